Source: an optimization exercise on an open RTL-to-GDS flow (aim: a short achievable clock period and few clock cycles). Production flows keep margins and buffers that such runs may drop.
Where RTL was checked, it was by simulation tests only, not by an equivalence proof against the original.
Order is by start time. A run may have started before the one above it ended, and the first run may already hold edits.
Some runs may be left out. An edit can pass the tests and still lose a function that they never use.
No functional check of the RTL was part of run 1.

$ cat config.mk
export PLATFORM = sky130hd
export DESIGN_NAME = abac_enc
export DESIGN_NICKNAME = abac_enc
export VERILOG_FILES = /design/flow/design.v
export SDC_FILE = /design/flow/constraint.sdc
export NUM_CORES = 4
export LEC_CHECK = 0
export CAP_MARGIN = 20
export CORE_MARGIN = 2
export CORE_UTILIZATION = 40
export PLACE_DENSITY = 0.6
export SLEW_MARGIN = 20
$ cat constraint.sdc
create_clock -name core_clock -period 11.0 [get_ports {clk}]
set_input_delay 2.2000 -clock core_clock [delete_from_list [all_inputs] [get_ports {clk}]]
set_output_delay 2.2000 -clock core_clock [all_outputs]
set_load 0.01 [all_outputs]
$ cat design.v
module abac_enc (
    input  wire       clk,
    input  wire       rst_n,
    input  wire       cmd_valid,
    output wire       cmd_ready,
    input  wire [2:0] cmd_op,
    input  wire [5:0] cmd_ctx,
    input  wire       cmd_sym,
    input  wire [9:0] cmd_c0,
    input  wire [9:0] cmd_c1,
    output reg        out_valid,
    input  wire       out_ready,
    output reg  [7:0] out_byte,
    output reg        rsp_valid,
    output reg  [9:0] rsp_c0,
    output reg  [9:0] rsp_c1
);
    localparam [2:0] OP_ENC_INIT    = 3'd0;
    localparam [2:0] OP_ENC_SYM     = 3'd1;
    localparam [2:0] OP_ENC_FLUSH   = 3'd2;
    localparam [2:0] OP_CTX_SET     = 3'd3;
    localparam [2:0] OP_CTX_GET     = 3'd4;
    localparam [2:0] OP_CTX_HALVE   = 3'd5;
    localparam [2:0] OP_TBL_RESCALE = 3'd6;
    localparam [2:0] OP_TBL_INIT    = 3'd7;
    localparam [3:0] S_IDLE   = 4'd0;
    localparam [3:0] S_LOAD   = 4'd1;   
    localparam [3:0] S_DIV    = 4'd2;   
    localparam [3:0] S_NARROW = 4'd3;   
    localparam [3:0] S_RENORM = 4'd4;   
    localparam [3:0] S_UFL    = 4'd5;   
    localparam [3:0] S_FLB    = 4'd6;   
    localparam [3:0] S_FLU    = 4'd7;   
    localparam [3:0] S_PAD    = 4'd8;   
    localparam [3:0] S_RESC   = 4'd9;   
    reg  [3:0]  state;
    reg  [9:0]  ctx_c0 [0:63];
    reg  [9:0]  ctx_c1 [0:63];
    reg         open;        
    reg  [15:0] low;
    reg  [15:0] high;
    reg  [15:0] ufl;         
    reg  [5:0]  cur_ctx;
    reg         cur_sym;
    reg  [10:0] div_w;       
    reg  [9:0]  div_rem;     
    reg  [16:0] div_num;     
    reg  [16:0] div_q;       
    reg  [4:0]  div_cnt;
    reg         pend_bit;    
    reg  [7:0]  obuf;        
    reg  [2:0]  obits;       
    wire [16:0] range = {1'b0, high} - {1'b0, low} + 17'd1;
    wire [9:0]  rd_c0 = ctx_c0[cur_ctx];
    wire [9:0]  rd_c1 = ctx_c1[cur_ctx];
    wire [10:0] rd_w  = {1'b0, rd_c0} + {1'b0, rd_c1};
    wire [26:0] prod  = range * rd_c0;
    wire [10:0] upd_c0 = {1'b0, rd_c0} + {10'd0, ~cur_sym};
    wire [10:0] upd_c1 = {1'b0, rd_c1} + {10'd0,  cur_sym};
    wire        upd_halve = (upd_c0 + upd_c1) >= 11'd1024;
    wire [9:0]  new_c0 = upd_halve ? (upd_c0[10:1] + 10'd1) : upd_c0[9:0];
    wire [9:0]  new_c1 = upd_halve ? (upd_c1[10:1] + 10'd1) : upd_c1[9:0];
    wire [10:0] div_try = {div_rem, div_num[16]};
    wire        div_ge  = div_try >= div_w;
    wire [10:0] div_sub = div_try - div_w;
    wire        ren_emit  = (low[15] == high[15]);
    wire        ren_defer = low[14] & ~high[14];
    wire        can_put = !(obits == 3'd7 && out_valid);
    wire [9:0]  cmd_rd_c0 = ctx_c0[cmd_ctx];
    wire [9:0]  cmd_rd_c1 = ctx_c1[cmd_ctx];
    wire [5:0]  resc_idx  = cur_ctx;
    wire [9:0]  rs_c0     = ctx_c0[resc_idx];
    wire [9:0]  rs_c1     = ctx_c1[resc_idx];
    wire [10:0] rs_w      = {1'b0, rs_c0} + {1'b0, rs_c1};
    assign cmd_ready = (state == S_IDLE);
    wire   cmd_fire  = cmd_valid && cmd_ready;
    task put_bit(input b);
        begin
            if (obits == 3'd7) begin
                out_byte  <= {obuf[6:0], b};
                out_valid <= 1'b1;
                obits     <= 3'd0;
            end else begin
                obuf  <= {obuf[6:0], b};
                obits <= obits + 3'd1;
            end
        end
    endtask
    integer i;
    always @(posedge clk) begin
        if (!rst_n) begin
            state     <= S_IDLE;
            open      <= 1'b0;
            low       <= 16'h0000;
            high      <= 16'hFFFF;
            ufl       <= 16'd0;
            cur_ctx   <= 6'd0;
            cur_sym   <= 1'b0;
            div_w     <= 11'd0;
            div_rem   <= 10'd0;
            div_num   <= 17'd0;
            div_q     <= 17'd0;
            div_cnt   <= 5'd0;
            pend_bit  <= 1'b0;
            obuf      <= 8'd0;
            obits     <= 3'd0;
            out_valid <= 1'b0;
            out_byte  <= 8'd0;
            rsp_valid <= 1'b0;
            rsp_c0    <= 10'd0;
            rsp_c1    <= 10'd0;
            for (i = 0; i < 64; i = i + 1) begin
                ctx_c0[i] <= 10'd1;
                ctx_c1[i] <= 10'd1;
            end
        end else begin
            rsp_valid <= 1'b0;
            if (out_valid && out_ready)
                out_valid <= 1'b0;
            case (state)
            S_IDLE: begin
                if (cmd_fire) begin
                    case (cmd_op)
                    OP_ENC_INIT: begin
                        open <= 1'b1;
                        low  <= 16'h0000;
                        high <= 16'hFFFF;
                        ufl  <= 16'd0;
                    end
                    OP_ENC_SYM: begin
                        if (open) begin
                            cur_ctx <= cmd_ctx;
                            cur_sym <= cmd_sym;
                            state   <= S_LOAD;
                        end
                    end
                    OP_ENC_FLUSH: begin
                        if (open)
                            state <= S_FLB;
                    end
                    OP_CTX_SET: begin
                        ctx_c0[cmd_ctx] <= cmd_c0;
                        ctx_c1[cmd_ctx] <= cmd_c1;
                    end
                    OP_CTX_GET: begin
                        rsp_valid <= 1'b1;
                        rsp_c0    <= cmd_rd_c0;
                        rsp_c1    <= cmd_rd_c1;
                    end
                    OP_CTX_HALVE: begin
                        ctx_c0[cmd_ctx] <= (cmd_rd_c0 >> 1) + 10'd1;
                        ctx_c1[cmd_ctx] <= (cmd_rd_c1 >> 1) + 10'd1;
                    end
                    OP_TBL_RESCALE: begin
                        cur_ctx <= 6'd0;
                        state   <= S_RESC;
                    end
                    OP_TBL_INIT: begin
                        for (i = 0; i < 64; i = i + 1) begin
                            ctx_c0[i] <= 10'd1;
                            ctx_c1[i] <= 10'd1;
                        end
                    end
                    endcase
                end
            end
            S_LOAD: begin
                div_w   <= rd_w;
                div_rem <= prod[26:17];
                div_num <= prod[16:0];
                div_q   <= 17'd0;
                div_cnt <= 5'd0;
                ctx_c0[cur_ctx] <= new_c0;
                ctx_c1[cur_ctx] <= new_c1;
                state   <= S_DIV;
            end
            S_DIV: begin
                div_rem <= div_ge ? div_sub[9:0] : div_try[9:0];
                div_num <= {div_num[15:0], 1'b0};
                div_q   <= {div_q[15:0], div_ge};
                div_cnt <= div_cnt + 5'd1;
                if (div_cnt == 5'd16)
                    state <= S_NARROW;
            end
            S_NARROW: begin
                if (!cur_sym)
                    high <= low + div_q[15:0] - 16'd1;
                else
                    low  <= low + div_q[15:0];
                state <= S_RENORM;
            end
            S_RENORM: begin
                if (ren_emit) begin
                    if (can_put) begin
                        put_bit(high[15]);
                        pend_bit <= ~high[15];
                        if (ufl == 16'd0) begin
                            low  <= {low[14:0], 1'b0};
                            high <= {high[14:0], 1'b1};
                        end else begin
                            state <= S_UFL;
                        end
                    end
                end else if (ren_defer) begin
                    ufl  <= ufl + 16'd1;
                    low  <= {1'b0, low[13:0], 1'b0};
                    high <= {1'b1, high[13:0], 1'b1};
                end else begin
                    state <= S_IDLE;
                end
            end
            S_UFL: begin
                if (can_put) begin
                    put_bit(pend_bit);
                    ufl <= ufl - 16'd1;
                    if (ufl == 16'd1) begin
                        low   <= {low[14:0], 1'b0};
                        high  <= {high[14:0], 1'b1};
                        state <= S_RENORM;
                    end
                end
            end
            S_FLB: begin
                if (can_put) begin
                    put_bit(low[14]);
                    pend_bit <= ~low[14];
                    ufl      <= ufl + 16'd1;
                    state    <= S_FLU;
                end
            end
            S_FLU: begin
                if (can_put) begin
                    put_bit(pend_bit);
                    ufl <= ufl - 16'd1;
                    if (ufl == 16'd1)
                        state <= S_PAD;
                end
            end
            S_PAD: begin
                if (obits == 3'd0) begin
                    open  <= 1'b0;
                    state <= S_IDLE;
                end else if (!out_valid) begin
                    out_byte  <= obuf << (4'd8 - {1'b0, obits});
                    out_valid <= 1'b1;
                    obits     <= 3'd0;
                    open      <= 1'b0;
                    state     <= S_IDLE;
                end
            end
            S_RESC: begin
                if (rs_w > 11'd16) begin
                    ctx_c0[resc_idx] <= (rs_c0 >> 1) + 10'd1;
                    ctx_c1[resc_idx] <= (rs_c1 >> 1) + 10'd1;
                end
                cur_ctx <= cur_ctx + 6'd1;
                if (cur_ctx == 6'd63)
                    state <= S_IDLE;
            end
            default: state <= S_IDLE;
            endcase
        end
    end
endmodule
$ cat run.sh
#!/bin/bash
# synth_recipe.tcl (not shown) runs the flow's synth.tcl, then flattens the netlist and writes it again
# the make line also repeats each setting of config.mk as NAME=value (left out here)
make -C /OpenROAD-flow-scripts/flow DESIGN_CONFIG=/design/flow/config.mk WORK_HOME=/design/flow/orfs CLKGATE_MAP_FILE= SYNTH_SCRIPT=/design/flow/synth_recipe.tcl finish
==> impl_metrics.toml, run 1 <==
[sta]
min_period_over_period_pct = 89.4
fin_tns_setup_ns = 0
relSlewSlack_pct = 19.3
achievable-frequency_ghz = 0.102
setup_viol = 0
worstMarginPinSlew_ns = 1.21
finalHoldViolations = 0
fin_crit_ns = 9.84
finClkSkew_ns = 0.0674
rsz0062_at_grt = "false"
setup_slack_ns = 1.16
maxSlewViolCount = 0

[clocking]
worstSkewPairLatency_ns = 0.87
cts_buffers = 163
cts.sinks = 1447
root_buffer = "clkbuf_16"
cts_buffer_depth = 3
htree_num_levels = 4
ctsHoldBuffers = 0
post-cts-setup-buffers = 0
cts_tree = "built"
cts_resized = 0
clk_pin_slew_worst_paths_ns = 0.06

[global_routing]
grt_pass1_vias = 60578
grt.total_usage_pct = 29.3
overflow = 0
antenna_found_initial = 18
grt_pass1_wl_um = 454000
grt_start_max_net_pins = 89

[synthesis]
synth_warnings = 1
synth_cell_types = 99
synth-simple-area-share_pct = 11.0
synthesis.nets = 6958
seq_area_frac_synth_pct = 49.4
avgSynthCellArea_sq_um = 12.7
synth_comb_area_leader = "multiplexers"
synth_compound_area_share_pct = 7.29
muxShareOfSynthArea_pct = 21.2
synth_fa_ha_area_share_pct = 5.30
synth_ff_type = "edfxtp_1"
synth-xor-area-share_pct = 1.36
synth-seq-cells = 1447
synthArstFlopShare_pct = 0
synth-edff-count = 1280
synth_area_sq_um = 84500
syn_inst = 6640

[routing]
drt_first_pass_iters = 6
vias_per_cell = 6.57
drtAntennaViolNets = 0
drt_first_iter_violations = 10421
avgRoutedWirePerCell_um = 33.5
remaining_drc_errors = 0
vias = 62579
drt-total-wl_um = 319000

[worst_setup_path]
path_max_fanout = 22
crit_path_frequent_cell = "fa_1"
setup.worst_path.class = "reg -> reg"
required_ns = 11.70
critPathMaxStageDelay_ns = 0.84
startpoint_type = "flop"
end_kind = "flop"
crit_arrival_ns = 10.54
slowest_stage = "o41ai_1"

[run_status]
outcome = "no timing/DRC/antenna violations"

[finish]
nNetsFinal = 6903
fill_cells = 18924
area_growth_pct = 11.4
postLayoutCellArea_sq_um = 94200
drive_gt1_share_pct = 21.2

[placed_design]
gp_congestion = 0.988
placed_area_sq_um = 88800
dpl_worst_slack_ns = 1.30
place.port_buffers = 64
place_hpwl_um = 216000

[floorplanning]
initial_core_util_pct = 40.3
die_y_um = 464
io_pins = 65
num_rows = 168
core_area_sq_um = 210000
die_area_sq_um = 215000
die_x_um = 464

[worst_hold_path]
holdCritPathClass = "reg -> reg"

[job]
drv_cap = 0
## cell families (layout without fill, tap and decap cells)
family	count (synthesis)	after routing
buf+inv	798	875
xor+xnor	130	130
simple gates	2144	2144
mux	865	865
fa+ha+maj	284	284
other cells	0	5
compound gates	972	972
flops	1447	1447
## cells in the final DEF, fill, tap and decap left out, types with 30 or more instances in the layout
| cell | count |
|---|---|
| edfxtp_1 | 1280 |
| nor2_1 | 1115 |
| mux4_2 | 709 |
| nand2_1 | 448 |
| a21oi_1 | 445 |
| buf_4 | 265 |
| nand3_1 | 208 |
| inv_1 | 207 |
| clkbuf_16 | 163 |
| ha_1 | 161 |
| dfxtp_1 | 161 |
| fa_1 | 123 |
| mux2i_1 | 114 |
| a22oi_1 | 91 |
| o21ai_0 | 87 |
| xnor2_1 | 83 |
| nor2_2 | 62 |
| nor3_1 | 59 |
| clkdlybuf4s50_1 | 57 |
| o22ai_1 | 45 |
| xor2_1 | 45 |
| a211oi_1 | 44 |
| clkinv_1 | 37 |
| nand2b_1 | 36 |
| and2_1 | 35 |
| buf_12 | 35 |
| nor2b_1 | 34 |
| clkbuf_1 | 30 |
## area by class of cell
type	count	area, sq um	share of cell area [%]
repair buffers	364	3330	3.54
clock buffers	195	4220	4.48
inverters	214	806	0.856
diodes	5	12.5	0.0133
well taps	2805	3510	3.73
flip-flops and latches	1447	41800	44.4
clock inverters	102	1110	1.18
multi-input cells	4395	39400	41.8
## critical path, delay by kind of cell, from the launching register on
kind	cells	cell delay, ns
compound gates	15	4.21
fa+ha+maj	8	3.44
simple gates	7	1.21
buf+inv	5	0.46
flops	1	0.37
## synth_stat cells, drive strengths merged (7+ instances only)
cell type / instances / area [sq um]
o31ai: 23 / 173
nand2: 448 / 1680
a22oi: 91 / 683
xor2: 47 / 427
o22ai: 48 / 300
and2: 40 / 250
a221oi: 15 / 179
nand3b: 10 / 75.1
dfxtp: 167 / 3340
nor3: 63 / 320
and3: 22 / 138
or3: 12 / 75.1
a31oi: 21 / 131
nand3: 208 / 1040
nand2b: 36 / 225
nor4: 18 / 134
buf: 282 / 1810
o21a: 9 / 67.6
ha: 161 / 2010
nor3b: 7 / 57.6
o211ai: 22 / 165
or4: 9 / 67.6
edfxtp: 1280 / 38400
a21oi: 453 / 2290
o311ai: 7 / 61.3
a211o: 9 / 78.8
a41oi: 8 / 77.6
inv: 208 / 781
mux2i: 115 / 1150
xnor2: 83 / 727
o21ai: 100 / 515
nor2: 1179 / 4580
mux2: 18 / 203
a211oi: 45 / 343
nand4: 27 / 169
a22o: 11 / 96.3
o21bai: 12 / 90.1
a2111oi: 9 / 91.3
o221ai: 9 / 110
clkbuf: 302 / 1140
a21o: 23 / 173
mux4: 732 / 16600
fa: 123 / 2460
or2: 12 / 75.1
nor2b: 34 / 213
## final timing paths
check	from	end	slack [ns]	cells past startpoint
worst max-delay path	low[2]$_SDFFE_PN0P_	div_rem[9]$_SDFFE_PN0P_	1.16	35
worst min-delay path	div_num[3]$_SDFFE_PN0P_	div_num[3]$_SDFFE_PN0P_	0.46	2
worst max register to register	low[2]$_SDFFE_PN0P_	div_rem[9]$_SDFFE_PN0P_	1.16	35
worst min register to register	div_num[3]$_SDFFE_PN0P_	div_num[3]$_SDFFE_PN0P_	0.46	2
## through the flow
step                util, %  hold WS, ns  instances
floorplan                 -        0.436       6640
global placement       42.3        0.446       9224
detailed placement     42.3        0.451       9225
CTS                    44.9        0.459       9522
global route           44.9        0.480       9524
finish                 44.9        0.458       9527
## registers in the layout, indices dropped and copies added, names as in the netlist, 6 cells and up, named ones only
| register | count |
|---|---|
| ctx_c0 | 640 |
| ctx_c1 | 640 |
| div_num | 17 |
| div_q | 16 |
| high | 16 |
| low | 16 |
| ufl | 16 |
| div_w | 11 |
| div_rem | 10 |
| rsp_c0 | 10 |
| rsp_c1 | 10 |
| obuf | 8 |
| out_byte | 8 |
| cur_ctx | 6 |
## per-layer routing
metal	vias to the layer above	routed length [um]	GRT usage, %
li1	25022	-	-
met1	31825	115000	38.8
met2	4822	138000	42.6
met3	894	47500	10.3
met4	16	18500	14.3
met5	-	268	0
Power of run 1 is left out: the tool's default activity adds up to more than one toggle a clock period on the data nets, which glitch-free logic cannot reach.
==> run 2, diff against run 1 <==
==> design.v (replaced) <==
module abac_enc (
    input  wire       clk,
    input  wire       rst_n,
    input  wire       cmd_valid,
    output reg        cmd_ready,
    input  wire [2:0] cmd_op,
    input  wire [5:0] cmd_ctx,
    input  wire       cmd_sym,
    input  wire [9:0] cmd_c0,
    input  wire [9:0] cmd_c1,
    output wire       out_valid,
    input  wire       out_ready,
    output wire [7:0] out_byte,
    output reg        rsp_valid,
    output reg  [9:0] rsp_c0,
    output reg  [9:0] rsp_c1
);
    localparam [2:0] OP_ENC_INIT    = 3'd0;
    localparam [2:0] OP_ENC_SYM     = 3'd1;
    localparam [2:0] OP_ENC_FLUSH   = 3'd2;
    localparam [2:0] OP_CTX_SET     = 3'd3;
    localparam [2:0] OP_CTX_GET     = 3'd4;
    localparam [2:0] OP_CTX_HALVE   = 3'd5;
    localparam [2:0] OP_TBL_RESCALE = 3'd6;
    localparam [2:0] OP_TBL_INIT    = 3'd7;
    localparam [1:0] K_NONE  = 2'd0;
    localparam [1:0] K_SYM   = 2'd1;
    localparam [1:0] K_INIT  = 2'd2;
    localparam [1:0] K_FLUSH = 2'd3;
    integer i;
    reg stall;
    reg rs_act;         
    reg [29:0] cq [0:3];
    reg [1:0]  cq_wp, cq_rp;
    reg [2:0]  cq_cnt;
    wire       cq_push = cmd_valid & cmd_ready;
    wire       cq_pop  = (cq_cnt != 3'd0) & ~stall & ~rs_act;
    wire [2:0] cq_cnt_n = cq_cnt + {2'd0, cq_push} - {2'd0, cq_pop};
    wire [29:0] hd    = cq[cq_rp];
    wire [2:0]  h_op  = hd[29:27];
    wire [5:0]  h_ctx = hd[26:21];
    wire        h_sym = hd[20];
    wire [9:0]  h_c0  = hd[19:10];
    wire [9:0]  h_c1  = hd[9:0];
    always @(posedge clk) begin
        if (!rst_n) begin
            cq_wp     <= 2'd0;
            cq_rp     <= 2'd0;
            cq_cnt    <= 3'd0;
            cmd_ready <= 1'b0;
        end else begin
            if (cq_push) begin
                cq[cq_wp] <= {cmd_op, cmd_ctx, cmd_sym, cmd_c0, cmd_c1};
                cq_wp     <= cq_wp + 2'd1;
            end
            if (cq_pop)
                cq_rp <= cq_rp + 2'd1;
            cq_cnt    <= cq_cnt_n;
            cmd_ready <= (cq_cnt_n != 3'd4);
        end
    end
    reg  [639:0] tc0;            
    reg  [639:0] tc1;
    reg          open_c;
    reg  [5:0]   rs_idx;
    wire [5:0]  a_ctx = rs_act ? rs_idx : h_ctx;
    wire [9:0]  rd_c0 = tc0[a_ctx*10 +: 10];
    wire [9:0]  rd_c1 = tc1[a_ctx*10 +: 10];
    wire [10:0] rd_w  = {1'b0, rd_c0} + {1'b0, rd_c1};
    wire [9:0]  hv_c0 = {1'b0, rd_c0[9:1]} + 10'd1;
    wire [9:0]  hv_c1 = {1'b0, rd_c1[9:1]} + 10'd1;
    wire [9:0]  in_c0 = rd_c0 + {9'd0, ~h_sym};
    wire [9:0]  in_c1 = rd_c1 + {9'd0,  h_sym};
    wire        full  = (rd_w == 11'd1023);
    reg  [9:0]  wr_c0, wr_c1;
    reg         wr_en;
    always @(*) begin
        wr_c0 = hv_c0;
        wr_c1 = hv_c1;
        wr_en = 1'b0;
        if (rs_act) begin
            wr_en = (rd_w > 11'd16);
        end else if (cq_pop) begin
            case (h_op)
            OP_CTX_SET: begin
                wr_c0 = h_c0;
                wr_c1 = h_c1;
                wr_en = 1'b1;
            end
            OP_CTX_HALVE: begin
                wr_en = 1'b1;
            end
            OP_ENC_SYM: begin
                wr_c0 = full ? ((in_c0 >> 1) + 10'd1) : in_c0;
                wr_c1 = full ? ((in_c1 >> 1) + 10'd1) : in_c1;
                wr_en = open_c;
            end
            default: ;
            endcase
        end
    end
    reg  [1:0]  c_kind;
    reg         c_sym;
    reg  [9:0]  c_c0;
    reg  [9:0]  c_w;
    always @(posedge clk) begin
        if (!rst_n) begin
            open_c    <= 1'b0;
            rs_act    <= 1'b0;
            rs_idx    <= 6'd0;
            c_kind    <= K_NONE;
            rsp_valid <= 1'b0;
            for (i = 0; i < 64; i = i + 1) begin
                tc0[10*i +: 10] <= 10'd1;
                tc1[10*i +: 10] <= 10'd1;
            end
        end else begin
            rsp_valid <= 1'b0;
            if (!stall) begin
                c_kind <= K_NONE;
                c_sym  <= h_sym;
                c_c0   <= rd_c0;
                c_w    <= rd_w[9:0];
            end
            if (rs_act) begin
                rs_idx <= rs_idx + 6'd1;
                if (rs_idx == 6'd63)
                    rs_act <= 1'b0;
            end
            if (cq_pop) begin
                case (h_op)
                OP_ENC_INIT: begin
                    open_c <= 1'b1;
                    c_kind <= K_INIT;
                end
                OP_ENC_SYM: begin
                    if (open_c)
                        c_kind <= K_SYM;
                end
                OP_ENC_FLUSH: begin
                    if (open_c) begin
                        open_c <= 1'b0;
                        c_kind <= K_FLUSH;
                    end
                end
                OP_CTX_GET: begin
                    rsp_valid <= 1'b1;
                    rsp_c0    <= rd_c0;
                    rsp_c1    <= rd_c1;
                end
                OP_TBL_RESCALE: begin
                    rs_act <= 1'b1;
                    rs_idx <= 6'd0;
                end
                default: ;
                endcase
            end
            for (i = 0; i < 64; i = i + 1) begin
                if (cq_pop && h_op == OP_TBL_INIT) begin
                    tc0[10*i +: 10] <= 10'd1;
                    tc1[10*i +: 10] <= 10'd1;
                end else if (wr_en && a_ctx == i[5:0]) begin
                    tc0[10*i +: 10] <= wr_c0;
                    tc1[10*i +: 10] <= wr_c1;
                end
            end
        end
    end
    localparam integer DSTEP = 2;
    localparam integer NDST  = (26 + DSTEP - 1) / DSTEP;
    wire [2*(NDST+1)-1:0]  dk_v;
    wire [NDST:0]          ds_v;
    wire [10*(NDST+1)-1:0] dw_v;
    wire [10*(NDST+1)-1:0] dl_v;    
    wire [10*(NDST+1)-1:0] dr_v;
    wire [26*(NDST+1)-1:0] dq_v;
    assign dk_v[1:0]  = c_kind;
    assign ds_v[0]    = c_sym;
    assign dw_v[9:0]  = c_w;
    assign dl_v[9:0]  = c_w - 10'd1;
    assign dr_v[9:0]  = c_c0;
    assign dq_v[25:0] = 26'd0;
    genvar gs;
    generate
        for (gs = 0; gs < NDST; gs = gs + 1) begin : g_div
            wire [9:0]  w_in  = dw_v[10*gs +: 10];
            wire [9:0]  l_in  = dl_v[10*gs +: 10];
            reg  [9:0]  rem;
            reg  [25:0] q;
            reg  [10:0] t;
            reg  [11:0] df;
            integer     k, bitn;
            always @(*) begin
                rem = dr_v[10*gs +: 10];
                q   = dq_v[26*gs +: 26];
                t   = 11'd0;
                df  = 12'd0;
                for (k = 0; k < DSTEP; k = k + 1) begin
                    bitn = 25 - (gs * DSTEP + k);
                    if (bitn >= 0) begin
                        t  = {rem, (bitn < 10) ? l_in[bitn % 10] : 1'b0};
                        df = {1'b0, t} - {2'b00, w_in};
                        if (!df[11]) begin
                            rem = df[9:0];
                            q   = {q[24:0], 1'b1};
                        end else begin
                            rem = t[9:0];
                            q   = {q[24:0], 1'b0};
                        end
                    end
                end
            end
            reg  [1:0]  r_kind;
            reg         r_sym;
            reg  [9:0]  r_w, r_l, r_rem;
            reg  [25:0] r_q;
            always @(posedge clk) begin
                if (!rst_n) begin
                    r_kind <= K_NONE;
                end else if (!stall) begin
                    r_kind <= dk_v[2*gs +: 2];
                    r_sym  <= ds_v[gs];
                    r_w    <= w_in;
                    r_l    <= l_in;
                    r_rem  <= rem;
                    r_q    <= q;
                end
            end
            assign dk_v[2*(gs+1) +: 2]   = r_kind;
            assign ds_v[gs+1]            = r_sym;
            assign dw_v[10*(gs+1) +: 10] = r_w;
            assign dl_v[10*(gs+1) +: 10] = r_l;
            assign dr_v[10*(gs+1) +: 10] = r_rem;
            assign dq_v[26*(gs+1) +: 26] = r_q;
        end
    endgenerate
    wire [25:0] dv_p    = dq_v[26*NDST +: 26];
    wire [1:0]  dv_kind = dk_v[2*NDST +: 2];
    wire        dv_sym  = ds_v[NDST];
    reg  [1:0]   m_kind;
    reg          m_sym;
    reg  [509:0] m_mul;          
    reg  [509:0] m_neg;
    reg  [25:0]  m_inc;
    always @(posedge clk) begin
        if (!rst_n) begin
            m_kind <= K_NONE;
        end else if (!stall) begin
            m_kind <= dv_kind;
            m_sym  <= dv_sym;
            m_inc  <= dv_sym ? (26'd0 - dv_p) : dv_p;
            for (i = 0; i <= 16; i = i + 1) begin
                m_mul[30*i +: 30] <= dv_p * i;
                m_neg[30*i +: 30] <= (dv_p * i) ^ {30{dv_sym}};
            end
        end
    end
    reg  [15:0] lo_r;
    reg  [15:0] hi_r;
    reg         hm1_r;
    reg  [16:0] nr_r;        
    reg  [16:0] nrx_r;       
    reg         inc_r;
    reg  [15:0] ufl;
    wire [15:0] hi_e = hi_r - {15'd0, hm1_r};
    wire [15:0] dif = lo_r ^ hi_e;
    wire [15:0] und = lo_r & ~hi_e;
    reg  [15:0] pre;                     
    reg  [14:0] yv;
    reg  [12:0] noh;                     
    reg  [3:0]  nsh;                     
    reg  [3:0]  esh;                     
    reg         fnd, fnd2;
    integer     j;
    always @(*) begin
        pre[15] = dif[15];
        for (j = 14; j >= 0; j = j - 1)
            pre[j] = pre[j+1] | dif[j];
        for (j = 0; j < 15; j = j + 1)
            yv[j] = pre[j+1] & ~und[j];
        nsh = 4'd0;
        noh = 13'd0;
        fnd = 1'b0;
        for (j = 14; j >= 2; j = j - 1) begin
            if (!fnd && yv[j]) begin
                nsh = 14 - j;
                noh[14-j] = 1'b1;
                fnd = 1'b1;
            end
        end
        esh = 4'd0;
        fnd2 = 1'b0;
        for (j = 15; j >= 3; j = j - 1) begin
            if (!fnd2 && dif[j]) begin
                esh = 15 - j;
                fnd2 = 1'b1;
            end
        end
    end
    wire [3:0]  ush  = nsh - esh;        
    wire        emit = (esh != 4'd0);
    wire [15:0] lo_n  = {1'b0, lo_r[14:0] << nsh};
    wire [15:0] hi_n  = {1'b1, ~((~hi_e[14:0]) << nsh)};
    wire [16:0] nr_e  = nr_r + {16'd0, inc_r};
    wire [16:0] nr_n  = nr_e << nsh;
    wire [15:0] ufl_n = (emit ? 16'd0 : ufl) + {12'd0, ush};
    wire        lo_tb = lo_r[15 - nsh];      
    function [29:0] msel;
        input [509:0] tab;
        input [3:0]   d;
        begin
            msel = tab[30*d +: 30];
        end
    endfunction
    wire        s1 = m_sym;
    wire [29:0] sm0 = msel(m_mul, nr_r[3:0]);
    wire [29:0] sm1 = msel(m_mul, nr_r[7:4]);
    wire [29:0] sm2 = msel(m_mul, nr_r[11:8]);
    wire [29:0] sm3 = msel(m_mul, nr_r[15:12]) | (m_mul[480 +: 30] & {30{nr_r[16]}});
    wire [29:0] sn0 = msel(m_neg, ~nrx_r[3:0]);
    wire [29:0] sn1 = msel(m_neg, ~nrx_r[7:4]);
    wire [29:0] sn2 = msel(m_neg, ~nrx_r[11:8]);
    wire [29:0] sn3 = nrx_r[16] ? msel(m_neg, ~nrx_r[15:12]) : m_neg[480 +: 30];
    localparam integer TW = 44;
    wire [TW-1:0] ra0 = {14'd0, sm0};
    wire [TW-1:0] ra1 = {10'd0, sm1, 4'd0};
    wire [TW-1:0] ra2 = {6'd0,  sm2, 8'd0};
    wire [TW-1:0] ra3 = {2'd0,  sm3, 12'd0};
    wire [TW-1:0] ra4 = {18'd0, m_mul[30 +: 26] & {26{inc_r}}};
    wire [TW-1:0] ra5 = {2'd0, lo_r, 26'd0};
    wire [TW-1:0] rb0 = {{14{s1}}, sn0};
    wire [TW-1:0] rb1 = {{10{s1}}, sn1, {4{s1}}};
    wire [TW-1:0] rb2 = {{6{s1}},  sn2, {8{s1}}};
    wire [TW-1:0] rb3 = {{2{s1}},  sn3, {12{s1}}};
    wire [TW-1:0] rb4 = {18'd0, m_inc & {26{inc_r}}};
    wire [TW-1:0] rb5 = s1 ? {1'b0, nr_r, 26'd3} : {TW{1'b0}};
    function [2*TW-1:0] csa;
        input [TW-1:0] a, b, c;
        reg   [TW-1:0] s, cy;
        begin
            s   = a ^ b ^ c;
            cy  = (a & b) | (a & c) | (b & c);
            csa = {cy[TW-2:0], 1'b0, s};
        end
    endfunction
    wire [2*TW-1:0] a1 = csa(ra0, ra1, ra2);
    wire [2*TW-1:0] a2 = csa(ra3, ra4, ra5);
    wire [2*TW-1:0] a3 = csa(a1[TW-1:0], a1[2*TW-1:TW], a2[TW-1:0]);
    wire [2*TW-1:0] a4 = csa(a3[TW-1:0], a3[2*TW-1:TW], a2[2*TW-1:TW]);
    wire [TW-1:0]   suma = a4[TW-1:0] + a4[2*TW-1:TW];
    wire [2*TW-1:0] b1 = csa(rb0, rb1, rb2);
    wire [2*TW-1:0] b2 = csa(rb3, rb4, rb5);
    wire [2*TW-1:0] b3 = csa(b1[TW-1:0], b1[2*TW-1:TW], b2[TW-1:0]);
    wire [2*TW-1:0] b4 = csa(b3[TW-1:0], b3[2*TW-1:TW], b2[2*TW-1:TW]);
    wire [TW-1:0]   sumb = b4[TW-1:0] + b4[2*TW-1:TW];
    reg  [15:0] na, nb;
    integer     w;
    always @(*) begin
        na = 16'd0;
        nb = 16'd0;
        for (w = 0; w <= 12; w = w + 1) begin
            na = na | (suma[26-w +: 16] & {16{noh[w]}});
            nb = nb | (sumb[26-w +: 16] & {16{noh[w]}});
        end
        na[15] = na[15] ^ lo_tb;
    end
    localparam integer DW = 33;
    wire          e_push1 = !stall && emit;
    wire [DW-1:0] e_desc1 = {hi_e[15], ufl, hi_e[14:4], esh - 4'd1, 1'b0};
    wire          e_push2 = !stall && (m_kind == K_FLUSH);
    wire [DW-1:0] e_desc2 = {lo_n[14], ufl_n + 16'd1, 11'd0, 4'd0, 1'b1};
    always @(posedge clk) begin
        if (!rst_n) begin
            lo_r  <= 16'h0000;
            hi_r  <= 16'hFFFF;
            hm1_r <= 1'b0;
            nr_r  <= 17'h10000;
            nrx_r <= ~17'h10000;
            inc_r <= 1'b0;
            ufl   <= 16'd0;
        end else if (!stall) begin
            case (m_kind)
            K_INIT: begin
                lo_r  <= 16'h0000;
                hi_r  <= 16'hFFFF;
                hm1_r <= 1'b0;
                nr_r  <= 17'h10000;
                nrx_r <= ~17'h10000;
                inc_r <= 1'b0;
                ufl   <= 16'd0;
            end
            K_SYM: begin
                lo_r  <= s1 ? na : lo_n;
                hi_r  <= s1 ? hi_n : na;
                hm1_r <= ~s1;
                nr_r  <= {1'b0, nb};
                nrx_r <= ~{1'b0, nb};
                inc_r <= s1;
                ufl   <= ufl_n;
            end
            default: begin
                lo_r  <= lo_n;
                hi_r  <= hi_n;
                hm1_r <= 1'b0;
                nr_r  <= nr_n;
                nrx_r <= ~nr_n;
                inc_r <= 1'b0;
                ufl   <= (m_kind == K_FLUSH) ? 16'd0 : ufl_n;
            end
            endcase
        end
    end
    reg [DW-1:0] dq [0:7];
    reg [2:0]    dq_wp, dq_rp;
    reg [3:0]    dq_cnt;
    reg          s_valid;
    reg          s_fp;           
    reg          s_first;
    reg  [15:0]  s_cnt;          
    reg  [10:0]  s_tail;
    reg  [3:0]   s_tlen;
    reg          s_pad;
    reg  [63:0]  acc;            
    reg  [6:0]   alen;
    reg  [7:0]   bq [0:3];
    reg  [1:0]   bq_wp, bq_rp;
    reg  [2:0]   bq_cnt;
    wire         s_last = (s_cnt <= 16'd16);
    wire [4:0]   s_k    = s_last ? s_cnt[4:0] : 5'd16;
    wire [4:0]   s_clen = {4'd0, s_fp} + s_k + (s_last ? {1'b0, s_tlen} : 5'd0);
    wire [10:0]  tlmask = ~(11'h7FF >> s_tlen);
    wire [27:0]  ch_first = {s_fp & s_first, 27'd0};
    wire [27:0]  ch_comp  = s_first ? 28'd0 : ((~(28'hFFFFFFF >> s_k)) >> s_fp);
    wire [27:0]  ch_tail  = s_last ? ({s_tail & tlmask, 17'd0} >> ({4'd0, s_fp} + s_k)) : 28'd0;
    wire [27:0]  chunk    = ch_first | ch_comp | ch_tail;
    wire         b_pop  = (alen >= 7'd8) && (bq_cnt != 3'd4);
    wire [63:0]  acc1   = b_pop ? {acc[55:0], 8'd0} : acc;
    wire [6:0]   alen1  = b_pop ? alen - 7'd8 : alen;
    wire         do_app = s_valid && (alen1 <= 7'd36);
    wire [63:0]  acc2   = do_app ? (acc1 | ({chunk, 36'd0} >> alen1)) : acc1;
    wire [6:0]   alen2a = alen1 + {2'd0, s_clen};
    wire [6:0]   alen2  = !do_app ? alen1 :
                          (s_last && s_pad) ? ((alen2a + 7'd7) & 7'h78) : alen2a;
    wire         s_done = do_app && s_last;
    wire         s_take = (!s_valid || s_done) && (dq_cnt != 4'd0);
    wire [DW-1:0] dqh   = dq[dq_rp];
    wire [3:0]   dq_cnt_n = dq_cnt + {3'd0, e_push1} + {3'd0, e_push2} - {3'd0, s_take};
    wire         b_out  = (bq_cnt != 3'd0) && out_ready;
    assign out_valid = (bq_cnt != 3'd0);
    assign out_byte  = bq[bq_rp];
    always @(posedge clk) begin
        if (!rst_n) begin
            dq_wp   <= 3'd0;
            dq_rp   <= 3'd0;
            dq_cnt  <= 4'd0;
            stall   <= 1'b0;
            s_valid <= 1'b0;
            acc     <= 64'd0;
            alen    <= 7'd0;
            bq_wp   <= 2'd0;
            bq_rp   <= 2'd0;
            bq_cnt  <= 3'd0;
        end else begin
            if (e_push1 && e_push2) begin
                dq[dq_wp]        <= e_desc1;
                dq[dq_wp + 3'd1] <= e_desc2;
                dq_wp            <= dq_wp + 3'd2;
            end else if (e_push1 || e_push2) begin
                dq[dq_wp] <= e_push1 ? e_desc1 : e_desc2;
                dq_wp     <= dq_wp + 3'd1;
            end
            if (s_take)
                dq_rp <= dq_rp + 3'd1;
            dq_cnt <= dq_cnt_n;
            stall  <= (dq_cnt_n >= 4'd6);
            if (s_take) begin
                s_valid <= 1'b1;
                s_fp    <= 1'b1;
                {s_first, s_cnt, s_tail, s_tlen, s_pad} <= dqh;
            end else if (s_done) begin
                s_valid <= 1'b0;
            end else if (do_app) begin
                s_fp  <= 1'b0;
                s_cnt <= s_cnt - 16'd16;
            end
            acc  <= acc2;
            alen <= alen2;
            if (b_pop) begin
                bq[bq_wp] <= acc[63:56];
                bq_wp     <= bq_wp + 2'd1;
            end
            if (b_out)
                bq_rp <= bq_rp + 2'd1;
            bq_cnt <= bq_cnt + {2'd0, b_pop} - {2'd0, b_out};
        end
    end
endmodule
--- a/config.mk
+++ b/config.mk
@@ -9,4 +9,5 @@
 export CORE_MARGIN = 2
 export CORE_UTILIZATION = 40
 export PLACE_DENSITY = 0.6
+export SETUP_SLACK_MARGIN = 4
 export SLEW_MARGIN = 20
==> run 2 against run 1 <==
- design area rose by 130%
- sequential cell count rose by 1543
- sequential share of layout area fell by 11 points
- global-route usage fell by 2.7 points
- area after synthesis rose by 120%
- register-to-register slack improved by 2.3 ns
- non-clock buffer count rose by 682
- first-iteration DRC count rose by 94%
- via count rose by 150%
- cell count rose to 2.6 times the previous value
- worst setup slack improved by 2.3 ns
- hold slack got worse by 0.12 ns
- critical endpoint is now dq[6][31]$_DFFE_PP_
==> impl_metrics.toml, run 2 <==
[placed_design]
place_hpwl_um = 421000
place.port_buffers = 64
gp_congestion = 0.927

[floorplanning]
num_rows = 251
io_pins = 65
initial_core_util_pct = 40.2
core_area_sq_um = 468000
die_y_um = 690
die_x_um = 690
die_area_sq_um = 476000

[synthesis]
muxShareOfSynthArea_pct = 17.8
synthesis.nets = 19731
synth-seq-cells = 2990
syn_inst = 18600
synth_cell_types = 116
synth_compound_area_share_pct = 14.2
avgSynthCellArea_sq_um = 10.1
synth_ff_type = "dfxtp_1"
synth_warnings = 1
synth-simple-area-share_pct = 11.6
synth_fa_ha_area_share_pct = 8.60
synth_most_common_cell = "nand2_1"
synth-xor-area-share_pct = 3.46
synth_common_cells = "1977 x nand2_1, 1668 x nor2_1, 1636 x dfxtp_1"
synth.top_cells.by_area = "edfxtp_1 22%, dfxtp_1 17%, mux4_2 13%"
yosysTopAreaCell = "edfxtp_1"
synthArstFlopShare_pct = 0
synth-edff-count = 1354
synth_comb_area_leader = "multiplexers"
synth_area_sq_um = 188000
seq_area_frac_synth_pct = 39.0
synth_top_area_share_pct = 21.6

[finish]
drive_gt1_share_pct = 20.1
nNetsFinal = 19670
final_common_cell = "nand2_1"
final_cell_mix = "1890 x nand2_1, 1593 x dfxtp_1, 1561 x nor2_1, 1354 x edfxtp_1, 1237 x o21ai_0"
area_growth_pct = 16.2
top_regs = "tc0 x640, tc1 x640, dq x264"
fill_cells = 42872

[global_routing]
grt_start_max_net_pins = 243
grt_pass1_wl_um = 964000
grt.total_usage_pct = 26.6
overflow = 0
grt_pass1_vias = 144538
antenna_found_initial = 47

[routing]
avgRoutedWirePerCell_um = 26.7
drt-total-wl_um = 669000
vias = 154538
vias_per_cell = 6.17
drt_first_pass_iters = 6
remaining_drc_errors = 0
drt_first_iter_violations = 20247
drtAntennaViolNets = 0

[worst_setup_path]
regToRegEndpoint = "dq[6][31]$_DFFE_PP_"
slowest_stage = "fa_2"
r2r_start = "hi_r[7]$_SDFFE_PN1N_"
crit_end = "dq[6][31]$_DFFE_PP_"
startpoint_type = "flop"
rrSetupSlack_ns = 3.43
required_ns = 11.68
reg2reg_depth = 31
crit_arrival_ns = 8.25
setup.worst_path.class = "reg -> reg"
cp-startpoint = "hi_r[7]$_SDFFE_PN1N_"
path_max_fanout = 8
critPathMaxStageDelay_ns = 0.65
end_kind = "flop"

[worst_hold_path]
holdCritPathClass = "reg -> reg"

[clocking]
cts_tree = "built"
cts_buffers = 336
cts_buffer_depth = 4
root_buffer = "clkbuf_16"
ctsHoldBuffers = 0
cts.sinks = 2990
worstSkewPairLatency_ns = 1.06
clk_pin_slew_worst_paths_ns = 0.06
htree_num_levels = 5

[sta]
maxSlewViolCount = 0
relSlewSlack_pct = 11.3
fin_tns_setup_ns = 0
fin_crit_ns = 7.57
worstMarginPinSlew_ns = 1.32
rsz0062_at_grt = "true"
achievable-frequency_ghz = 0.132
min_period_over_period_pct = 68.8
finalHoldViolations = 0
finClkSkew_ns = 0.168
setup_viol = 0

[job]
drv_cap = 0

[run_status]
outcome = "no timing/DRC/antenna violations"
[run 2: cell types whose count changed after synthesis, sizes merged, moves of 355 or more]
| cell | previous run | this run |
|---|---|---|
| nand2 | 448 | 1977 |
| dfxtp | 167 | 1636 |
| o21ai | 100 | 1408 |
| inv | 208 | 1060 |
| clkbuf | 302 | 1086 |
| ha | 161 | 771 |
| a21oi | 453 | 982 |
| nor2 | 1179 | 1669 |
| mux2i | 115 | 510 |
| mux4 | 732 | 1087 |
[run 2: area by class of cell]
cell class              count  area, sq um  share of cell area, %
multi-input cells       13101       110000                   50.2
flip-flops and latches   2990        73500                   33.7
inverters                1064         4060                   1.86
clock inverters           139         1770                  0.811
diodes                     23         57.6                 0.0263
clock buffers             473         9460                   4.33
well taps                6198         7750                   3.55
repair buffers           1046        12200                   5.60
[run 2: worst min path at each step]
stage                                 from                     endpoint  slack, ns  cells past startpoint
2_1_floorplan              c_sym$_DFFE_PP_     g_div[0].r_sym$_DFFE_PP_       0.40                      0
3_3_place_gp   g_div[10].r_q[14]$_DFFE_PP_  g_div[11].r_q[16]$_DFFE_PP_       0.40                      0
3_5_place_dp     g_div[9].r_q[8]$_DFFE_PP_  g_div[10].r_q[10]$_DFFE_PP_       0.40                      0
4_1_cts          g_div[7].r_l[7]$_DFFE_PP_    g_div[8].r_l[7]$_DFFE_PP_       0.34                      0
5_1_grt          g_div[7].r_l[7]$_DFFE_PP_    g_div[8].r_l[7]$_DFFE_PP_       0.36                      0
6_report       g_div[11].r_q[17]$_DFFE_PP_  g_div[12].r_q[19]$_DFFE_PP_       0.34                      0
[run 2: logic make-up after synthesis]
kind of cell,count (synthesis)
adders and majority gates,1097
and+or+nand+nor,5052
DFF,2990
AOI/OAI and AO/OA,4250
muxes,1940
buffers and inverters,2529
xor gates and xnor gates,742
[run 2: repair_timing]
item                                    in CTS  in global routing
endpoints found under the setup margin    1761               1720
setup buffers                              360                202
pin swaps                                  173                213
gates cloned                                53                 41
resized for setup                          706                494
[run 2: critical path: cells and delay by family, from the launching register on]
family                     cells  cell delay, ns
and+or+nand+nor               15            3.39
adders and majority gates      4            1.31
AOI/OAI and AO/OA              5            1.19
xor gates and xnor gates       3            0.43
DFF                            1            0.34
muxes                          1            0.34
buffers and inverters          3            0.27
[run 2: per-stage QoR]
stage	hold slack (ns)	utilization [%]	setup WS (ns)	area (sq um)	instances
after global routing	0.356	46.7	3.20	218000	25014
after floorplan	0.400	-	3.23	188000	18600
after CTS	0.341	45.7	3.55	214000	24766
final	0.339	46.7	3.43	218000	25034
after global placement	0.400	41.5	1.58	194000	23738
after detailed placement	0.405	41.5	1.66	194000	23741
[run 2: layer usage]
layer	share of wire [%]	GRT usage [%]	up-vias
met4	5.8	12.6	28
met3	12	6.90	1934
met1	40	36.2	75573
li1	-	-	67655
met2	43	39.5	9348
met5	0.022	0	-
Testbench counts for the RTL of run 2, summed over its fixed seeds: cycles 16,830.
Power of run 2 is left out for the same reason.
==> run 3, diff against run 2 <==
==> design.v (replaced) <==
module abac_enc (
    input  wire       clk,
    input  wire       rst_n,
    input  wire       cmd_valid,
    output reg        cmd_ready,
    input  wire [2:0] cmd_op,
    input  wire [5:0] cmd_ctx,
    input  wire       cmd_sym,
    input  wire [9:0] cmd_c0,
    input  wire [9:0] cmd_c1,
    output wire       out_valid,
    input  wire       out_ready,
    output wire [7:0] out_byte,
    output reg        rsp_valid,
    output reg  [9:0] rsp_c0,
    output reg  [9:0] rsp_c1
);
    localparam [2:0] OP_ENC_INIT    = 3'd0;
    localparam [2:0] OP_ENC_SYM     = 3'd1;
    localparam [2:0] OP_ENC_FLUSH   = 3'd2;
    localparam [2:0] OP_CTX_SET     = 3'd3;
    localparam [2:0] OP_CTX_GET     = 3'd4;
    localparam [2:0] OP_CTX_HALVE   = 3'd5;
    localparam [2:0] OP_TBL_RESCALE = 3'd6;
    localparam [2:0] OP_TBL_INIT    = 3'd7;
    localparam [1:0] K_NONE  = 2'd0;
    localparam [1:0] K_SYM   = 2'd1;
    localparam [1:0] K_INIT  = 2'd2;
    localparam [1:0] K_FLUSH = 2'd3;
    integer i;
    reg stall;
    reg rs_act;          
    reg rst_q;
    always @(posedge clk)
        rst_q <= rst_n;
    localparam integer CW = 30 + 64;
    reg  [CW-1:0] cq0, cq1, cq2, cq3;
    reg  [2:0]    cq_cnt;
    wire          cq_push = cmd_valid & cmd_ready;
    wire          cq_pop  = (cq_cnt != 3'd0) & ~stall & ~rs_act;
    wire [2:0]    cq_cnt_n = cq_cnt + {2'd0, cq_push} - {2'd0, cq_pop};
    wire [2:0]    cq_wpos  = cq_cnt - {2'd0, cq_pop};
    wire [CW-1:0] cq_in    = {cmd_op, cmd_ctx, cmd_sym, cmd_c0, cmd_c1, 64'd1 << cmd_ctx};
    wire [CW-1:0] cq0_n    = (cq_push && cq_wpos == 3'd0) ? cq_in : (cq_pop ? cq1 : cq0);
    always @(posedge clk) begin
        if (!rst_n) begin
            cq_cnt    <= 3'd0;
            cmd_ready <= 1'b0;
        end else begin
            cq0 <= cq0_n;
            cq1 <= (cq_push && cq_wpos == 3'd1) ? cq_in : (cq_pop ? cq2 : cq1);
            cq2 <= (cq_push && cq_wpos == 3'd2) ? cq_in : (cq_pop ? cq3 : cq2);
            cq3 <= (cq_push && cq_wpos == 3'd3) ? cq_in : cq3;
            cq_cnt    <= cq_cnt_n;
            cmd_ready <= (cq_cnt_n != 3'd4);
        end
    end
    wire [2:0]  h_op  = cq0[93:91];
    wire        h_sym = cq0[84];
    wire [9:0]  h_c0  = cq0[83:74];
    wire [9:0]  h_c1  = cq0[73:64];
    reg  [639:0] tc0;            
    reg  [639:0] tc1;
    reg          open_c;
    reg  [63:0]  a_oh;           
    reg          pend_v;
    reg  [63:0]  pend_oh;
    reg  [9:0]   pend_c0, pend_c1;
    reg  [9:0]  tr_c0, tr_c1;
    always @(*) begin
        tr_c0 = 10'd0;
        tr_c1 = 10'd0;
        for (i = 0; i < 64; i = i + 1) begin
            tr_c0 = tr_c0 | (tc0[10*i +: 10] & {10{a_oh[i]}});
            tr_c1 = tr_c1 | (tc1[10*i +: 10] & {10{a_oh[i]}});
        end
    end
    wire        fwd   = pend_v & |(pend_oh & a_oh);
    wire [9:0]  rd_c0 = fwd ? pend_c0 : tr_c0;
    wire [9:0]  rd_c1 = fwd ? pend_c1 : tr_c1;
    wire [10:0] rd_w  = {1'b0, rd_c0} + {1'b0, rd_c1};
    wire [9:0]  hv_c0 = {1'b0, rd_c0[9:1]} + 10'd1;
    wire [9:0]  hv_c1 = {1'b0, rd_c1[9:1]} + 10'd1;
    wire [9:0]  in_c0 = rd_c0 + {9'd0, ~h_sym};
    wire [9:0]  in_c1 = rd_c1 + {9'd0,  h_sym};
    wire [9:0]  ih_c0 = {1'b0, rd_c0[9:1]} + 10'd1 + {9'd0, ~h_sym & rd_c0[0]};
    wire [9:0]  ih_c1 = {1'b0, rd_c1[9:1]} + 10'd1 + {9'd0,  h_sym & rd_c1[0]};
    wire        full  = &(rd_c0 ^ rd_c1);
    wire [5:0]  lo_w  = {1'b0, rd_c0[4:0]} + {1'b0, rd_c1[4:0]};
    wire        big_w = (rd_c0 > 10'd16) | (rd_c1 > 10'd16) | (lo_w > 6'd16);
    reg  [9:0]  wr_c0, wr_c1;
    reg         wr_en;
    always @(*) begin
        wr_c0 = hv_c0;
        wr_c1 = hv_c1;
        wr_en = 1'b0;
        if (rs_act) begin
            wr_en = big_w;
        end else if (cq_pop) begin
            case (h_op)
            OP_CTX_SET: begin
                wr_c0 = h_c0;
                wr_c1 = h_c1;
                wr_en = 1'b1;
            end
            OP_CTX_HALVE: begin
                wr_en = 1'b1;
            end
            OP_ENC_SYM: begin
                wr_c0 = full ? ih_c0 : in_c0;
                wr_c1 = full ? ih_c1 : in_c1;
                wr_en = open_c;
            end
            default: ;
            endcase
        end
    end
    wire        tbl_init = cq_pop && (h_op == OP_TBL_INIT);
    wire        rs_start = cq_pop && (h_op == OP_TBL_RESCALE);
    wire        rs_act_n = rs_start | (rs_act & ~a_oh[63]);
    always @(posedge clk) begin
        for (i = 0; i < 64; i = i + 1) begin
            if (!rst_q || tbl_init) begin
                tc0[10*i +: 10] <= 10'd1;
                tc1[10*i +: 10] <= 10'd1;
            end else if (pend_v && pend_oh[i]) begin
                tc0[10*i +: 10] <= pend_c0;
                tc1[10*i +: 10] <= pend_c1;
            end
        end
        pend_oh <= a_oh;
        pend_c0 <= wr_c0;
        pend_c1 <= wr_c1;
        a_oh    <= rs_start ? 64'd1 : (rs_act_n ? {a_oh[62:0], 1'b0} : cq0_n[63:0]);
    end
    reg  [1:0]  c_kind;
    reg         c_sym;
    reg  [9:0]  c_c0;
    reg  [9:0]  c_c1;
    reg  [9:0]  c_w;
    always @(posedge clk) begin
        if (!rst_n) begin
            open_c    <= 1'b0;
            rs_act    <= 1'b0;
            pend_v    <= 1'b0;
            c_kind    <= K_NONE;
            rsp_valid <= 1'b0;
        end else begin
            rsp_valid <= 1'b0;
            pend_v    <= wr_en && !tbl_init;
            rs_act    <= rs_act_n;
            if (!stall) begin
                c_kind <= K_NONE;
                c_sym  <= h_sym;
                c_c0   <= rd_c0;
                c_c1   <= rd_c1;
                c_w    <= rd_w[9:0];
            end
            if (cq_pop) begin
                case (h_op)
                OP_ENC_INIT: begin
                    open_c <= 1'b1;
                    c_kind <= K_INIT;
                end
                OP_ENC_SYM: begin
                    if (open_c)
                        c_kind <= K_SYM;
                end
                OP_ENC_FLUSH: begin
                    if (open_c) begin
                        open_c <= 1'b0;
                        c_kind <= K_FLUSH;
                    end
                end
                OP_CTX_GET: begin
                    rsp_valid <= 1'b1;
                    rsp_c0    <= rd_c0;
                    rsp_c1    <= rd_c1;
                end
                default: ;
                endcase
            end
        end
    end
    localparam integer NDIG = 13;        
    localparam integer DPS  = 1;         
    localparam integer NDST = (NDIG + DPS - 1) / DPS;
    reg  [1:0]  v_kind;
    reg         v_sym;
    reg  [9:0]  v_w;
    reg  [11:0] v_w3;
    reg  [9:0]  v_l;
    reg  [9:0]  v_rem;
    always @(posedge clk) begin
        if (!rst_n) begin
            v_kind <= K_NONE;
        end else if (!stall) begin
            v_kind <= c_kind;
            v_sym  <= c_sym;
            v_w    <= c_w;
            v_w3   <= {2'd0, c_w} + {1'b0, c_w, 1'b0};
            v_l    <= c_sym ? 10'd0 : c_w - 10'd1;
            v_rem  <= c_sym ? c_c1 : c_c0;
        end
    end
    wire [2*(NDST+1)-1:0]  dk_v;
    wire [NDST:0]          ds_v;
    wire [10*(NDST+1)-1:0] dw_v;
    wire [12*(NDST+1)-1:0] d3_v;
    wire [10*(NDST+1)-1:0] dl_v;
    wire [10*(NDST+1)-1:0] dr_v;
    wire [26*(NDST+1)-1:0] dq_v;
    assign dk_v[1:0]  = v_kind;
    assign ds_v[0]    = v_sym;
    assign dw_v[9:0]  = v_w;
    assign d3_v[11:0] = v_w3;
    assign dl_v[9:0]  = v_l;
    assign dr_v[9:0]  = v_rem;
    assign dq_v[25:0] = 26'd0;
    genvar gs;
    generate
        for (gs = 0; gs < NDST; gs = gs + 1) begin : g_div
            wire [9:0]  w_in  = dw_v[10*gs +: 10];
            wire [11:0] w3_in = d3_v[12*gs +: 12];
            wire [9:0]  l_in  = dl_v[10*gs +: 10];
            reg  [9:0]  rem;
            reg  [25:0] q;
            reg  [11:0] t;
            reg  [12:0] e1, e2, e3;
            integer     k, bitn;
            always @(*) begin
                rem = dr_v[10*gs +: 10];
                q   = dq_v[26*gs +: 26];
                t   = 12'd0;
                e1  = 13'd0;
                e2  = 13'd0;
                e3  = 13'd0;
                for (k = 0; k < DPS; k = k + 1) begin
                    bitn = 25 - 2 * (gs * DPS + k);
                    if (bitn >= 1) begin
                        t  = {rem, (bitn < 10) ? l_in[bitn % 10] : 1'b0,
                                   (bitn - 1 < 10) ? l_in[(bitn - 1) % 10] : 1'b0};
                        e1 = {1'b0, t} - {3'b000, w_in};
                        e2 = {1'b0, t} - {2'b00, w_in, 1'b0};
                        e3 = {1'b0, t} - {1'b0, w3_in};
                        if (!e3[12]) begin
                            rem = e3[9:0];
                            q   = {q[23:0], 2'd3};
                        end else if (!e2[12]) begin
                            rem = e2[9:0];
                            q   = {q[23:0], 2'd2};
                        end else if (!e1[12]) begin
                            rem = e1[9:0];
                            q   = {q[23:0], 2'd1};
                        end else begin
                            rem = t[9:0];
                            q   = {q[23:0], 2'd0};
                        end
                    end
                end
            end
            reg  [1:0]  r_kind;
            reg         r_sym;
            reg  [9:0]  r_w, r_l, r_rem;
            reg  [11:0] r_w3;
            reg  [25:0] r_q;
            always @(posedge clk) begin
                if (!rst_n) begin
                    r_kind <= K_NONE;
                end else if (!stall) begin
                    r_kind <= dk_v[2*gs +: 2];
                    r_sym  <= ds_v[gs];
                    r_w    <= w_in;
                    r_w3   <= w3_in;
                    r_l    <= l_in;
                    r_rem  <= rem;
                    r_q    <= q;
                end
            end
            assign dk_v[2*(gs+1) +: 2]   = r_kind;
            assign ds_v[gs+1]            = r_sym;
            assign dw_v[10*(gs+1) +: 10] = r_w;
            assign d3_v[12*(gs+1) +: 12] = r_w3;
            assign dl_v[10*(gs+1) +: 10] = r_l;
            assign dr_v[10*(gs+1) +: 10] = r_rem;
            assign dq_v[26*(gs+1) +: 26] = r_q;
        end
    endgenerate
    wire [25:0] dv_b    = dq_v[26*NDST +: 26];
    wire [1:0]  dv_kind = dk_v[2*NDST +: 2];
    wire        dv_sym  = ds_v[NDST];
    reg  [1:0]   p_kind;
    reg          p_sym;
    reg  [25:0]  p_b;
    reg  [25:0]  p_bm;           
    reg  [209:0] p_odd;          
    always @(posedge clk) begin
        if (!rst_n) begin
            p_kind <= K_NONE;
        end else if (!stall) begin
            p_kind <= dv_kind;
            p_sym  <= dv_sym;
            p_b    <= dv_b;
            p_bm   <= dv_b - {25'd0, dv_sym};
            for (i = 0; i < 7; i = i + 1)
                p_odd[30*i +: 30] <= dv_b * (2 * i + 3);
        end
    end
    wire [29:0] pb1 = {4'd0, p_b};
    function [29:0] mulb;
        input [4:0] d;
        begin
            case (d)
            5'd0:  mulb = 30'd0;
            5'd1:  mulb = pb1;
            5'd2:  mulb = pb1 << 1;
            5'd3:  mulb = p_odd[0 +: 30];
            5'd4:  mulb = pb1 << 2;
            5'd5:  mulb = p_odd[30 +: 30];
            5'd6:  mulb = p_odd[0 +: 30] << 1;
            5'd7:  mulb = p_odd[60 +: 30];
            5'd8:  mulb = pb1 << 3;
            5'd9:  mulb = p_odd[90 +: 30];
            5'd10: mulb = p_odd[30 +: 30] << 1;
            5'd11: mulb = p_odd[120 +: 30];
            5'd12: mulb = p_odd[0 +: 30] << 2;
            5'd13: mulb = p_odd[150 +: 30];
            5'd14: mulb = p_odd[60 +: 30] << 1;
            5'd15: mulb = p_odd[180 +: 30];
            default: mulb = pb1 << 4;
            endcase
        end
    endfunction
    reg  [1:0]   m_kind;
    reg          m_sym;
    reg  [509:0] mt;             
    reg  [495:0] mt0;            
    wire         inc_next = (m_kind == K_SYM) & m_sym;
    reg  [30:0]  tk [0:16];      
    integer      md;
    always @(*) begin
        tk[0] = {31{p_sym}};
        for (md = 1; md <= 16; md = md + 1)
            tk[md] = {1'b0, mulb(md - 1)} + {5'd0, p_bm};
    end
    always @(posedge clk) begin
        if (!rst_n) begin
            m_kind <= K_NONE;
        end else if (!stall) begin
            m_kind <= p_kind;
            m_sym  <= p_sym;
            for (md = 0; md <= 16; md = md + 1)
                mt[30*md +: 30] <= mulb(md);
            for (md = 0; md < 16; md = md + 1)
                mt0[31*md +: 31] <= inc_next ? tk[md + 1] : tk[md];
        end
    end
    reg  [15:0] e_r;
    reg         es_r;
    reg  [16:0] nr_r;
    reg  [15:0] oh0_r, oh1_r, oh2_r, oh3_r;      
    reg  [15:0] ufl_r;
    reg         pe_r;
    reg  [3:0]  pn_r, pm_r;
    wire [3:0]  pu    = pn_r - pm_r;
    wire [15:0] ufl_c = pe_r ? {12'd0, pu} : (ufl_r + {12'd0, pu});
    wire [15:0] lo_d = es_r ? (e_r - nr_r[15:0]) : e_r;
    wire [15:0] hi_d = es_r ? e_r : (e_r + nr_r[15:0] - 16'd1);
    wire [15:0] dif = lo_d ^ hi_d;
    wire [15:0] und = lo_d & ~hi_d;
    reg  [15:0] pre;                     
    reg  [14:0] yv;
    reg  [12:0] noh;                     
    reg  [3:0]  nsh;                     
    reg  [3:0]  esh;                     
    reg         fnd, fnd2;
    integer     j;
    always @(*) begin
        pre[15] = dif[15];
        for (j = 14; j >= 0; j = j - 1)
            pre[j] = pre[j+1] | dif[j];
        for (j = 0; j < 15; j = j + 1)
            yv[j] = pre[j+1] & ~und[j];
        nsh = 4'd0;
        noh = 13'd0;
        fnd = 1'b0;
        for (j = 14; j >= 2; j = j - 1) begin
            if (!fnd && yv[j]) begin
                nsh = 14 - j;
                noh[14-j] = 1'b1;
                fnd = 1'b1;
            end
        end
        esh = 4'd0;
        fnd2 = 1'b0;
        for (j = 15; j >= 3; j = j - 1) begin
            if (!fnd2 && dif[j]) begin
                esh = 15 - j;
                fnd2 = 1'b1;
            end
        end
    end
    wire [3:0]  ush  = nsh - esh;        
    wire        emit = (esh != 4'd0);
    wire [15:0] lo_n  = {1'b0, lo_d[14:0] << nsh};
    wire [15:0] hi_n  = {1'b1, ~((~hi_d[14:0]) << nsh)};
    wire [16:0] nr_n  = (nr_r + {16'd0, es_r}) << nsh;
    reg  [30:0] s0;
    reg  [29:0] s1, s2, s3;
    integer     dd;
    always @(*) begin
        s0 = 31'd0;
        s1 = 30'd0;
        s2 = 30'd0;
        s3 = mt[480 +: 30] & {30{nr_r[16]}};
        for (dd = 0; dd < 16; dd = dd + 1) begin
            s0 = s0 | (mt0[31*dd +: 31] & {31{oh0_r[dd]}});
            s1 = s1 | (mt[30*dd +: 30]  & {30{oh1_r[dd]}});
            s2 = s2 | (mt[30*dd +: 30]  & {30{oh2_r[dd]}});
            s3 = s3 | (mt[30*dd +: 30]  & {30{oh3_r[dd]}});
        end
    end
    localparam integer TW = 44;
    wire [TW-1:0] r0 = {{13{s0[30]}}, s0};
    wire [TW-1:0] r1 = {10'd0, s1, 4'd0};
    wire [TW-1:0] r2 = {6'd0,  s2, 8'd0};
    wire [TW-1:0] r3 = {2'd0,  s3, 12'd0};
    function [2*TW-1:0] csa;
        input [TW-1:0] a, b, c;
        reg   [TW-1:0] s, cy;
        begin
            s   = a ^ b ^ c;
            cy  = (a & b) | (a & c) | (b & c);
            csa = {cy[TW-2:0], 1'b0, s};
        end
    endfunction
    wire [2*TW-1:0] c1 = csa(r0, r1, r2);
    wire [2*TW-1:0] c2 = csa(c1[TW-1:0], c1[2*TW-1:TW], r3);
    wire [TW-1:0]   sum = c2[TW-1:0] + c2[2*TW-1:TW];
    wire        k_sym  = (m_kind == K_SYM);
    wire        k_init = (m_kind == K_INIT);
    wire        k_oth  = !k_sym && !k_init;
    reg  [16:0] nr_d;
    integer     w;
    always @(*) begin
        nr_d = {k_init, 16'd0} | (nr_n & {17{k_oth}});
        for (w = 0; w <= 12; w = w + 1)
            nr_d[15:0] = nr_d[15:0] | (sum[26-w +: 16] & {16{noh[w] & k_sym}});
    end
    always @(posedge clk) begin
        if (!rst_n) begin
            e_r   <= 16'h0000;
            es_r  <= 1'b0;
            nr_r  <= 17'h10000;
            oh0_r <= 16'd1;
            oh1_r <= 16'd1;
            oh2_r <= 16'd1;
            oh3_r <= 16'd1;
            ufl_r <= 16'd0;
            pe_r  <= 1'b1;
            pn_r  <= 4'd0;
            pm_r  <= 4'd0;
        end else if (!stall) begin
            case (m_kind)
            K_INIT: begin
                e_r   <= 16'h0000;
                es_r  <= 1'b0;
            end
            K_SYM: begin
                e_r   <= m_sym ? hi_n : lo_n;
                es_r  <= m_sym;
            end
            default: begin
                e_r   <= lo_n;
                es_r  <= 1'b0;
            end
            endcase
            nr_r  <= nr_d;
            oh0_r <= 16'd1 << nr_d[3:0];
            oh1_r <= 16'd1 << nr_d[7:4];
            oh2_r <= 16'd1 << nr_d[11:8];
            oh3_r <= 16'd1 << nr_d[15:12];
            if (m_kind == K_INIT || m_kind == K_FLUSH) begin
                ufl_r <= 16'd0;
                pe_r  <= 1'b1;
                pn_r  <= 4'd0;
                pm_r  <= 4'd0;
            end else begin
                ufl_r <= ufl_c;
                pe_r  <= emit;
                pn_r  <= nsh;
                pm_r  <= esh;
            end
        end
    end
    localparam integer DW = 33;
    reg          pd1_v;
    reg          pd1_first;
    reg  [15:0]  pd1_cnt;
    reg  [10:0]  pd1_tail;
    reg  [3:0]   pd1_esh;
    reg          pd2_v;
    reg          pd2_first;
    reg  [15:0]  pd2_ufl;
    reg          pd2_emit;
    reg  [3:0]   pd2_n, pd2_e;
    always @(posedge clk) begin
        if (!rst_n) begin
            pd1_v <= 1'b0;
            pd2_v <= 1'b0;
        end else begin
            pd1_v     <= !stall && emit;
            pd1_first <= hi_d[15];
            pd1_cnt   <= ufl_c;
            pd1_tail  <= hi_d[14:4];
            pd1_esh   <= esh;
            pd2_v     <= !stall && (m_kind == K_FLUSH);
            pd2_first <= lo_n[14];
            pd2_ufl   <= ufl_c;
            pd2_emit  <= emit;
            pd2_n     <= nsh;
            pd2_e     <= esh;
        end
    end
    wire [3:0]    pd2_u   = pd2_n - pd2_e;
    wire [15:0]   pd2_cnt = (pd2_emit ? {12'd0, pd2_u} : (pd2_ufl + {12'd0, pd2_u})) + 16'd1;
    wire [DW-1:0] e_desc1 = {pd1_first, pd1_cnt, pd1_tail, pd1_esh - 4'd1, 1'b0};
    wire [DW-1:0] e_desc2 = {pd2_first, pd2_cnt, 11'd0, 4'd0, 1'b1};
    reg [DW-1:0] dq [0:7];
    reg [2:0]    dq_wp, dq_rp;
    reg [3:0]    dq_cnt;
    reg          s_valid;
    reg          s_fp;           
    reg          s_first;
    reg  [15:0]  s_cnt;          
    reg  [10:0]  s_tail;
    reg  [3:0]   s_tlen;
    reg          s_pad;
    reg          k_valid;
    reg  [27:0]  k_chunk;        
    reg  [4:0]   k_len;
    reg          k_pad;          
    reg  [63:0]  acc;            
    reg  [6:0]   alen;
    reg  [7:0]   bq [0:3];
    reg  [1:0]   bq_wp, bq_rp;
    reg  [2:0]   bq_cnt;
    wire         s_last = (s_cnt <= 16'd16);
    wire [4:0]   s_k    = s_last ? s_cnt[4:0] : 5'd16;
    wire [4:0]   s_clen = {4'd0, s_fp} + s_k + (s_last ? {1'b0, s_tlen} : 5'd0);
    wire [10:0]  tlmask = ~(11'h7FF >> s_tlen);
    wire [27:0]  ch_first = {s_fp & s_first, 27'd0};
    wire [27:0]  ch_comp  = s_first ? 28'd0 : ((~(28'hFFFFFFF >> s_k)) >> s_fp);
    wire [27:0]  ch_tail  = s_last ? ({s_tail & tlmask, 17'd0} >> ({4'd0, s_fp} + s_k)) : 28'd0;
    wire [27:0]  chunk    = ch_first | ch_comp | ch_tail;
    wire         b_pop  = (alen >= 7'd8) && (bq_cnt != 3'd4);
    wire [63:0]  acc1   = b_pop ? {acc[55:0], 8'd0} : acc;
    wire [6:0]   alen1  = b_pop ? alen - 7'd8 : alen;
    wire         do_app = k_valid && (alen1 <= 7'd36);
    wire [63:0]  acc2   = do_app ? (acc1 | ({k_chunk, 36'd0} >> alen1)) : acc1;
    wire [6:0]   alen2a = alen1 + {2'd0, k_len};
    wire [6:0]   alen2  = !do_app ? alen1 :
                          k_pad ? ((alen2a + 7'd7) & 7'h78) : alen2a;
    wire         k_free = !k_valid || do_app;
    wire         s_adv  = s_valid && k_free;
    wire         s_done = s_adv && s_last;
    wire         s_take = (!s_valid || s_done) && (dq_cnt != 4'd0);
    wire [DW-1:0] dqh   = dq[dq_rp];
    wire [3:0]   dq_cnt_n = dq_cnt + {3'd0, pd1_v} + {3'd0, pd2_v} - {3'd0, s_take};
    wire         b_out  = (bq_cnt != 3'd0) && out_ready;
    assign out_valid = (bq_cnt != 3'd0);
    assign out_byte  = bq[bq_rp];
    always @(posedge clk) begin
        if (!rst_n) begin
            dq_wp   <= 3'd0;
            dq_rp   <= 3'd0;
            dq_cnt  <= 4'd0;
            stall   <= 1'b0;
            s_valid <= 1'b0;
            k_valid <= 1'b0;
            acc     <= 64'd0;
            alen    <= 7'd0;
            bq_wp   <= 2'd0;
            bq_rp   <= 2'd0;
            bq_cnt  <= 3'd0;
        end else begin
            if (pd1_v && pd2_v) begin
                dq[dq_wp]        <= e_desc1;
                dq[dq_wp + 3'd1] <= e_desc2;
                dq_wp            <= dq_wp + 3'd2;
            end else if (pd1_v || pd2_v) begin
                dq[dq_wp] <= pd1_v ? e_desc1 : e_desc2;
                dq_wp     <= dq_wp + 3'd1;
            end
            if (s_take)
                dq_rp <= dq_rp + 3'd1;
            dq_cnt <= dq_cnt_n;
            stall  <= (dq_cnt_n >= 4'd4);
            if (s_take) begin
                s_valid <= 1'b1;
                s_fp    <= 1'b1;
                {s_first, s_cnt, s_tail, s_tlen, s_pad} <= dqh;
            end else if (s_done) begin
                s_valid <= 1'b0;
            end else if (s_adv) begin
                s_fp  <= 1'b0;
                s_cnt <= s_cnt - 16'd16;
            end
            if (s_adv) begin
                k_valid <= 1'b1;
                k_chunk <= chunk;
                k_len   <= s_clen;
                k_pad   <= s_last && s_pad;
            end else if (do_app) begin
                k_valid <= 1'b0;
            end
            acc  <= acc2;
            alen <= alen2;
            if (b_pop) begin
                bq[bq_wp] <= acc[63:56];
                bq_wp     <= bq_wp + 2'd1;
            end
            if (b_out)
                bq_rp <= bq_rp + 2'd1;
            bq_cnt <= bq_cnt + {2'd0, b_pop} - {2'd0, b_out};
        end
    end
endmodule
--- a/config.mk
+++ b/config.mk
@@ -9,5 +9,5 @@
 export CORE_MARGIN = 2
 export CORE_UTILIZATION = 40
 export PLACE_DENSITY = 0.6
-export SETUP_SLACK_MARGIN = 4
+export SETUP_SLACK_MARGIN = 5
 export SLEW_MARGIN = 20
==> run 3 against run 2 <==
- still clean
- first-iteration DRC count grew 37%
- synthesized cell count grew 21%
- sequential cell count grew 1083
- design area grew 13%
- global-route usage grew 2.9 points
- largest cell class unchanged
==> impl_metrics.toml, run 3 <==
[run_status]
outcome = "no timing/DRC/antenna violations"

[synthesis]
synth_warnings = 2
synthesis.nets = 23984
yosysTopAreaCell = "edfxtp_1"
synth-xor-area-share_pct = 3.58
synth_comb_area_leader = "compound AO/OA/AOI/OAI gates"
synth_area_sq_um = 217000
synthArstFlopShare_pct = 0
synth-edff-count = 2257
synth_common_cells = "4291 x nand2_1, 2257 x edfxtp_1, 1876 x a21oi_1"
muxShareOfSynthArea_pct = 2.68
synth_fa_ha_area_share_pct = 8.84
synth_compound_area_share_pct = 18.0
synth-seq-cells = 4073
synth_top_area_share_pct = 31.3
syn_inst = 22545
seq_area_frac_synth_pct = 48.0
synth_ff_type = "edfxtp_1"
synth.top_cells.by_area = "edfxtp_1 31%, dfxtp_1 17%, nand2_1 7.4%"
synth-simple-area-share_pct = 14.6
synth_cell_types = 117
synth_most_common_cell = "nand2_1"
avgSynthCellArea_sq_um = 9.62

[global_routing]
grt_pass1_vias = 170298
grt.total_usage_pct = 29.6
busiest_layer = "met2"
antenna_found_initial = 64
gr-usage-met3_pct = 9.21
use_met1_pct = 39.1
use_met2_pct = 43.0
overflow = 0
grt_start_max_net_pins = 224
grt_pass1_wl_um = 1210000

[placed_design]
place_hpwl_um = 545000
place.port_buffers = 64
gp_congestion = 0.990

[worst_hold_path]
holdCritPathClass = "reg -> reg"

[routing]
drt-total-wl_um = 848000
drt_first_iter_violations = 27828
drtAntennaViolNets = 0
drt_first_pass_iters = 11
avgRoutedWirePerCell_um = 28.3
vias_per_cell = 6.15
vias = 184042
remaining_drc_errors = 0

[floorplanning]
io_pins = 65
initial_core_util_pct = 40.1
num_rows = 270
die_x_um = 740
die_area_sq_um = 548000
core_area_sq_um = 540000
die_y_um = 740

[clocking]
htree_num_levels = 5
ctsHoldBuffers = 0
worstSkewPairLatency_ns = 1.14
cts.sinks = 4073
cts_buffers = 442
root_buffer = "clkbuf_16"
cts_tree = "built"
cts_buffer_depth = 4
clk_pin_slew_worst_paths_ns = 0.06

[worst_setup_path]
rrSetupSlack_ns = 4.34
setup.worst_path.class = "reg -> reg"
reg2reg_depth = 23
crit_path_frequent_cell = "fa_1"
cp-startpoint = "oh0_r[13]$_SDFFE_PN0N_"
path_cells = "buf_6 -> a22oi_1 -> nand4_1 -> nor2_4 -> fa_1 -> inv_1 -> fa_1 -> ha_4 -> or3_4 -> a211oi_4 -> nor2b_4 -> nor3_4 -> a21boi_2 -> o211ai_1 -> a221o_1 -> xnor2_2 -> buf_4 -> o221ai_2 -> or4_4 -> or3_1 -> o41a_1 -> or3b_4 -> o31ai_2"
crit_arrival_ns = 7.54
required_ns = 11.87
end_kind = "flop"
startpoint_type = "flop"
crit_end = "oh2_r[2]$_SDFFE_PN0N_"
slowest_stage = "or4_4"
regToRegEndpoint = "oh2_r[2]$_SDFFE_PN0N_"
r2r_start = "oh0_r[13]$_SDFFE_PN0N_"
critPathMaxStageDelay_ns = 0.51
cp_num_cells = 23
path_max_fanout = 17
critPathTopFamily = "simple AND/OR/NAND/NOR gates"
critPathBufInv = 3

[finish]
area_growth_pct = 13.5
final_cell_mix = "4209 x nand2_1, 2257 x edfxtp_1, 1832 x a21oi_1, 1733 x dfxtp_1, 1167 x ha_1"
top_regs = "tc0 x640, tc1 x640, mt0 x413"
fill_cells = 50403
drive_gt1_share_pct = 10.5
final_common_cell = "nand2_1"
nNetsFinal = 23745

[sta]
finalHoldViolations = 0
fin_tns_setup_ns = 0
min_period_over_period_pct = 60.6
relSlewSlack_pct = 6.50
finClkSkew_ns = 0.197
maxSlewViolCount = 0
setup_viol = 0
achievable-frequency_ghz = 0.150
worstMarginPinSlew_ns = 1.40
rsz0062_at_grt = "true"
fin_crit_ns = 6.66

[job]
drv_cap = 0
==> run 3: cell types whose count changed in the layout (fill, tap and decap cells not counted), sizes merged, moves of 266 or more <==
cell / previous run / this run
a21oi: 984 / 1877
a221oi: 59 / 492
nand2: 1980 / 4294
a211oi: 389 / 120
a22o: 106 / 599
ha: 771 / 1194
o21ai: 1409 / 1124
a22oi: 59 / 452
edfxtp: 1354 / 2257
mux4: 1087 / 78
mux2i: 510 / 244
nor2: 1679 / 1079
==> run 3: final cells by class <==
type                    count  area [sq um]  area share, %
repair buffers            744          6650           2.70
inverters                1026          3930           1.59
repair inverters            1          8.76        0.00356
multi-input cells       16018        107000           43.4
diodes                     46           115         0.0468
clock inverters           215          2630           1.07
clock buffers             606         12700           5.16
well taps                7208          9020           3.66
flip-flops and latches   4073        104000           42.4
==> run 3: logic make-up after synthesis <==
logic type / after synthesis
fa+ha+maj: 1405
flops: 4073
mux: 463
simple gates: 7311
compound gates: 5952
buf+inv: 2455
xor+xnor: 886
==> run 3: how the worst min path moves through the flow <==
stage               depth (start not counted)                               to                             from  slack [ns]
floorplan                                   0              pend_oh[35]$_DFF_P_              a_oh[35]$_SDFF_PP0_        0.37
global placement                            0              pend_oh[28]$_DFF_P_              a_oh[28]$_SDFF_PP0_        0.39
detailed placement                          0              pend_oh[28]$_DFF_P_              a_oh[28]$_SDFF_PP0_        0.40
CTS                                         0        g_div[10].r_sym$_DFFE_PP_         g_div[9].r_sym$_DFFE_PP_        0.37
global route                                0              dq_v[214]$_DFFE_PP_              dq_v[186]$_DFFE_PP_        0.40
finish                                      2  g_div[2].r_kind[1]$_SDFFE_PN0N_  g_div[1].r_kind[1]$_SDFFE_PN0N_        0.32
==> run 3: per-stage QoR <==
stage                     area, sq um  util, %  setup WS [ns]  cells  hold WS, ns
final                          246000     45.6           4.34  29937        0.318
after global routing           246000     45.5           4.16  29899        0.396
after CTS                      244000     45.2           4.35  29814        0.374
after detailed placement       225000     41.6           2.51  28804        0.398
after global placement         225000     41.6           2.44  28803        0.393
after floorplan                217000        -           3.24  22545        0.374
==> run 3: worst min-delay path, cell delays in order, from the launching register on <==
cell and delay, ns:
dfxtp_1 0.32, mux2i_1 0.07, nor2_1 0.07
==> run 3: metal layers <==
metal  vias up  routed length (um)
met5         -                 346
met4        26               57100
met3      2999              105000
met2     11530              351000
met1     88750              334000
li1      80737                   -
==> run 3: timing repair <==
| action | 4_1_cts | 5_1_grt |
|---|---|---|
| setup buffers | 178 | 70 |
| pin swaps | 132 | 123 |
| setup endpoints to repair | 217 | 161 |
| cloned | 11 | 1 |
| gates resized for setup | 550 | 255 |
Testbench counts for the RTL of run 3, summed over its fixed seeds: cycles 16,862.
Power of run 3 is not shown: the default activity estimate is doubtful for this run.

-- port drivers added, routing unchanged --
No port has a modelled driver above. Below, the same layouts with a new extraction and two added sets of constraints.
Step 1 sets driving cells, clkbuf_16 on the clock port and buf_2 on the other inputs (assumed; they add their load-dependent delay and slew).
Step 2 also shifts input and output timing later by t, the mid clock arrival at the registers, as if the neighbouring blocks saw the same clock.
a / b / c = ideal ports / drivers / drivers and shift; a / b = the first two.
run	t, ns	setup WS [ns]	worst setup path at the end	worst register clock-pin slew, ns	worst data-port slew with drivers (ns)
run 1	0.928	1.163 / 1.163 / 1.163	register to register	0.07 / 0.07	0.21
run 2	1.099	3.428 / 3.428 / 3.428	register to register	0.07 / 0.07	0.50
run 3	1.146	4.336 / 4.336 / 4.336	register to register	0.07 / 0.07	0.10
After both steps setup and hold are still met in every run listed.
